Context: an optimization exercise on an open-source flow, tuned for small area and a short achievable clock period. The choices shown serve that exercise and are no tape-out recipe. At most, simulation tests tie the RTL to the original design; equivalence was not proved. Order is by start time. A run may have started before the one above it ended, and the first run may already hold edits. The series may have gaps, and a smaller design here may also do less where the tests do not look. Only the layout flow was run in run 2; the RTL was not checked for function there. Power figures rest on the tool's default switching activity, not on a simulated workload.

[flow/config.mk]
export PLATFORM = sky130hd
export DESIGN_NAME = hpcalc_core
export DESIGN_NICKNAME = hpcalc_core
export VERILOG_FILES = /design/flow/design.v
export SDC_FILE = /design/flow/constraint.sdc
export NUM_CORES = 4
export LEC_CHECK = 0
export CAP_MARGIN = 20
export CORE_MARGIN = 2
export CORE_UTILIZATION = 40
export SLEW_MARGIN = 20
[flow/constraint.sdc]
create_clock -name core_clock -period 40.0 [get_ports {clk}]
set_input_delay 8.0000 -clock core_clock [delete_from_list [all_inputs] [get_ports {clk}]]
set_output_delay 8.0000 -clock core_clock [all_outputs]
set_load 0.01 [all_outputs]
[flow/design.v]
module hpcalc_au (
    input  wire        en,         
    input  wire [4:0]  op,         
    input  wire [13:0] mask,       
    input  wire [55:0] a_in,
    input  wire [55:0] b_in,
    input  wire [55:0] c_in,
    output reg  [55:0] a_out,
    output reg  [55:0] b_out,
    output reg  [55:0] c_out,
    output reg         carry_out
);
    localparam R_NONE = 2'd0, R_A = 2'd1, R_B = 2'd2, R_C = 2'd3;
    localparam S_ADD = 3'd0, S_SUB = 3'd1, S_SHL = 3'd2, S_SHR = 3'd3, S_XCH = 3'd4;
    reg [1:0] opa;       
    reg [1:0] opb;       
    reg       opb_k;     
    reg [1:0] dst;       
    reg [2:0] sense;
    reg       cin;
    always @(*) begin
        opa = R_NONE; opb = R_NONE; opb_k = 1'b0; dst = R_NONE;
        sense = S_ADD; cin = 1'b0;
        case (op)
            5'h00: begin                 opb = R_B;                  sense = S_SUB; end  
            5'h01: begin                                  dst = R_B; sense = S_ADD; end  
            5'h02: begin opa = R_A;      opb = R_C;                  sense = S_SUB; end  
            5'h03: begin opa = R_C;      opb_k = 1'b1;               sense = S_SUB; end  
            5'h04: begin opa = R_B;                       dst = R_C; sense = S_ADD; end  
            5'h05: begin                 opb = R_C;       dst = R_C; sense = S_SUB; end  
            5'h06: begin                                  dst = R_C; sense = S_ADD; end  
            5'h07: begin                 opb = R_C;       dst = R_C; sense = S_SUB; cin = 1'b1; end  
            5'h08: begin opa = R_A;                                  sense = S_SHL; end  
            5'h09: begin opa = R_A;                       dst = R_B; sense = S_ADD; end  
            5'h0A: begin opa = R_A;      opb = R_C;       dst = R_C; sense = S_SUB; end  
            5'h0B: begin opa = R_C;      opb_k = 1'b1;    dst = R_C; sense = S_SUB; end  
            5'h0C: begin opa = R_C;                       dst = R_A; sense = S_ADD; end  
            5'h0D: begin                 opb = R_C;                  sense = S_SUB; end  
            5'h0E: begin opa = R_A;      opb = R_C;       dst = R_C; sense = S_ADD; end  
            5'h0F: begin opa = R_C;      opb_k = 1'b1;    dst = R_C; sense = S_ADD; end  
            5'h10: begin opa = R_A;      opb = R_B;                  sense = S_SUB; end  
            5'h11: begin opa = R_B;      opb = R_C;                  sense = S_XCH; end  
            5'h12: begin opa = R_C;                                  sense = S_SHR; end  
            5'h13: begin opa = R_A;      opb_k = 1'b1;               sense = S_SUB; end  
            5'h14: begin opa = R_B;                                  sense = S_SHR; end  
            5'h15: begin opa = R_C;      opb = R_C;       dst = R_C; sense = S_ADD; end  
            5'h16: begin opa = R_A;                                  sense = S_SHR; end  
            5'h17: begin                                  dst = R_A; sense = S_ADD; end  
            5'h18: begin opa = R_A;      opb = R_B;       dst = R_A; sense = S_SUB; end  
            5'h19: begin opa = R_A;      opb = R_B;                  sense = S_XCH; end  
            5'h1A: begin opa = R_A;      opb = R_C;       dst = R_A; sense = S_SUB; end  
            5'h1B: begin opa = R_A;      opb_k = 1'b1;    dst = R_A; sense = S_SUB; end  
            5'h1C: begin opa = R_A;      opb = R_B;       dst = R_A; sense = S_ADD; end  
            5'h1D: begin opa = R_A;      opb = R_C;                  sense = S_XCH; end  
            5'h1E: begin opa = R_A;      opb = R_C;       dst = R_A; sense = S_ADD; end  
            5'h1F: begin opa = R_A;      opb_k = 1'b1;    dst = R_A; sense = S_ADD; end  
        endcase
    end
    function [3:0] digit_of;
        input [1:0]  sel;
        input integer i;
        begin
            case (sel)
                R_A:     digit_of = a_in[4*i +: 4];
                R_B:     digit_of = b_in[4*i +: 4];
                R_C:     digit_of = c_in[4*i +: 4];
                default: digit_of = 4'd0;
            endcase
        end
    endfunction
    integer   i;
    reg       first;       
    reg       k;           
    reg [3:0] buf_d;       
    reg [3:0] x, y, d, t;
    reg       c;
    reg [4:0] sum;
    reg [4:0] sub_rhs;
    reg       any_active;
    always @(*) begin
        a_out = a_in;
        b_out = b_in;
        c_out = c_in;
        first = 1'b1;
        k     = 1'b0;
        buf_d = 4'd0;
        x = 4'd0; y = 4'd0; d = 4'd0; t = 4'd0; c = 1'b0;
        sum = 5'd0; sub_rhs = 5'd0;
        if (en) begin
            if (sense == S_SHR) begin
                for (i = 13; i >= 0; i = i - 1) begin
                    if (mask[i]) begin
                        t = digit_of(opa, i);
                        case (opa)
                            R_A: a_out[4*i +: 4] = buf_d;
                            R_B: b_out[4*i +: 4] = buf_d;
                            R_C: c_out[4*i +: 4] = buf_d;
                            default: ;
                        endcase
                        buf_d = t;
                        first = 1'b0;
                    end
                end
            end else begin
                for (i = 0; i < 14; i = i + 1) begin
                    if (mask[i]) begin
                        x = digit_of(opa, i);
                        y = opb_k ? {3'd0, first} : digit_of(opb, i);
                        c = first ? cin : k;
                        case (sense)
                            S_ADD: begin
                                sum = {1'b0, x} + {1'b0, y} + {4'd0, c};
                                if (sum >= 5'd10) begin
                                    d = sum[3:0] + 4'd6;    
                                    k = 1'b1;
                                end else begin
                                    d = sum[3:0];
                                    k = 1'b0;
                                end
                            end
                            S_SUB: begin
                                sub_rhs = {1'b0, y} + {4'd0, c};
                                d = x - y - {3'd0, c};
                                if ({1'b0, x} < sub_rhs) begin
                                    d = d + 4'd10;          
                                    k = 1'b1;
                                end else begin
                                    k = 1'b0;
                                end
                            end
                            default: ;
                        endcase
                        if (sense == S_ADD || sense == S_SUB) begin
                            case (dst)
                                R_A: a_out[4*i +: 4] = d;
                                R_B: b_out[4*i +: 4] = d;
                                R_C: c_out[4*i +: 4] = d;
                                default: ;
                            endcase
                        end else if (sense == S_SHL) begin
                            t = x;
                            case (opa)
                                R_A: a_out[4*i +: 4] = buf_d;
                                R_B: b_out[4*i +: 4] = buf_d;
                                R_C: c_out[4*i +: 4] = buf_d;
                                default: ;
                            endcase
                            buf_d = t;
                        end else if (sense == S_XCH) begin
                            t = digit_of(opb, i);
                            case (opa)
                                R_A: a_out[4*i +: 4] = t;
                                R_B: b_out[4*i +: 4] = t;
                                R_C: c_out[4*i +: 4] = t;
                                default: ;
                            endcase
                            case (opb)
                                R_A: a_out[4*i +: 4] = x;
                                R_B: b_out[4*i +: 4] = x;
                                R_C: c_out[4*i +: 4] = x;
                                default: ;
                            endcase
                        end
                        first = 1'b0;
                    end
                end
            end
        end
        any_active = !first;
        carry_out  = any_active && (sense == S_ADD || sense == S_SUB) && k;
    end
endmodule
module hpcalc_core (
    input  wire        clk,
    input  wire        rst,        
    input  wire [9:0]  word,       
    input  wire [5:0]  kin,        
    output reg  [2:0]  rom,        
    output reg  [7:0]  off,        
    output reg         latch,      
    output reg  [11:0] s,          
    output reg  [3:0]  p,          
    output reg         fault,      
    output reg  [55:0] a,
    output reg  [55:0] b,
    output reg  [55:0] c
);
    wire [1:0] cls = word[1:0];
    wire [1:0] grp = word[3:2];
    wire [3:0] n4  = word[9:6];
    wire [1:0] sop = word[5:4];
    wire [5:0] m6  = word[9:4];
    wire is_jnc  = (cls == 2'b11);
    wire is_jc   = (cls == 2'b01);
    wire is_reg  = (cls == 2'b10);
    wire is_ctrl = (cls == 2'b00);
    wire is_stat = is_ctrl && (grp == 2'b01);
    wire is_ptr  = is_ctrl && (grp == 2'b11);
    wire is_wait = is_ctrl && (grp == 2'b10);
    wire is_misc = is_ctrl && (grp == 2'b00);
    wire misc_nop    = is_misc && (m6 == 6'b000000);
    wire misc_selrom = is_misc && (m6[2:0] == 3'b001);
    wire misc_ret    = is_misc && (m6 == 6'b000010);
    wire misc_keys   = is_misc && (m6 == 6'b000011);
    wire misc_waitnk = is_misc && (m6 == 6'b000100);
    wire illegal =
        (is_stat && sop == 2'b11 && n4 != 4'd0) ||
        (is_ptr  && sop[1]       && n4 != 4'd0) ||
        (is_misc && !(misc_nop || misc_selrom || misc_ret || misc_keys || misc_waitnk));
    wire [2:0] fld = word[4:2];
    reg  [13:0] mask;
    always @(*) begin
        case (fld)
            3'd0: mask = (p <= 4'd13) ? (14'd1 << p) : 14'd0;           
            3'd1: mask = 14'h1FF8;                                      
            3'd2: mask = 14'h0007;                                      
            3'd3: mask = 14'h3FFF;                                      
            3'd4: mask = (p >= 4'd13) ? 14'h3FFF : ((14'd2 << p) - 14'd1);  
            3'd5: mask = 14'h3FF8;                                      
            3'd6: mask = 14'h0004;                                      
            default: mask = 14'h2000;                                   
        endcase
    end
    wire [55:0] a_next, b_next, c_next;
    wire        au_carry;
    hpcalc_au u_au (
        .en        (is_reg),
        .op        (word[9:5]),
        .mask      (mask),
        .a_in      (a),
        .b_in      (b),
        .c_in      (c),
        .a_out     (a_next),
        .b_out     (b_next),
        .c_out     (c_next),
        .carry_out (au_carry)
    );
    wire au_clears = (word[9:5] == 5'h01) || (word[9:5] == 5'h06) || (word[9:5] == 5'h17);
    wire s_bit = (n4 <= 4'd11) ? s[n4] : 1'b0;
    wire [7:0] off_inc = off + 8'd1;
    always @(posedge clk) begin
        if (rst) begin
            rom   <= 3'd0;
            off   <= 8'd0;
            latch <= 1'b0;
            s     <= 12'd0;
            p     <= 4'd0;
            fault <= 1'b0;
            a     <= 56'd0;
            b     <= 56'd0;
            c     <= 56'd0;
        end else if (!fault) begin
            if (illegal) begin
                fault <= 1'b1;
            end else begin
                off <= off_inc;
                if (is_jnc) begin
                    if (!latch) off <= word[9:2];
                    latch <= 1'b0;
                end
                if (is_jc) begin
                    if (latch) off <= word[9:2];
                    latch <= 1'b0;
                end
                if (is_reg) begin
                    a <= a_next;
                    b <= b_next;
                    c <= c_next;
                    if (au_clears)
                        latch <= 1'b0;
                    else
                        latch <= latch | au_carry;
                end
                if (is_stat) begin
                    case (sop)
                        2'b00: if (n4 <= 4'd11) s[n4] <= 1'b1;    
                        2'b01: latch <= latch | s_bit;           
                        2'b10: if (n4 <= 4'd11) s[n4] <= 1'b0;    
                        2'b11: s <= 12'd0;                       
                    endcase
                end
                if (is_ptr) begin
                    case (sop)
                        2'b00: p <= n4;                          
                        2'b01: latch <= latch | (p == n4);       
                        2'b10: p <= p + 4'd1;                    
                        2'b11: p <= p - 4'd1;                    
                    endcase
                end
                if (is_wait) begin                               
                    if (kin != m6) off <= off;
                end
                if (misc_selrom) rom <= word[9:7];
                if (misc_ret)    off <= 8'd0;                    
                if (misc_keys)   off <= {2'b00, kin};
                if (misc_waitnk && kin != 6'd0) off <= off;
            end
        end
    end
endmodule
[flow/run.sh]
#!/bin/bash
# synth_recipe.tcl (not shown) runs the flow's synth.tcl, then flattens the netlist and writes it again
# the make line also repeats each setting of config.mk as NAME=value (left out here)
make -C /OpenROAD-flow-scripts/flow DESIGN_CONFIG=/design/flow/config.mk WORK_HOME=/design/flow/orfs CLKGATE_MAP_FILE= SYNTH_SCRIPT=/design/flow/synth_recipe.tcl finish
==> metrics.cfg, run 1 <==
[synth]
synth_seq_cells = 197
synth_warnings = 2
ys.flop_type = dfxtp_1
synthArstFlopShare_pct = 0
synthesis.nets = 4355
netlist_instances = 4071
synth_area_um2 = 28400
ys_seq_area_share_pct = 13.9
synth.distinct_cells = 113
synth-edff-count = 0
syn_avg_cell_area_um2 = 6.97

[critical_path]
arrival_ps = 38890
critPathRequiredTime_ps = 40450
crit_slowest_cell = fa_2
crit_type = primary input to register
end_kind = register
start_kind = primary input
cp_max_fo = 4
crit_path_frequent_cell = fa_2
slowest_delay_ps = 460

[floorplanning]
die_w_um = 270
start_util_pct = 40.4
core.rowCount = 97
dieHeight_um = 270
core_um2 = 70100
dieArea_um2 = 73100
pin_count = 215

[placed_design]
hpwl_mm = 111
routabilityCongestion = 1.02
port_buffers = 214
place_ws_ps = -949

[sta]
final-setup-viol-count = 0
tightest_slew_ps = 1170
period_needed_ps = 38440
fin_crit_sh_pct = 96.1
clock_skew_ps = 22.9
fin_ws_ps = 1560
fmax_mhz = 26.0
maxSlewHeadroom_pct = 21.6
finalHoldViolCount = 0
final-max-slew-violation-count = 0
finalSetupTns_ps = 0

[worst_hold_path]
worst_hold_path_type = register to register

[final_layout]
most-common-layout-cells = nand2_1, a21oi_1, buf_4
fillers = 7202
layout_commonest_cell = nand2_1
layout-drive-gt1-share_pct = 15.4
fin_nets = 4696
area_growth_pct = 22.5

[clock_tree]
cts_root_buf = clkbuf_16
clock_path_buffers = 2
hold_buffers = 0
clock_sinks = 197
cts-buffers-inserted = 17
clk_latency_ps = 550
htreeDepth = 4
clkTransAtPathRegs_ps = 90
tritoncts = done

[drt]
num_vias = 36000
vias_per_cell = 6.71
drt_iter0_markers = 5308
routed_wl_mm = 154
ant_nets = 0
drc = 0
wl_per_cell_um = 28.7
drt_pass1_iterations = 9

[power]
power.total_mw = 0.913
ir_worst_vdd_uv = 25.5
power.leakage_nw = 13.4
powerDensity_nw_per_um2 = 26.3

[global_route]
grt_use_total_pct = 40.4
grt_pass1_wl_mm = 223
grt_pass1_vias = 33300
grt_max_degree = 72
grt_overflow = 0
antenna_found_initial = 7

[job]
drv_cap = 0

[status]
status = no timing/DRC/antenna violations

-- state kept, by name (all words and copies together) (netlist names) --
name / cells
a: 56
b: 56
s: 12
off: 8
rom: 3
c: 56
p: 4
fault: 1
latch: 1
-- cell type report --
cell class,instances,area [µm²],area share [%]
well taps,940,1180,3.38
clock inverters,15,161,0.464
inverters,186,701,2.02
diodes,7,17.5,0.0504
repair buffers,605,5080,14.6
clock buffers,17,425,1.22
flip-flops and latches,197,3940,11.3
multi-input cells,3405,23200,66.9
-- kinds of logic after synthesis --
| family | Yosys count | share of synthesized area (%) |
|---|---|---|
| simple gates | 1346 | 21.7 |
| flops | 197 | 13.9 |
| xor+xnor | 145 | 4.48 |
| fa+ha+maj | 266 | 13.2 |
| compound gates | 1547 | 36.1 |
| buf+inv | 469 | 6.81 |
| mux | 101 | 3.75 |
-- critical path, delay by kind of cell --
kind | cells | cell delay, ps
adder cells (fa/ha/maj) | 40 | 13090
AO/OA/AOI/OAI | 60 | 9120
AND/OR/NAND/NOR | 33 | 4470
buffers and inverters | 22 | 2070
XOR/XNOR | 10 | 1810
multiplexers | 3 | 310
-- stage by stage --
stage / hold WS (ps) / util [%] / std cells / cell area [µm²]
floorplan: 500 / - / 4071 / 28500
global placement: 478 / 47.8 / 5317 / 33500
detailed placement: 481 / 47.8 / 5317 / 33500
CTS: 495 / 48.8 / 5350 / 34200
global route: 539 / 49.5 / 5365 / 34700
finish: 493 / 49.5 / 5372 / 34800
-- synth_stat cells (all sizes together) (16+ instances only) --
cell type | n | area, µm²
a21oi | 440 | 2210
a2111oi | 28 | 269
a21boi | 18 | 135
a22oi | 37 | 297
a31o | 19 | 166
o32ai | 20 | 175
nand2 | 512 | 1930
o221ai | 22 | 224
or2 | 17 | 106
buf | 110 | 583
nor3 | 79 | 405
dfxtp | 197 | 3940
nand2b | 43 | 277
a211o | 18 | 158
a311oi | 25 | 225
xnor2 | 94 | 823
nor2 | 366 | 1390
o31ai | 46 | 345
and3 | 16 | 100
mux2i | 88 | 885
nor2b | 49 | 307
nand3 | 131 | 656
xor2 | 51 | 447
fa | 56 | 1120
a221oi | 20 | 188
clkbuf | 173 | 651
o21a | 32 | 240
o22ai | 38 | 238
a211oi | 85 | 653
ha | 210 | 2630
a31oi | 62 | 394
inv | 183 | 687
o211ai | 61 | 468
o21ai | 332 | 1680
and2 | 37 | 231
a21o | 56 | 420
o2111ai | 47 | 412
-- power breakdown --
part	total (mW)	switching, mW	internal, mW
Sequential	0.210	0.00919	0.201
Clock	0.194	0.106	0.0887
Combinational	0.508	0.321	0.188
Total	0.913	0.435	0.477
-- final timing paths --
| check | startpoint | endpoint | slack, ps | cells past startpoint |
|---|---|---|---|---|
| max reg2reg | c[2]$_SDFFE_PP0P_ | b[55]$_SDFFE_PP0P_ | 9440 | 162 |
| min reg2reg | a[40]$_SDFFE_PP0P_ | a[40]$_SDFFE_PP0P_ | 490 | 2 |
| max | word[7] | b[55]$_SDFFE_PP0P_ | 1560 | 168 |
| min | a[40]$_SDFFE_PP0P_ | a[40]$_SDFFE_PP0P_ | 490 | 2 |
-- per-layer routing --
layer  vias to the layer above  track usage (%)  part of all wire, %
li1                      15700                -                    -
met1                     16800             51.7                   38
met2                      2831             58.3                   40
met3                       731             14.0                   14
met4                        14             23.9                  7.2
met5                         -                0                0.092
-- what timing repair did --
action | 4_1_cts | 5_1_grt
gates resized for setup | 13 | 121
setup buffers | 1 | 15
pin swaps | 2 | 53
setup endpoints to repair | 10 | 22
==> run 2, diff against run 1 <==
==> flow/design.v (replaced) <==
module hpcalc_au (
    input  wire [55:0] x,
    input  wire [55:0] y,
    input  wire        sub,
    input  wire        cin,        
    input  wire [13:0] mask,
    output wire [55:0] d,
    output wire        cout        
);
    wire [14:0] gg0, pp0;
    assign gg0[0] = sub ^ cin;    
    assign pp0[0] = 1'b0;
    wire [55:0] u;
    genvar i;
    generate
        for (i = 0; i < 14; i = i + 1) begin : dg
            wire [3:0] xi = x[4*i +: 4];
            wire [3:0] yr = y[4*i +: 4];
            wire [3:0] yi = sub ? {~(yr[3] | yr[2] | yr[1]), yr[2] ^ yr[1], yr[1], ~yr[0]} : yr;
            wire [4:0] s;
            wire [4:1] cy;
            assign s[0]  = xi[0] ^ yi[0];
            assign cy[1] = xi[0] & yi[0];
            assign s[1]  = xi[1] ^ yi[1] ^ cy[1];
            assign cy[2] = (xi[1] & yi[1]) | (cy[1] & (xi[1] ^ yi[1]));
            assign s[2]  = xi[2] ^ yi[2] ^ cy[2];
            assign cy[3] = (xi[2] & yi[2]) | (cy[2] & (xi[2] ^ yi[2]));
            assign s[3]  = xi[3] ^ yi[3] ^ cy[3];
            assign cy[4] = (xi[3] & yi[3]) | (cy[3] & (xi[3] ^ yi[3]));
            assign s[4]  = cy[4];
            wire       g  = s[4] | (s[3] & (s[2] | s[1]));
            wire [3:0] ui = {s[3] ^ (g & (s[2] | s[1])), s[2] ^ (g & ~s[1]), s[1] ^ g, s[0]};
            wire       p  = g | (ui == 4'd9);
            assign u[4*i +: 4] = ui;
            assign gg0[i+1] = mask[i] & g;
            assign pp0[i+1] = ~mask[i] | p;
        end
    endgenerate
    wire [14:0] gg1, pp1, gg2, pp2, gg3, pp3, gg4;
    generate
        for (i = 0; i < 15; i = i + 1) begin : ks
            if (i >= 1) begin : l1
                assign gg1[i] = gg0[i] | (pp0[i] & gg0[i-1]);
                assign pp1[i] = pp0[i] & pp0[i-1];
            end else begin : l1n
                assign gg1[i] = gg0[i];
                assign pp1[i] = pp0[i];
            end
            if (i >= 2) begin : l2
                assign gg2[i] = gg1[i] | (pp1[i] & gg1[i-2]);
                assign pp2[i] = pp1[i] & pp1[i-2];
            end else begin : l2n
                assign gg2[i] = gg1[i];
                assign pp2[i] = pp1[i];
            end
            if (i >= 4) begin : l3
                assign gg3[i] = gg2[i] | (pp2[i] & gg2[i-4]);
                assign pp3[i] = pp2[i] & pp2[i-4];
            end else begin : l3n
                assign gg3[i] = gg2[i];
                assign pp3[i] = pp2[i];
            end
            if (i >= 8) begin : l4
                assign gg4[i] = gg3[i] | (pp3[i] & gg3[i-8]);
            end else begin : l4n
                assign gg4[i] = gg3[i];
            end
        end
    endgenerate
    generate
        for (i = 0; i < 14; i = i + 1) begin : ds
            wire [3:0] ui = u[4*i +: 4];
            wire       k  = gg4[i];
            assign d[4*i +: 4] = {ui[3] ^ (k & ((ui[2] & ui[1] & ui[0]) | (ui[3] & ui[0]))),
                                  ui[2] ^ (k & ui[1] & ui[0]),
                                  ui[1] ^ (k & ui[0] & ~ui[3]),
                                  ui[0] ^ k};
        end
    endgenerate
    assign cout = sub ^ gg4[14];
endmodule
module hpcalc_core (
    input  wire        clk,
    input  wire        rst,        
    input  wire [9:0]  word,       
    input  wire [5:0]  kin,        
    output reg  [2:0]  rom,        
    output reg  [7:0]  off,        
    output reg         latch,      
    output reg  [11:0] s,          
    output reg  [3:0]  p,          
    output reg         fault,      
    output reg  [55:0] a,
    output reg  [55:0] b,
    output reg  [55:0] c
);
    wire [1:0] cls = word[1:0];
    wire [1:0] grp = word[3:2];
    wire [3:0] n4  = word[9:6];
    wire [1:0] sop = word[5:4];
    wire [5:0] m6  = word[9:4];
    wire is_jnc  = (cls == 2'b11);
    wire is_jc   = (cls == 2'b01);
    wire is_reg  = (cls == 2'b10);
    wire is_ctrl = (cls == 2'b00);
    wire is_stat = is_ctrl && (grp == 2'b01);
    wire is_ptr  = is_ctrl && (grp == 2'b11);
    wire is_wait = is_ctrl && (grp == 2'b10);
    wire is_misc = is_ctrl && (grp == 2'b00);
    wire misc_nop    = is_misc && (m6 == 6'b000000);
    wire misc_selrom = is_misc && (m6[2:0] == 3'b001);
    wire misc_ret    = is_misc && (m6 == 6'b000010);
    wire misc_keys   = is_misc && (m6 == 6'b000011);
    wire misc_waitnk = is_misc && (m6 == 6'b000100);
    wire illegal =
        (is_stat && sop == 2'b11 && n4 != 4'd0) ||
        (is_ptr  && sop[1]       && n4 != 4'd0) ||
        (is_misc && !(misc_nop || misc_selrom || misc_ret || misc_keys || misc_waitnk));
    wire [2:0] fld = word[4:2];
    reg  [13:0] mask;
    integer j;
    always @(*) begin
        for (j = 0; j < 14; j = j + 1) begin
            case (fld)
                3'd0: mask[j] = (p == j);
                3'd1: mask[j] = (j >= 3) && (j <= 12);
                3'd2: mask[j] = (j <= 2);
                3'd3: mask[j] = 1'b1;
                3'd4: mask[j] = (j <= p);
                3'd5: mask[j] = (j >= 3);
                3'd6: mask[j] = (j == 2);
                default: mask[j] = (j == 13);
            endcase
        end
    end
    wire any_active = !((fld == 3'd0) && (p >= 4'd14));
    wire [4:0] op = word[9:5];
    reg xa, xb, xc, yb, yc, sub, cin1, arith;
    reg da, db, dc;            
    reg shla, shra, shrb, shrc;
    reg b_from_a, c_from_a, c_from_b;
    always @(*) begin
        {xa, xb, xc, yb, yc, sub, cin1, arith} = 8'd0;
        {da, db, dc} = 3'd0;
        {shla, shra, shrb, shrc} = 4'd0;
        {b_from_a, c_from_a, c_from_b} = 3'd0;
        case (op)
            5'h00: begin yb = 1; sub = 1; arith = 1; end
            5'h01: begin db = 1; end
            5'h02: begin xa = 1; yc = 1; sub = 1; arith = 1; end
            5'h03: begin xc = 1; sub = 1; cin1 = 1; arith = 1; end
            5'h04: begin xb = 1; dc = 1; arith = 1; end
            5'h05: begin yc = 1; sub = 1; dc = 1; arith = 1; end
            5'h06: begin dc = 1; end
            5'h07: begin yc = 1; sub = 1; cin1 = 1; dc = 1; arith = 1; end
            5'h08: begin shla = 1; end
            5'h09: begin xa = 1; db = 1; arith = 1; end
            5'h0A: begin xa = 1; yc = 1; sub = 1; dc = 1; arith = 1; end
            5'h0B: begin xc = 1; sub = 1; cin1 = 1; dc = 1; arith = 1; end
            5'h0C: begin xc = 1; da = 1; arith = 1; end
            5'h0D: begin yc = 1; sub = 1; arith = 1; end
            5'h0E: begin xa = 1; yc = 1; dc = 1; arith = 1; end
            5'h0F: begin xc = 1; cin1 = 1; dc = 1; arith = 1; end
            5'h10: begin xa = 1; yb = 1; sub = 1; arith = 1; end
            5'h11: begin xc = 1; db = 1; c_from_b = 1; end
            5'h12: begin shrc = 1; end
            5'h13: begin xa = 1; sub = 1; cin1 = 1; arith = 1; end
            5'h14: begin shrb = 1; end
            5'h15: begin xc = 1; yc = 1; dc = 1; arith = 1; end
            5'h16: begin shra = 1; end
            5'h17: begin da = 1; end
            5'h18: begin xa = 1; yb = 1; sub = 1; da = 1; arith = 1; end
            5'h19: begin xb = 1; da = 1; b_from_a = 1; end
            5'h1A: begin xa = 1; yc = 1; sub = 1; da = 1; arith = 1; end
            5'h1B: begin xa = 1; sub = 1; cin1 = 1; da = 1; arith = 1; end
            5'h1C: begin xa = 1; yb = 1; da = 1; arith = 1; end
            5'h1D: begin xc = 1; da = 1; c_from_a = 1; end
            5'h1E: begin xa = 1; yc = 1; da = 1; arith = 1; end
            5'h1F: begin xa = 1; cin1 = 1; da = 1; arith = 1; end
        endcase
    end
    wire [55:0] xop = ({56{xa}} & a) | ({56{xb}} & b) | ({56{xc}} & c);
    wire [55:0] yop = ({56{yb}} & b) | ({56{yc}} & c);
    wire [55:0] dsum;
    wire        acarry;
    hpcalc_au u_au (
        .x    (xop),
        .y    (yop),
        .sub  (sub),
        .cin  (cin1),
        .mask (mask),
        .d    (dsum),
        .cout (acarry)
    );
    wire au_carry  = any_active & arith & acarry;
    wire au_clears = (op == 5'h01) || (op == 5'h06) || (op == 5'h17);
    wire run = !rst && !fault;
    wire wr  = run && is_reg;
    wire [15:0] mk = {1'b0, mask, 1'b0};    
    wire [55:0] a_nx, b_nx, c_nx;
    genvar i;
    generate
        for (i = 0; i < 14; i = i + 1) begin : rg
            wire w   = wr & mask[i];
            wire sad = w & da;
            wire sal = w & shla & mk[i];
            wire sar = w & shra & mk[i+2];
            wire ha  = !rst & !(w & (da | shla | shra));
            wire sbd = w & db;
            wire sbr = w & shrb & mk[i+2];
            wire sba = w & b_from_a;
            wire hb  = !rst & !(w & (db | shrb | b_from_a));
            wire scd = w & dc;
            wire scr = w & shrc & mk[i+2];
            wire sca = w & c_from_a;
            wire scb = w & c_from_b;
            wire hc  = !rst & !(w & (dc | shrc | c_from_a | c_from_b));
            wire [3:0] al = (i > 0)  ? a[4*i-4 +: 4] : 4'd0;
            wire [3:0] ar = (i < 13) ? a[4*i+4 +: 4] : 4'd0;
            wire [3:0] br = (i < 13) ? b[4*i+4 +: 4] : 4'd0;
            wire [3:0] cr = (i < 13) ? c[4*i+4 +: 4] : 4'd0;
            wire [3:0] dd = dsum[4*i +: 4];
            assign a_nx[4*i +: 4] = ({4{ha}} & a[4*i +: 4]) | ({4{sad}} & dd) |
                                    ({4{sal}} & al) | ({4{sar}} & ar);
            assign b_nx[4*i +: 4] = ({4{hb}} & b[4*i +: 4]) | ({4{sbd}} & dd) |
                                    ({4{sbr}} & br) | ({4{sba}} & a[4*i +: 4]);
            assign c_nx[4*i +: 4] = ({4{hc}} & c[4*i +: 4]) | ({4{scd}} & dd) |
                                    ({4{scr}} & cr) | ({4{sca}} & a[4*i +: 4]) |
                                    ({4{scb}} & b[4*i +: 4]);
        end
    endgenerate
    always @(posedge clk) begin
        a <= a_nx;
        b <= b_nx;
        c <= c_nx;
    end
    wire s_bit = (n4 <= 4'd11) ? s[n4] : 1'b0;
    wire [7:0] off_inc = off + 8'd1;
    always @(posedge clk) begin
        if (rst) begin
            rom   <= 3'd0;
            off   <= 8'd0;
            latch <= 1'b0;
            s     <= 12'd0;
            p     <= 4'd0;
            fault <= 1'b0;
        end else if (!fault) begin
            if (illegal) begin
                fault <= 1'b1;
            end else begin
                off <= off_inc;
                if (is_jnc) begin
                    if (!latch) off <= word[9:2];
                    latch <= 1'b0;
                end
                if (is_jc) begin
                    if (latch) off <= word[9:2];
                    latch <= 1'b0;
                end
                if (is_reg) begin
                    if (au_clears)
                        latch <= 1'b0;
                    else
                        latch <= latch | au_carry;
                end
                if (is_stat) begin
                    case (sop)
                        2'b00: if (n4 <= 4'd11) s[n4] <= 1'b1;    
                        2'b01: latch <= latch | s_bit;           
                        2'b10: if (n4 <= 4'd11) s[n4] <= 1'b0;    
                        2'b11: s <= 12'd0;                       
                    endcase
                end
                if (is_ptr) begin
                    case (sop)
                        2'b00: p <= n4;                          
                        2'b01: latch <= latch | (p == n4);       
                        2'b10: p <= p + 4'd1;                    
                        2'b11: p <= p - 4'd1;                    
                    endcase
                end
                if (is_wait) begin                               
                    if (kin != m6) off <= off;
                end
                if (misc_selrom) rom <= word[9:7];
                if (misc_ret)    off <= 8'd0;                    
                if (misc_keys)   off <= {2'b00, kin};
                if (misc_waitnk && kin != 6'd0) off <= off;
            end
        end
    end
endmodule
==> run 2 against run 1 <==
Compared with the run above:
- final cell count down 49%
- via count is 48% lower
- clock skew fell by 7.5 ps
- critical path type unchanged
- critical endpoint is now b[33]$_DFF_P_
- highest routed layer is now met4
==> metrics.cfg, run 2 <==
[status]
status = no timing/DRC/antenna violations

[placed_design]
dp_cells = 2704
routabilityCongestion = 0.911
port_buffers = 214
place_area_um2 = 18900
hpwl_mm = 51.0

[clock_tree]
clkTransAtPathRegs_ps = 80
clk_latency_ps = 470
hold_buffers = 0
clock_sinks = 197
tritoncts = done
cts_setup_buffers = 0
cts-buffers-inserted = 17
cts_root_buf = clkbuf_16
clock_path_buffers = 2
post_cts_resized = 0
htreeDepth = 4

[synth]
synth.top_cells.by_area = dfxtp_1, a222oi_1, nand2_1
synth_seq_cells = 197
netlist_instances = 2059
syn_avg_cell_area_um2 = 7.92
ys_seq_area_share_pct = 24.2
synth-edff-count = 0
synthesis.nets = 2177
synth_area_um2 = 16300
yosysTopAreaCell = dfxtp_1
synthArstFlopShare_pct = 0
synth_commonest_cells = nand2_1, dfxtp_1, nor2_1
synth.distinct_cells = 89
ys.flop_type = dfxtp_1
synth_warnings = 1
synth_top_area_share_pct = 24.2
synth_most_common_cell = nand2_1

[floorplanning]
dieArea_um2 = 42400
dieHeight_um = 206
start_util_pct = 40.8
core_um2 = 40000
die_w_um = 206
core.rowCount = 73
pin_count = 215

[global_route]
antenna_found_initial = 1
grt_max_degree = 49
grt_pass1_vias = 17700
grt_use_total_pct = 33.5
grt_overflow = 0
grt_pass1_wl_mm = 108

[final_layout]
layout-drive-gt1-share_pct = 4.88
most-common-layout-cells = nand2_1, clkdlybuf4s50_1, dfxtp_1
fillers = 3920
utilization_pct = 48.7
fin_nets = 2316
stdcell_count = 2737
area_growth_pct = 19.5
fin_area_um2 = 19500
reg.largest.list = a: 56 flops, b: 56 flops, c: 56 flops
layout_commonest_cell = nand2_1

[critical_path]
cp_max_fo = 42
path_buf_inv = 8
crit_type = primary input to register
crit_path_frequent_cell = ha_1
crit_slowest_cell = fa_1
arrival_ps = 16080
slowest_delay_ps = 580
end_kind = register
start_kind = primary input
critPathRequiredTime_ps = 40360
cpLargestDelayFamily = compound AO/OA/AOI/OAI gates

[power]
ir_worst_vdd_uv = 32.7
powerDensity_nw_per_um2 = 25.2
power.leakage_nw = 7.02
power.total_mw = 0.490

[drt]
drt_iter0_markers = 3188
num_vias = 18900
vias_per_cell = 6.91
ant_nets = 0
drt_pass1_iterations = 11
drc = 0
routed_wl_mm = 72.9
wl_per_cell_um = 26.6

[sta]
fmax_mhz = 63.6
final-setup-viol-count = 0
finalHoldViolCount = 0
period_needed_ps = 15720
tightest_slew_ps = 1230
rsz0062_at_grt = no
maxSlewHeadroom_pct = 17.5
final-max-slew-violation-count = 0
clock_skew_ps = 15.4
fin_crit_sh_pct = 39.3
finalSetupTns_ps = 0

[worst_hold_path]
worst_hold_path_type = register to register

[job]
drv_cap = 0

run 2: cell types whose count changed after synthesis, sizes merged, moves of 116 or more:
cell	previous run	this run
nand2	512	234
a222oi	1	117
a21oi	440	147
o21ai	332	133
nor2	366	189
ha	210	58
run 2: layout make-up:
cell class	instances	area, µm²	share of cell area, %
clock inverter	12	143	0.732
sequential	197	3940	20.2
antenna	1	2.50	0.0128
clock buffer	20	447	2.29
tap	525	657	3.37
multi-input combinational	1634	11500	59.2
timing repair buffer	247	2380	12.2
inverter	101	379	1.95
run 2: cell families (layout without fill, tap and decap cells):
group	Yosys count	in the layout	share of synthesized area, %
adders and majority gates	100	100	9.60
AOI/OAI and AO/OA	752	752	34.5
DFF	197	197	24.2
xor gates and xnor gates	86	86	4.62
and+or+nand+nor	640	640	17.9
other	0	1	0
muxes	56	56	3.71
buffers and inverters	228	380	5.53
run 2: metal layers:
| metal | GRT usage [%] | vias to the layer above | wire, µm | part of all wire [%] |
|---|---|---|---|---|
| met2 | 52.9 | 1429 | 32200 | 44 |
| met3 | 7.77 | 279 | 9190 | 13 |
| li1 | - | 8184 | - | - |
| met4 | 15.3 | 0 | 3770 | 5.2 |
| met5 | 0 | - | 0 | 0 |
| met1 | 43.5 | 9020 | 27800 | 38 |
run 2: tightest hold or removal path, cell delays in order (launching register included):
cell and delay, ps:
dfxtp_1 330, nand2_1 60, a21oi_1 50
run 2: worst paths after layout:
kind / startpoint / end / slack, ps / cells past startpoint
setup / recovery: word[5] / b[33]$_DFF_P_ / 24280 / 34
hold / removal: s[6]$_SDFFE_PP0P_ / s[6]$_SDFFE_PP0P_ / 480 / 2
setup reg to reg: b[12]$_DFF_P_ / b[33]$_DFF_P_ / 33920 / 25
hold reg to reg: s[6]$_SDFFE_PP0P_ / s[6]$_SDFFE_PP0P_ / 480 / 2
run 2: power breakdown:
part	switching, mW	leakage [nW]	internal (mW)
combinational	0.0732	5.15	0.0332
clock	0.0858	0.280	0.0949
sequential	0.00494	1.59	0.198
total	0.164	7.02	0.326
run 2: per-stage QoR:
step           hold WS, ps  setup slack [ps]
6_report               479             24280
5_1_grt                514             23680
4_1_cts                477             24410
3_5_place_dp           466             23900
3_3_place_gp           470             24170
2_1_floorplan          490             25250
==> run 3, diff against run 2 <==
--- a/flow/design.v
+++ b/flow/design.v
@@ -9,5 +9,5 @@
 );
-    wire [14:0] gg0, pp0;
-    assign gg0[0] = sub ^ cin;    
-    assign pp0[0] = 1'b0;
+    wire [14:0] g0, p0;
+    assign g0[0] = sub ^ cin;    
+    assign p0[0] = 1'b0;
     wire [55:0] u;
@@ -34,37 +34,64 @@
             assign u[4*i +: 4] = ui;
-            assign gg0[i+1] = mask[i] & g;
-            assign pp0[i+1] = ~mask[i] | p;
-        end
-    endgenerate
-    wire [14:0] gg1, pp1, gg2, pp2, gg3, pp3, gg4;
-    generate
-        for (i = 0; i < 15; i = i + 1) begin : ks
-            if (i >= 1) begin : l1
-                assign gg1[i] = gg0[i] | (pp0[i] & gg0[i-1]);
-                assign pp1[i] = pp0[i] & pp0[i-1];
-            end else begin : l1n
-                assign gg1[i] = gg0[i];
-                assign pp1[i] = pp0[i];
-            end
-            if (i >= 2) begin : l2
-                assign gg2[i] = gg1[i] | (pp1[i] & gg1[i-2]);
-                assign pp2[i] = pp1[i] & pp1[i-2];
-            end else begin : l2n
-                assign gg2[i] = gg1[i];
-                assign pp2[i] = pp1[i];
-            end
-            if (i >= 4) begin : l3
-                assign gg3[i] = gg2[i] | (pp2[i] & gg2[i-4]);
-                assign pp3[i] = pp2[i] & pp2[i-4];
-            end else begin : l3n
-                assign gg3[i] = gg2[i];
-                assign pp3[i] = pp2[i];
-            end
-            if (i >= 8) begin : l4
-                assign gg4[i] = gg3[i] | (pp3[i] & gg3[i-8]);
-            end else begin : l4n
-                assign gg4[i] = gg3[i];
-            end
+            assign g0[i+1] = mask[i] & g;
+            assign p0[i+1] = ~mask[i] | p;
         end
     endgenerate
+    wire pg1 = g0[1] | (p0[1] & g0[0]);
+    wire pg2 = g0[3] | (p0[3] & g0[2]);
+    wire pp2 = p0[3] & p0[2];
+    wire pg3 = g0[5] | (p0[5] & g0[4]);
+    wire pp3 = p0[5] & p0[4];
+    wire pg4 = g0[7] | (p0[7] & g0[6]);
+    wire pp4 = p0[7] & p0[6];
+    wire pg5 = g0[9] | (p0[9] & g0[8]);
+    wire pp5 = p0[9] & p0[8];
+    wire pg6 = g0[11] | (p0[11] & g0[10]);
+    wire pp6 = p0[11] & p0[10];
+    wire pg7 = g0[13] | (p0[13] & g0[12]);
+    wire pp7 = p0[13] & p0[12];
+    wire pg8 = g0[2] | (p0[2] & pg1);
+    wire pg9 = pg2 | (pp2 & pg1);
+    wire pg10 = g0[6] | (p0[6] & pg3);
+    wire pp10 = p0[6] & pp3;
+    wire pg11 = pg4 | (pp4 & pg3);
+    wire pp11 = pp4 & pp3;
+    wire pg12 = g0[10] | (p0[10] & pg5);
+    wire pp12 = p0[10] & pp5;
+    wire pg13 = pg6 | (pp6 & pg5);
+    wire pp13 = pp6 & pp5;
+    wire pg14 = g0[14] | (p0[14] & pg7);
+    wire pp14 = p0[14] & pp7;
+    wire pg15 = g0[4] | (p0[4] & pg9);
+    wire pg16 = pg3 | (pp3 & pg9);
+    wire pg17 = pg10 | (pp10 & pg9);
+    wire pg18 = pg11 | (pp11 & pg9);
+    wire pg19 = g0[12] | (p0[12] & pg13);
+    wire pp19 = p0[12] & pp13;
+    wire pg20 = pg7 | (pp7 & pg13);
+    wire pp20 = pp7 & pp13;
+    wire pg21 = pg14 | (pp14 & pg13);
+    wire pp21 = pp14 & pp13;
+    wire pg22 = g0[8] | (p0[8] & pg18);
+    wire pg23 = pg5 | (pp5 & pg18);
+    wire pg24 = pg12 | (pp12 & pg18);
+    wire pg25 = pg13 | (pp13 & pg18);
+    wire pg26 = pg19 | (pp19 & pg18);
+    wire pg27 = pg20 | (pp20 & pg18);
+    wire pg28 = pg21 | (pp21 & pg18);
+    wire [14:0] cc;
+    assign cc[0] = g0[0];
+    assign cc[1] = pg1;
+    assign cc[2] = pg8;
+    assign cc[3] = pg9;
+    assign cc[4] = pg15;
+    assign cc[5] = pg16;
+    assign cc[6] = pg17;
+    assign cc[7] = pg18;
+    assign cc[8] = pg22;
+    assign cc[9] = pg23;
+    assign cc[10] = pg24;
+    assign cc[11] = pg25;
+    assign cc[12] = pg26;
+    assign cc[13] = pg27;
+    assign cc[14] = pg28;
     generate
@@ -72,10 +99,11 @@
             wire [3:0] ui = u[4*i +: 4];
-            wire       k  = gg4[i];
-            assign d[4*i +: 4] = {ui[3] ^ (k & ((ui[2] & ui[1] & ui[0]) | (ui[3] & ui[0]))),
-                                  ui[2] ^ (k & ui[1] & ui[0]),
-                                  ui[1] ^ (k & ui[0] & ~ui[3]),
-                                  ui[0] ^ k};
+            wire       k  = cc[i];
+            wire [3:0] u1 = {(ui[2] & ui[1] & ui[0]) | (ui[3] & ~ui[0]),
+                             ui[2] ^ (ui[1] & ui[0]),
+                             ui[1] ^ (ui[0] & ~ui[3]),
+                             ~ui[0]};
+            assign d[4*i +: 4] = (k ? u1 : ui);
         end
     endgenerate
-    assign cout = sub ^ gg4[14];
+    assign cout = sub ^ cc[14];
 endmodule
@@ -137,4 +165,5 @@
     wire [4:0] op = word[9:5];
-    reg xa, xb, xc, yb, yc, sub, cin1, arith;
+    reg xa, xc, yb, yc, sub, cin1, arith;
     reg da, db, dc;            
+    reg ca, cb, cc;            
     reg shla, shra, shrb, shrc;
@@ -142,4 +171,4 @@
     always @(*) begin
-        {xa, xb, xc, yb, yc, sub, cin1, arith} = 8'd0;
-        {da, db, dc} = 3'd0;
+        {xa, xc, yb, yc, sub, cin1, arith} = 7'd0;
+        {da, db, dc, ca, cb, cc} = 6'd0;
         {shla, shra, shrb, shrc} = 4'd0;
@@ -147,38 +176,45 @@
         case (op)
-            5'h00: begin yb = 1; sub = 1; arith = 1; end
-            5'h01: begin db = 1; end
-            5'h02: begin xa = 1; yc = 1; sub = 1; arith = 1; end
-            5'h03: begin xc = 1; sub = 1; cin1 = 1; arith = 1; end
-            5'h04: begin xb = 1; dc = 1; arith = 1; end
-            5'h05: begin yc = 1; sub = 1; dc = 1; arith = 1; end
-            5'h06: begin dc = 1; end
-            5'h07: begin yc = 1; sub = 1; cin1 = 1; dc = 1; arith = 1; end
+            5'h00: begin yb = 1; sub = 1; arith = 1; end                      
+            5'h01: begin cb = 1; end                                          
+            5'h02: begin xa = 1; yc = 1; sub = 1; arith = 1; end              
+            5'h03: begin xc = 1; sub = 1; cin1 = 1; arith = 1; end            
+            5'h04: begin yb = 1; dc = 1; arith = 1; end                       
+            5'h05: begin yc = 1; sub = 1; dc = 1; arith = 1; end              
+            5'h06: begin cc = 1; end                                          
+            5'h07: begin yc = 1; sub = 1; cin1 = 1; dc = 1; arith = 1; end    
             5'h08: begin shla = 1; end
-            5'h09: begin xa = 1; db = 1; arith = 1; end
-            5'h0A: begin xa = 1; yc = 1; sub = 1; dc = 1; arith = 1; end
-            5'h0B: begin xc = 1; sub = 1; cin1 = 1; dc = 1; arith = 1; end
-            5'h0C: begin xc = 1; da = 1; arith = 1; end
-            5'h0D: begin yc = 1; sub = 1; arith = 1; end
-            5'h0E: begin xa = 1; yc = 1; dc = 1; arith = 1; end
-            5'h0F: begin xc = 1; cin1 = 1; dc = 1; arith = 1; end
-            5'h10: begin xa = 1; yb = 1; sub = 1; arith = 1; end
-            5'h11: begin xc = 1; db = 1; c_from_b = 1; end
+            5'h09: begin xa = 1; db = 1; arith = 1; end                       
+            5'h0A: begin xa = 1; yc = 1; sub = 1; dc = 1; arith = 1; end      
+            5'h0B: begin xc = 1; sub = 1; cin1 = 1; dc = 1; arith = 1; end    
+            5'h0C: begin xc = 1; da = 1; arith = 1; end                       
+            5'h0D: begin yc = 1; sub = 1; arith = 1; end                      
+            5'h0E: begin xa = 1; yc = 1; dc = 1; arith = 1; end               
+            5'h0F: begin xc = 1; cin1 = 1; dc = 1; arith = 1; end             
+            5'h10: begin xa = 1; yb = 1; sub = 1; arith = 1; end              
+            5'h11: begin yc = 1; db = 1; c_from_b = 1; end                    
             5'h12: begin shrc = 1; end
-            5'h13: begin xa = 1; sub = 1; cin1 = 1; arith = 1; end
+            5'h13: begin xa = 1; sub = 1; cin1 = 1; arith = 1; end            
             5'h14: begin shrb = 1; end
-            5'h15: begin xc = 1; yc = 1; dc = 1; arith = 1; end
+            5'h15: begin xc = 1; yc = 1; dc = 1; arith = 1; end               
             5'h16: begin shra = 1; end
-            5'h17: begin da = 1; end
-            5'h18: begin xa = 1; yb = 1; sub = 1; da = 1; arith = 1; end
-            5'h19: begin xb = 1; da = 1; b_from_a = 1; end
-            5'h1A: begin xa = 1; yc = 1; sub = 1; da = 1; arith = 1; end
-            5'h1B: begin xa = 1; sub = 1; cin1 = 1; da = 1; arith = 1; end
-            5'h1C: begin xa = 1; yb = 1; da = 1; arith = 1; end
-            5'h1D: begin xc = 1; da = 1; c_from_a = 1; end
-            5'h1E: begin xa = 1; yc = 1; da = 1; arith = 1; end
-            5'h1F: begin xa = 1; cin1 = 1; da = 1; arith = 1; end
+            5'h17: begin ca = 1; end                                          
+            5'h18: begin xa = 1; yb = 1; sub = 1; da = 1; arith = 1; end      
+            5'h19: begin yb = 1; da = 1; b_from_a = 1; end                    
+            5'h1A: begin xa = 1; yc = 1; sub = 1; da = 1; arith = 1; end      
+            5'h1B: begin xa = 1; sub = 1; cin1 = 1; da = 1; arith = 1; end    
+            5'h1C: begin xa = 1; yb = 1; da = 1; arith = 1; end               
+            5'h1D: begin yc = 1; da = 1; c_from_a = 1; end                    
+            5'h1E: begin xa = 1; yc = 1; da = 1; arith = 1; end               
+            5'h1F: begin xa = 1; cin1 = 1; da = 1; arith = 1; end             
         endcase
     end
-    wire [55:0] xop = ({56{xa}} & a) | ({56{xb}} & b) | ({56{xc}} & c);
-    wire [55:0] yop = ({56{yb}} & b) | ({56{yc}} & c);
+    wire o4 = op[4], o3 = op[3], o2 = op[2], o1 = op[1], o0 = op[0];
+    wire fxa  = (o1 & ~o0) | (~o4 & o3 & ~o2 & ~o1) | (o4 & ~o0) | (o4 & o1);
+    wire fxc  = (~o4 & ~o2 & o1 & o0) | (~o4 & o3 & ~o1 & ~o0) | (o4 & ~o3 & o2) | (~o4 & o3 & o1 & o0);
+    wire fyb  = (~o3 & ~o1 & ~o0) | (o4 & o3 & ~o2 & ~o1) | (o4 & ~o1 & ~o0);
+    wire fyc  = (o1 & ~o0) | (o2 & ~o1 & o0) | (~o3 & ~o1 & o0) | (~o3 & o2 & o0);
+    wire fsub = (~o2 & ~o0) | (~o2 & o1) | (~o4 & o2 & ~o1 & o0) | (~o3 & o1);
+    wire fcin = o1 & o0;
+    wire [55:0] xop = ({56{fxa}} & a) | ({56{fxc}} & c);
+    wire [55:0] yop = ({56{fyb}} & b) | ({56{fyc}} & c);
     wire [55:0] dsum;
@@ -188,4 +224,4 @@
         .y    (yop),
-        .sub  (sub),
-        .cin  (cin1),
+        .sub  (fsub),
+        .cin  (fcin),
         .mask (mask),
@@ -195,3 +231,3 @@
     wire au_carry  = any_active & arith & acarry;
-    wire au_clears = (op == 5'h01) || (op == 5'h06) || (op == 5'h17);
+    wire au_clears = ca | cb | cc;
     wire run = !rst && !fault;
@@ -207,3 +243,3 @@
             wire sar = w & shra & mk[i+2];
-            wire ha  = !rst & !(w & (da | shla | shra));
+            wire ha  = !rst & !(w & (da | ca | shla | shra));
             wire sbd = w & db;
@@ -211,3 +247,3 @@
             wire sba = w & b_from_a;
-            wire hb  = !rst & !(w & (db | shrb | b_from_a));
+            wire hb  = !rst & !(w & (db | cb | shrb | b_from_a));
             wire scd = w & dc;
@@ -216,3 +252,3 @@
             wire scb = w & c_from_b;
-            wire hc  = !rst & !(w & (dc | shrc | c_from_a | c_from_b));
+            wire hc  = !rst & !(w & (dc | cc | shrc | c_from_a | c_from_b));
             wire [3:0] al = (i > 0)  ? a[4*i-4 +: 4] : 4'd0;
==> run 3 against run 2 <==
Compared with the run above:
- still clean
- final area down 2.7%
- register-to-register slack better by 660 ps
- area after synthesis down 3.4%
- power down 0.37%
- wire length down 5.3%
- global-route usage down 1.0 points
- via count down 5.2%
- largest power group unchanged
==> metrics.cfg, run 3 <==
[clock_tree]
hold_buffers = 0
post_cts_resized = 0
cts_root_buf = clkbuf_16
clkTransAtPathRegs_ps = 80
cts_setup_buffers = 0
clock_path_buffers = 2
htreeDepth = 4
cts-buffers-inserted = 17
clock_sinks = 197
tritoncts = done
clk_latency_ps = 460

[final_layout]
most-common-layout-cells = clkdlybuf4s50_1, dfxtp_1, nand2_1
layout-drive-gt1-share_pct = 6.09
multi_input_comb_area_um2 = 11200
utilization_pct = 48.9
layout_commonest_cell = clkdlybuf4s50_1
seq_area_um2 = 3940
fin_nets = 2226
fillers = 3842
reg.largest.list = a: 56 flops, b: 56 flops, c: 56 flops
area_growth_pct = 20.4

[synth]
synth_area_um2 = 15700
synth-edff-count = 0
synth_top_area_share_pct = 25.0
synth_warnings = 1
ys.flop_type = dfxtp_1
synth_seq_cells = 197
syn_avg_cell_area_um2 = 7.98
synth.distinct_cells = 101
netlist_instances = 1974
ys_seq_area_share_pct = 25.0
synthArstFlopShare_pct = 0
synth_commonest_cells = dfxtp_1, nand2_1, a21oi_1
synth_most_common_cell = dfxtp_1
synth.top_cells.by_area = dfxtp_1, a22oi_1, a21oi_1
synthesis.nets = 2077
yosysTopAreaCell = dfxtp_1

[global_route]
antenna_found_initial = 1
grt_overflow = 0
grt_max_degree = 57
grt_pass1_wl_mm = 104
grt_use_total_pct = 32.5
grt_pass1_vias = 16900

[power]
netSwitchingPower_mw = 0.166
power.leakage_nw = 6.44
internal_power_mw = 0.323
p_seq_share_pct = 41.7
power.total_mw = 0.489
switching_share_pct = 34.0
powerDensity_nw_per_um2 = 25.8
pwr-share-clk_pct = 35.9
combPwrFrac_pct = 22.4
ir_worst_vdd_uv = 30.5

[sta]
fin_hold_ws_ps = 516
tightest_slew_ps = 1230
clock_skew_ps = 11.0
rsz0062_at_grt = no
maxSlewHeadroom_pct = 17.6
fin_crit_sh_pct = 37.5
fmax_mhz = 66.7
final-max-slew-violation-count = 0
finalSetupTns_ps = 0
finalHoldViolCount = 0
period_needed_ps = 14990
final-setup-viol-count = 0

[drt]
num_vias = 17900
routed_wl_mm = 69.1
drc = 0
drt_pass1_iterations = 8
ant_nets = 0
vias_per_cell = 6.75
wl_per_cell_um = 26.0
drt_iter0_markers = 2633

[floorplanning]
core_um2 = 38700
core.rowCount = 72
die_w_um = 202
dieArea_um2 = 41000
start_util_pct = 40.7
pin_count = 215
dieHeight_um = 202

[critical_path]
critPathRequiredTime_ps = 40340
end_kind = register
crit_type = primary input to register
arrival_ps = 15330
cp_max_fo = 40
start_kind = primary input

[worst_hold_path]
worst_hold_path_type = register to register

[job]
drv_cap = 0

[placed_design]
routabilityCongestion = 0.967
hpwl_mm = 48.1
port_buffers = 214

[status]
status = no timing/DRC/antenna violations

## run 3: cell count changes in the layout (fill, tap and decap cells not counted), moves of 21 or more
| cell | delta |
|---|---|
| nor2_1 | -24 |
| o21ai_0 | +21 |
| a221o_1 | -30 |
| a21oi_1 | +21 |
| a22oi_1 | +46 |
| mux2i_1 | -28 |
| a22o_1 | +28 |
| nand2_1 | -49 |
| inv_1 | -26 |
| a222oi_1 | -50 |
## run 3: logic make-up (layout without fill, tap and decap cells)
family | after synthesis | count (layout) | synth area share (%)
and+or+nand+nor | 577 | 577 | 17.4
other | 0 | 1 | 0
adders and majority gates | 85 | 85 | 8.76
muxes | 31 | 31 | 2.30
xor gates and xnor gates | 99 | 99 | 5.55
AOI/OAI and AO/OA | 797 | 797 | 36.4
buffers and inverters | 188 | 350 | 4.62
DFF | 197 | 197 | 25.0
## run 3: power groups by stage
| stage | Combinational, mW | Clock [mW] | Sequential, mW |
|---|---|---|---|
| 3_3_place_gp | 0.105 | 0 | 0.208 |
| 4_1_cts | 0.106 | 0.177 | 0.204 |
| 2_1_floorplan | 0.0690 | 0 | 0.207 |
| 3_5_place_dp | 0.106 | 0 | 0.208 |
| 5_1_grt | 0.116 | 0.184 | 0.204 |
| 6_report | 0.109 | 0.175 | 0.204 |
## run 3: final timing paths
kind         slack (ps)                start  cells after the start                   to
min reg2reg         520  rom[0]$_SDFFE_PP0P_                      2  rom[0]$_SDFFE_PP0P_
min                 520  rom[0]$_SDFFE_PP0P_                      2  rom[0]$_SDFFE_PP0P_
max reg2reg       34580        b[20]$_DFF_P_                     21        c[51]$_DFF_P_
max               25010              word[8]                     26        c[51]$_DFF_P_
## run 3: through the flow
step	cell area, µm²	std cells	setup WS (ps)
2_1_floorplan	15700	1974	25770
3_3_place_gp	18400	2621	24840
3_5_place_dp	18400	2622	24680
4_1_cts	19000	2654	25150
5_1_grt	19000	2655	24560
6_report	19000	2655	25010
## run 3: routing by layer
| metal | share of wire, % | wire (µm) | vias to the layer above | track usage [%] |
|---|---|---|---|---|
| met5 | 0 | 0 | - | 0 |
| li1 | - | - | 7837 | - |
| met2 | 44 | 30200 | 1306 | 50.0 |
| met3 | 11 | 7570 | 198 | 5.66 |
| met4 | 4.3 | 3000 | 0 | 14.9 |
| met1 | 41 | 28300 | 8590 | 44.3 |
## run 3: layout make-up
type	instances	area share, %
Inverter	74	1.47
Antenna cell	1	0.0132
Timing Repair Buffer	244	12.4
Clock buffer	20	2.41
Sequential cell	197	20.8
Tap cell	518	3.42
Clock inverter	12	0.548
Multi-Input combinational cell	1589	58.9
## run 3: worst max-delay path, cell delays in order
cell,delay [ps]
clkdlybuf4s50_1,460
buf_4,320
inv_1,310
o32a_1,460
a21oi_4,520
buf_4,550
a22o_1,210
ha_1,140
inv_1,60
fa_1,420
inv_1,90
fa_1,160
inv_1,50
fa_1,510
o21ai_0,400
ha_1,240
xnor2_1,110
and3_1,220
a211oi_2,350
inv_1,100
a21oi_1,300
a2bb2oi_2,450
o211ai_2,200
and4b_4,260
a21oi_1,280
o21ai_1,90
==> run 4, diff against run 3 <==
==> flow/flow/run.sh (new file) <==
#!/bin/bash
# Layout flow: the standard ORFS flow, with the port buffers made of the
# smallest buffer instead of the delay buffer that buffer_ports picks itself.
set -uo pipefail
export BUFFER_PORTS_ARGS="-buffer_cell sky130_fd_sc_hd__buf_1"
bash standard.sh > standard_flow.log 2>&1
==> flow/standard.sh (new file) <==
#!/bin/bash
# synth_recipe.tcl (not shown) runs the flow's synth.tcl, then flattens the netlist and writes it again
# the make line also repeats each setting of config.mk as NAME=value (left out here)
make -C /OpenROAD-flow-scripts/flow DESIGN_CONFIG=/design/flow/config.mk WORK_HOME=/design/flow/orfs CLKGATE_MAP_FILE= SYNTH_SCRIPT=/design/flow/synth_recipe.tcl "${@:-finish}"
removed: flow/run.sh
==> run 4 against run 3 <==
Compared with the run above:
- still clean on timing, DRC and antenna
- wire length fell by 1.4%
- global-route usage rose by 0.11 points
- non-clock buffer count rose by 2
- combinational power fell by 4%
- count of clock-buffer cells in the layout rose by 1
- sequential share of layout area rose by 1.5 points
- final cell count barely moved
- critical endpoint unchanged
==> metrics.cfg, run 4 <==
[status]
status = no timing/DRC/antenna violations

[critical_path]
start_kind = primary input
worstSetupStartpoint = word[7]
arrival_ps = 14880
critPathRequiredTime_ps = 40360
crit_path_frequent_cell = inv_1
slowest_delay_ps = 690
crit_slowest_cell = or4_2
end_kind = register
r2r-start = b[20]$_DFF_P_
cp_max_fo = 38
crit_type = primary input to register

[synth]
synth_seq_cells = 197
synth-edff-count = 0
synth_commonest_cells = dfxtp_1, nand2_1, a21oi_1
synthArstFlopShare_pct = 0
syn_avg_cell_area_um2 = 7.98
synth_top_area_share_pct = 25.0
synth.top_cells.by_area = dfxtp_1, a22oi_1, a21oi_1
synth_area_um2 = 15700
synthesis.nets = 2077
yosysTopAreaCell = dfxtp_1
synth.distinct_cells = 101
ys.flop_type = dfxtp_1
netlist_instances = 1974
synth_most_common_cell = dfxtp_1
synth_warnings = 1
ys_seq_area_share_pct = 25.0

[power]
powerDensity_nw_per_um2 = 28.1
combPwrFrac_pct = 21.2
power.leakage_nw = 5.99
switching_share_pct = 32.6
pwr-share-clk_pct = 37.8
power.total_mw = 0.497
internal_power_mw = 0.335
ir_worst_vdd_uv = 34.2
netSwitchingPower_mw = 0.162
p_seq_share_pct = 41.0

[floorplanning]
start_util_pct = 40.7
die_w_um = 202
pin_count = 215
dieHeight_um = 202
dieArea_um2 = 41000
core_um2 = 38700
core.rowCount = 72

[placed_design]
port_buffers = 214
hpwl_mm = 47.5
routabilityCongestion = 0.948
dp_cells = 2623

[worst_hold_path]
min_from = s[2]$_SDFFE_PP0P_
worst_hold_path_type = register to register

[global_route]
grt_max_degree = 57
antenna_found_initial = 0
grt_overflow = 0
grt_use_total_pct = 32.6
grt_pass1_vias = 16800
grt_pass1_wl_mm = 103

[final_layout]
n_antenna_cell = 0
fin_nets = 2228
area_growth_pct = 12.3
utilization_pct = 45.7
reg.largest.list = a: 56 flops, b: 56 flops, c: 56 flops
layout-drive-gt1-share_pct = 6.09
stdcell_count = 2654
most-common-layout-cells = buf_1, dfxtp_1, nand2_1
layout_commonest_cell = buf_1

[drt]
num_vias = 17800
routed_wl_mm = 68.1
vias_per_cell = 6.72
ant_nets = 0
drc = 0
drt_pass1_iterations = 7
drt_iter0_markers = 2439
wl_per_cell_um = 25.7

[sta]
fmax_mhz = 68.9
clock_skew_ps = 14.4
rsz0062_at_grt = no
tightest_slew_ps = 1250
period_needed_ps = 14520
finalHoldViolCount = 0
fin_crit_sh_pct = 36.3
finalSetupTns_ps = 0
final-max-slew-violation-count = 0
final-setup-viol-count = 0
maxSlewHeadroom_pct = 16.4

[clock_tree]
cts_root_buf = clkbuf_16
htreeDepth = 4
clk_latency_ps = 480
clkTransAtPathRegs_ps = 70
hold_buffers = 0
clock_path_buffers = 2
cts-buffers-inserted = 17
tritoncts = done
post_cts_resized = 0
cts_setup_buffers = 0
clock_sinks = 197

[job]
drv_cap = 0

==> run 4: critical path, delay by kind of cell <==
family,cells,cell delay [ps]
AOI/OAI and AO/OA,7,2050
xor gates and xnor gates,2,370
adders and majority gates,6,1900
buffers and inverters,8,1320
and+or+nand+nor,3,1160
==> run 4: cells by family (layout without fill, tap and decap cells) <==
| family | count (synthesis) | count (layout) | synth area share [%] |
|---|---|---|---|
| AOI/OAI and AO/OA | 797 | 797 | 36.4 |
| xor gates and xnor gates | 99 | 99 | 5.55 |
| adders and majority gates | 85 | 85 | 8.76 |
| buffers and inverters | 188 | 350 | 4.62 |
| DFF | 197 | 197 | 25.0 |
| muxes | 31 | 31 | 2.30 |
| and+or+nand+nor | 577 | 577 | 17.4 |
==> run 4: metrics by stage <==
step                      cell area (µm²)  setup slack, ps  hold WS [ps]
final                               17700            25480           521
after global routing                17700            24960           538
after CTS                           17700            25580           522
after detailed placement            17100            25090           505
after global placement              17100            25300           503
after floorplan                     15700            25770           506
==> run 4: cell type report <==
type / instances / area, µm²
Multi-Input combinational cell: 1589 / 11200
Clock inverter: 9 / 154
Fill cell: 3991 / 21100
Inverter: 74 / 278
Timing Repair Buffer: 246 / 1040
Clock buffer: 21 / 450
Tap cell: 518 / 648
Sequential cell: 197 / 3940
==> run 4: path summary, 6_finish.rpt <==
check	endpoint	slack (ps)	cells past startpoint
max	c[51]$_DFF_P_	25480	26
min	s[2]$_SDFFE_PP0P_	520	2
max reg2reg	c[51]$_DFF_P_	34580	21
min reg2reg	s[2]$_SDFFE_PP0P_	520	2
==> run 4: routing by layer <==
| metal | GRT usage [%] | vias up | share of wire [%] |
|---|---|---|---|
| li1 | - | 7864 | - |
| met1 | 44.0 | 8507 | 40 |
| met2 | 49.1 | 1242 | 43 |
| met3 | 7.16 | 222 | 12 |
| met4 | 15.6 | 2 | 4.5 |
| met5 | 1.07 | - | 0.098 |
==> run 4: power by group through the flow <==
stage / Sequential [mW] / Combinational (mW) / Clock, mW
after detailed placement: 0.208 / 0.102 / 0
after CTS: 0.204 / 0.102 / 0.189
after floorplan: 0.207 / 0.0690 / 0
after global routing: 0.204 / 0.113 / 0.196
after global placement: 0.208 / 0.101 / 0
final: 0.204 / 0.105 / 0.188
==> run 5, diff against run 4 <==
--- a/flow/design.v
+++ b/flow/design.v
@@ -165,3 +165,10 @@
     wire [4:0] op = word[9:5];
-    reg xa, xc, yb, yc, sub, cin1, arith;
+    wire o4 = op[4], o3 = op[3], o2 = op[2], o1 = op[1], o0 = op[0];
+    wire xa   = (o1 & ~o0) | (o3 & ~o2 & ~o1) | (o4 & o3) | (o4 & ~o0) | (o4 & o1);
+    wire xc   = (~o4 & ~o2 & o1 & o0) | (o4 & ~o3 & o2);
+    wire yb   = (~o3 & ~o1 & ~o0) | (o4 & ~o1 & ~o0);
+    wire yc   = (~o3 & ~o1 & o0) | (~o4 & o3 & o2) | (~o3 & o2 & o1) | (o1 & ~o0);
+    wire sub  = (~o2 & ~o0) | (~o2 & o1) | (~o4 & o2 & ~o1 & o0) | (~o3 & o1);
+    wire cin1 = o1 & o0;
+    reg arith;                 
     reg da, db, dc;            
@@ -169,52 +176,45 @@
     reg shla, shra, shrb, shrc;
-    reg b_from_a, c_from_a, c_from_b;
+    reg a_from_b, a_from_c, c_from_b;
     always @(*) begin
-        {xa, xc, yb, yc, sub, cin1, arith} = 7'd0;
+        arith = 1'b0;
         {da, db, dc, ca, cb, cc} = 6'd0;
         {shla, shra, shrb, shrc} = 4'd0;
-        {b_from_a, c_from_a, c_from_b} = 3'd0;
+        {a_from_b, a_from_c, c_from_b} = 3'd0;
         case (op)
-            5'h00: begin yb = 1; sub = 1; arith = 1; end                      
-            5'h01: begin cb = 1; end                                          
-            5'h02: begin xa = 1; yc = 1; sub = 1; arith = 1; end              
-            5'h03: begin xc = 1; sub = 1; cin1 = 1; arith = 1; end            
-            5'h04: begin yb = 1; dc = 1; arith = 1; end                       
-            5'h05: begin yc = 1; sub = 1; dc = 1; arith = 1; end              
-            5'h06: begin cc = 1; end                                          
-            5'h07: begin yc = 1; sub = 1; cin1 = 1; dc = 1; arith = 1; end    
-            5'h08: begin shla = 1; end
-            5'h09: begin xa = 1; db = 1; arith = 1; end                       
-            5'h0A: begin xa = 1; yc = 1; sub = 1; dc = 1; arith = 1; end      
-            5'h0B: begin xc = 1; sub = 1; cin1 = 1; dc = 1; arith = 1; end    
-            5'h0C: begin xc = 1; da = 1; arith = 1; end                       
-            5'h0D: begin yc = 1; sub = 1; arith = 1; end                      
-            5'h0E: begin xa = 1; yc = 1; dc = 1; arith = 1; end               
-            5'h0F: begin xc = 1; cin1 = 1; dc = 1; arith = 1; end             
-            5'h10: begin xa = 1; yb = 1; sub = 1; arith = 1; end              
-            5'h11: begin yc = 1; db = 1; c_from_b = 1; end                    
-            5'h12: begin shrc = 1; end
-            5'h13: begin xa = 1; sub = 1; cin1 = 1; arith = 1; end            
-            5'h14: begin shrb = 1; end
-            5'h15: begin xc = 1; yc = 1; dc = 1; arith = 1; end               
-            5'h16: begin shra = 1; end
-            5'h17: begin ca = 1; end                                          
-            5'h18: begin xa = 1; yb = 1; sub = 1; da = 1; arith = 1; end      
-            5'h19: begin yb = 1; da = 1; b_from_a = 1; end                    
-            5'h1A: begin xa = 1; yc = 1; sub = 1; da = 1; arith = 1; end      
-            5'h1B: begin xa = 1; sub = 1; cin1 = 1; da = 1; arith = 1; end    
-            5'h1C: begin xa = 1; yb = 1; da = 1; arith = 1; end               
-            5'h1D: begin yc = 1; da = 1; c_from_a = 1; end                    
-            5'h1E: begin xa = 1; yc = 1; da = 1; arith = 1; end               
-            5'h1F: begin xa = 1; cin1 = 1; da = 1; arith = 1; end             
+            5'h00: arith = 1;                         
+            5'h01: cb = 1;                            
+            5'h02: arith = 1;                         
+            5'h03: arith = 1;                         
+            5'h04: begin dc = 1; arith = 1; end       
+            5'h05: begin dc = 1; arith = 1; end       
+            5'h06: cc = 1;                            
+            5'h07: begin dc = 1; arith = 1; end       
+            5'h08: shla = 1;                          
+            5'h09: begin db = 1; arith = 1; end       
+            5'h0A: begin dc = 1; arith = 1; end       
+            5'h0B: begin dc = 1; arith = 1; end       
+            5'h0C: begin da = 1; arith = 1; end       
+            5'h0D: arith = 1;                         
+            5'h0E: begin dc = 1; arith = 1; end       
+            5'h0F: begin dc = 1; arith = 1; end       
+            5'h10: arith = 1;                         
+            5'h11: begin db = 1; c_from_b = 1; end    
+            5'h12: shrc = 1;                          
+            5'h13: arith = 1;                         
+            5'h14: shrb = 1;                          
+            5'h15: begin dc = 1; arith = 1; end       
+            5'h16: shra = 1;                          
+            5'h17: ca = 1;                            
+            5'h18: begin da = 1; arith = 1; end       
+            5'h19: begin db = 1; a_from_b = 1; end    
+            5'h1A: begin da = 1; arith = 1; end       
+            5'h1B: begin da = 1; arith = 1; end       
+            5'h1C: begin da = 1; arith = 1; end       
+            5'h1D: begin dc = 1; a_from_c = 1; end    
+            5'h1E: begin da = 1; arith = 1; end       
+            5'h1F: begin da = 1; arith = 1; end       
         endcase
     end
-    wire o4 = op[4], o3 = op[3], o2 = op[2], o1 = op[1], o0 = op[0];
-    wire fxa  = (o1 & ~o0) | (~o4 & o3 & ~o2 & ~o1) | (o4 & ~o0) | (o4 & o1);
-    wire fxc  = (~o4 & ~o2 & o1 & o0) | (~o4 & o3 & ~o1 & ~o0) | (o4 & ~o3 & o2) | (~o4 & o3 & o1 & o0);
-    wire fyb  = (~o3 & ~o1 & ~o0) | (o4 & o3 & ~o2 & ~o1) | (o4 & ~o1 & ~o0);
-    wire fyc  = (o1 & ~o0) | (o2 & ~o1 & o0) | (~o3 & ~o1 & o0) | (~o3 & o2 & o0);
-    wire fsub = (~o2 & ~o0) | (~o2 & o1) | (~o4 & o2 & ~o1 & o0) | (~o3 & o1);
-    wire fcin = o1 & o0;
-    wire [55:0] xop = ({56{fxa}} & a) | ({56{fxc}} & c);
-    wire [55:0] yop = ({56{fyb}} & b) | ({56{fyc}} & c);
+    wire [55:0] xop = ({56{xa}} & a) | ({56{xc}} & c);
+    wire [55:0] yop = ({56{yb}} & b) | ({56{yc}} & c);
     wire [55:0] dsum;
@@ -224,4 +224,4 @@
         .y    (yop),
-        .sub  (fsub),
-        .cin  (fcin),
+        .sub  (sub),
+        .cin  (cin1),
         .mask (mask),
@@ -243,12 +243,12 @@
             wire sar = w & shra & mk[i+2];
-            wire ha  = !rst & !(w & (da | ca | shla | shra));
+            wire sab = w & a_from_b;
+            wire sac = w & a_from_c;
+            wire ha  = !rst & !(w & (da | ca | shla | shra | a_from_b | a_from_c));
             wire sbd = w & db;
             wire sbr = w & shrb & mk[i+2];
-            wire sba = w & b_from_a;
-            wire hb  = !rst & !(w & (db | cb | shrb | b_from_a));
+            wire hb  = !rst & !(w & (db | cb | shrb));
             wire scd = w & dc;
             wire scr = w & shrc & mk[i+2];
-            wire sca = w & c_from_a;
             wire scb = w & c_from_b;
-            wire hc  = !rst & !(w & (dc | cc | shrc | c_from_a | c_from_b));
+            wire hc  = !rst & !(w & (dc | cc | shrc | c_from_b));
             wire [3:0] al = (i > 0)  ? a[4*i-4 +: 4] : 4'd0;
@@ -259,8 +259,8 @@
             assign a_nx[4*i +: 4] = ({4{ha}} & a[4*i +: 4]) | ({4{sad}} & dd) |
-                                    ({4{sal}} & al) | ({4{sar}} & ar);
+                                    ({4{sal}} & al) | ({4{sar}} & ar) |
+                                    ({4{sab}} & b[4*i +: 4]) | ({4{sac}} & c[4*i +: 4]);
             assign b_nx[4*i +: 4] = ({4{hb}} & b[4*i +: 4]) | ({4{sbd}} & dd) |
-                                    ({4{sbr}} & br) | ({4{sba}} & a[4*i +: 4]);
+                                    ({4{sbr}} & br);
             assign c_nx[4*i +: 4] = ({4{hc}} & c[4*i +: 4]) | ({4{scd}} & dd) |
-                                    ({4{scr}} & cr) | ({4{sca}} & a[4*i +: 4]) |
-                                    ({4{scb}} & b[4*i +: 4]);
+                                    ({4{scr}} & cr) | ({4{scb}} & b[4*i +: 4]);
         end
==> flow/flow/run.sh (replaced) <==
#!/bin/bash
set -uo pipefail
export BUFFER_PORTS_ARGS="-buffer_cell sky130_fd_sc_hd__buf_1"
export SETUP_SLACK_MARGIN=28
export SETUP_MOVE_SEQUENCE="unbuffer,sizeup,swap"
bash standard.sh > standard_flow.log 2>&1
--- a/flow/config.mk
+++ b/flow/config.mk
@@ -10,2 +10,3 @@
 export CORE_UTILIZATION = 40
+export CTS_BUF_LIST = sky130_fd_sc_hd__clkbuf_8
 export SLEW_MARGIN = 20
==> run 5 against run 4 <==
Compared with the run above:
- setup slack improved by 1200 ps
- flip-flop and latch count unchanged
- hold slack worse by 15 ps
- still clean on timing, DRC and antenna
- die area down 0.11%
- wire length is 2.2% higher
- synthesized cell count fell by 0.46%
==> metrics.cfg, run 5 <==
[critical_path]
end_kind = register
start_kind = primary input
cpLargestDelayFamily = compound AO/OA/AOI/OAI gates
cp_max_fo = 56
path_buf_inv = 7
crit_slowest_cell = fa_1
arrival_ps = 13790
critPathRequiredTime_ps = 40480
cp.depth = 27
slowest_delay_ps = 510
crit_type = primary input to register
r2r_cells = 21

[placed_design]
port_buffers = 214
place_area_um2 = 17300
routabilityCongestion = 0.932
hpwl_mm = 47.3

[clock_tree]
clock_path_buffers = 2
tritoncts = done
clkTransAtPathRegs_ps = 100
clock_sinks = 197
htreeDepth = 4
cts-buffers-inserted = 17
clk_latency_ps = 560
cts_root_buf = clkbuf_8
hold_buffers = 0

[final_layout]
reg.largest.list = a: 56 flops, b: 56 flops, c: 56 flops
fillers = 3828
layout-drive-gt1-share_pct = 15.7
multi_input_comb_area_um2 = 12400
n_antenna_cell = 0
seq_area_um2 = 3940
area_growth_pct = 20.8
fin_nets = 2217
layout_commonest_cell = buf_1
fin_area_um2 = 19000
most-common-layout-cells = buf_1, dfxtp_1, nand2_1

[synth]
synth_warnings = 1
ys_seq_area_share_pct = 25.1
synth_commonest_cells = dfxtp_1, nor2_1, nand2_1
synthesis.nets = 2068
yosysTopAreaCell = dfxtp_1
ys.flop_type = dfxtp_1
synth_most_common_cell = dfxtp_1
syn_avg_cell_area_um2 = 8.01
synth.distinct_cells = 93
synth_seq_cells = 197
synthArstFlopShare_pct = 0
netlist_instances = 1965
synth_area_um2 = 15700
synth-edff-count = 0
synth_top_area_share_pct = 25.1
synth.top_cells.by_area = dfxtp_1, a22oi_1, fa_1

[power]
switching_share_pct = 34.4
pwr-share-clk_pct = 32.5
netSwitchingPower_mw = 0.166
p_seq_share_pct = 42.1
ir_worst_vdd_uv = 23.5
combPwrFrac_pct = 25.4
internal_power_mw = 0.317
power.leakage_nw = 6.33
powerDensity_nw_per_um2 = 25.4

[job]
drv_cap = 0

[drt]
drt_iter0_markers = 2716
routed_wl_mm = 69.6
drt_pass1_iterations = 12
drc = 0
wl_per_cell_um = 26.3
num_vias = 17800
ant_nets = 0
vias_per_cell = 6.75

[floorplanning]
core_um2 = 38700
core.rowCount = 72
die_w_um = 202
dieArea_um2 = 40900
start_util_pct = 40.6
pin_count = 215
dieHeight_um = 202

[sta]
finalHoldViolCount = 0
rsz0062_at_grt = yes
clock_skew_ps = 22.5
fmax_mhz = 75.1
fin_crit_sh_pct = 33.3
final-setup-viol-count = 0
period_needed_ps = 13310
finalSetupTns_ps = 0
tightest_slew_ps = 1170
final-max-slew-violation-count = 0
maxSlewHeadroom_pct = 21.0

[global_route]
grt_use_total_pct = 32.9
antenna_found_initial = 0
grt_pass1_wl_mm = 104
grt_overflow = 0
grt_pass1_vias = 16800
grt_max_degree = 57

[status]
status = no timing/DRC/antenna violations

[worst_hold_path]
worst_hold_path_type = register to register
holdPathStages = 2

run 5: changes by cell type in the layout (fill, tap and decap cells not counted), sizes merged, moves of 11 or more:
cell / delta
a31o: +14
nand3: -22
nor2: +18
o21ai: -23
a32o: -11
a21oi: -27
a221o: +24
inv: +18
run 5: final cells by class:
class,instances,area share (%)
Clock buffer,19,1.38
Clock inverter,12,1.05
Inverter,92,1.97
Multi-Input combinational cell,1561,65.2
Sequential cell,197,20.8
Tap cell,518,3.41
Timing Repair Buffer,245,6.19
run 5: what timing repair did:
| item | CTS | global route |
|---|---|---|
| endpoints found under the setup margin | 166 | 160 |
| gates resized for setup | 117 | 113 |
| pin swaps | 67 | 97 |
| setup buffers | 0 | 0 |
| gates cloned | 0 | 0 |
| endpoints found under the hold margin | 0 | 0 |
run 5: worst reg2reg max path: stages, from the launching register on:
cell      delay (ps)
dfxtp_1          560
a22oi_2          130
xnor2_2          170
ha_2             200
fa_2             350
inv_2             60
fa_2             180
inv_2             40
fa_2             500
a21oi_4          240
inv_2             90
ha_4             180
xor2_4           200
nand3_2          130
o221ai_4         190
o221ai_4         180
a21bo_2          290
o211ai_1         490
a32oi_4          290
nor4b_2          380
a21oi_2           80
o21ai_1          160
run 5: power groups by stage:
stage	combinational [mW]	clock, mW	sequential, mW
after floorplan	0.0713	0	0.207
after global placement	0.101	0	0.207
after detailed placement	0.102	0	0.207
after CTS	0.111	0.159	0.203
after global routing	0.129	0.165	0.203
final	0.123	0.157	0.203
run 5: cell families (layout without fill, tap and decap cells):
kind of cell               count (synthesis)  in the layout  synth area share [%]
AOI/OAI and AO/OA                        785            785                  36.8
and+or+nand+nor                          562            562                  16.4
buffers and inverters                    207            368                  5.11
DFF                                      197            197                  25.1
xor gates and xnor gates                  98             98                  5.55
adders and majority gates                 85             85                  8.76
muxes                                     31             31                  2.28
run 5: metrics by stage:
step           power [mW]  util (%)  setup slack, ps  hold WS [ps]  cells
2_1_floorplan       0.278         -            26820           498   1965
3_3_place_gp        0.308      44.7            25800           479   2612
3_5_place_dp        0.309      44.7            25630           481   2612
4_1_cts             0.472      47.4            26920           511   2643
5_1_grt             0.498      49.1            26510           533   2644
6_report            0.483      49.1            26690           506   2644
run 5: worst paths after layout:
kind                       startpoint                  end  slack [ps]
setup / recovery              word[5]        b[42]$_DFF_P_       26690
hold / removal    rom[1]$_SDFFE_PP0P_  rom[1]$_SDFFE_PP0P_         510
setup reg to reg         b[4]$_DFF_P_        b[42]$_DFF_P_       34850
hold reg to reg   rom[1]$_SDFFE_PP0P_  rom[1]$_SDFFE_PP0P_         510
run 5: layer usage:
layer / wire length (µm) / global-route usage, %
met1: 27500 / 43.7
met2: 30500 / 49.5
met3: 8660 / 9.14
met4: 2980 / 14.9
met5: 0 / 0
==> run 6, diff against run 5 <==
==> flow/flow/run.sh (replaced) <==
#!/bin/bash
set -uo pipefail
export BUFFER_PORTS_ARGS="-buffer_cell sky130_fd_sc_hd__buf_1"
export SETUP_SLACK_MARGIN=26.5
export SETUP_MOVE_SEQUENCE="unbuffer,sizeup,swap"
bash standard.sh > standard_flow.log 2>&1
--- a/flow/config.mk
+++ b/flow/config.mk
@@ -10,3 +10,2 @@
 export CORE_UTILIZATION = 40
-export CTS_BUF_LIST = sky130_fd_sc_hd__clkbuf_8
 export SLEW_MARGIN = 20
==> run 6 against run 5 <==
Compared with the run above:
- sequential share of layout area increased by 0.80 points
- final cell count unchanged
- hold slack improved by 8.9 ps
- flip-flop and latch count unchanged
- largest power group unchanged
- still clean on timing, DRC and antenna
- final area decreased by 3.7%
- maximum frequency decreased by 0.79%
- synthesized cell count unchanged
- highest routed layer is now met5
- non-clock buffer count decreased by 2
==> metrics.cfg, run 6 <==
[status]
status = no timing/DRC/antenna violations

[global_route]
grt_overflow = 0
grt_pass1_wl_mm = 103
grt_max_degree = 57
grt_pass1_vias = 16700
grt_use_total_pct = 32.5
antenna_found_initial = 1

[synth]
synth_xor_xnor_area_share_pct = 5.55
synthesis.nets = 2068
synthAdderAreaFrac_pct = 8.76
synth_comb_area_leader = compound AO/OA/AOI/OAI gates
syn_avg_cell_area_um2 = 8.01
synth_top_area_share_pct = 25.1
synthArstFlopShare_pct = 0
netlist_instances = 1965
yosysTopAreaCell = dfxtp_1
synth.distinct_cells = 93
ys_seq_area_share_pct = 25.1
synth_area_um2 = 15700
synth-simple-area-share_pct = 16.4
synth.top_cells.by_area = dfxtp_1, a22oi_1, fa_1
synth_most_common_cell = dfxtp_1
synth_compound_area_share_pct = 36.8
synth_warnings = 1
synthMuxAreaShare_pct = 2.28
synth_seq_cells = 197
synth_commonest_cells = dfxtp_1, nor2_1, nand2_1
ys.flop_type = dfxtp_1
synth-edff-count = 0

[sta]
rsz0062_at_grt = yes
clock_skew_ps = 16.6
final-max-slew-violation-count = 0
tightest_slew_ps = 1210
final-setup-viol-count = 0
finalHoldViolCount = 0
fmax_mhz = 74.6
maxSlewHeadroom_pct = 18.3
fin_hold_ws_ps = 514
fin_ws_ps = 26590
fin_crit_sh_pct = 33.5
finalSetupTns_ps = 0
period_needed_ps = 13410

[critical_path]
end_kind = register
cp_max_fo = 43
arrival_ps = 13780
start_kind = primary input
crit_type = primary input to register
r2r-start = c[16]$_DFF_P_
worstSetupStartpoint = word[7]
critPathRequiredTime_ps = 40360

[final_layout]
fillers = 3921
fin_nets = 2215
most-common-layout-cells = buf_1, dfxtp_1, nor2_1, nand2_1, a22oi_1
utilization_pct = 47.2
reg.largest.list = a: 56 flops, b: 56 flops, c: 56 flops
stdcell_count = 2644
area_growth_pct = 16.3
layout_commonest_cell = buf_1
fin_area_um2 = 18300
layout-drive-gt1-share_pct = 10.4
seq_area_um2 = 3940
multi_input_comb_area_um2 = 11600

[drt]
routed_wl_mm = 68.5
num_vias = 17700
ant_nets = 0
drt_pass1_iterations = 9
vias_per_cell = 6.70
wl_per_cell_um = 25.9
drt_iter0_markers = 2608
drc = 0

[placed_design]
place_ws_ps = 25310
place_area_um2 = 17000
routabilityCongestion = 0.928
dp_cells = 2611
hpwl_mm = 46.9
port_buffers = 214

[floorplanning]
core.rowCount = 72
dieHeight_um = 202
start_util_pct = 40.6
pin_count = 215
die_w_um = 202
core_um2 = 38700
dieArea_um2 = 40900

[clock_tree]
htreeDepth = 4
hold_buffers = 0
cts_setup_buffers = 0
cts-buffers-inserted = 17
clock_sinks = 197
tritoncts = done
clock_path_buffers = 2
clkTransAtPathRegs_ps = 80
cts_root_buf = clkbuf_16
clk_latency_ps = 490

[power]
combPwrFrac_pct = 22.0
powerDensity_nw_per_um2 = 27.1
netSwitchingPower_mw = 0.169
power.leakage_nw = 6.12
ir_worst_vdd_uv = 29.5
switching_share_pct = 34.1
pwr-share-clk_pct = 37.0
power.total_mw = 0.496
internal_power_mw = 0.327
p_seq_share_pct = 41.0

[worst_hold_path]
worst_hold_path_type = register to register
min_from = rom[0]$_SDFFE_PP0P_

[job]
drv_cap = 0

run 6: final cells by class:
cell class                      instances  area share [%]
Sequential cell                       197            21.6
Inverter                               92            1.99
Clock inverter                         14           0.910
Antenna cell                            1          0.0137
Clock buffer                           18            2.35
Timing Repair Buffer                  243            6.26
Multi-Input combinational cell       1561            63.4
Tap cell                              518            3.54
run 6: kinds of logic (layout without fill, tap and decap cells):
group                    after synthesis  in the layout
XOR/XNOR                              98             98
adder cells (fa/ha/maj)               85             85
AND/OR/NAND/NOR                      562            562
AO/OA/AOI/OAI                        785            785
buffers and inverters                207            367
other                                  0              1
multiplexers                          31             31
flip-flops                           197            197
run 6: final timing paths:
kind              slack [ps]  cells after the start                   to
setup / recovery       26590                     25        a[37]$_DFF_P_
hold / removal           510                      2  rom[0]$_SDFFE_PP0P_
setup reg to reg       34820                     20        a[37]$_DFF_P_
hold reg to reg          510                      2  rom[0]$_SDFFE_PP0P_
run 6: critical path, cell delays in order:
cell and delay (ps):
clkbuf_2 100, buf_12 170, inv_8 60, ha_4 210, or4_4 550, buf_16 210, xnor2_2 180, ha_2 180
fa_1 410, inv_1 90, fa_1 180, inv_2 40, fa_2 510, a21oi_4 220, inv_2 60, ha_4 180
xor2_4 190, a41oi_2 160, a221oi_2 300, a21bo_2 280, o211ai_1 530, nand3_2 330, nor2_4 210, xor2_2 220
o21ai_1 90
run 6: what timing repair did:
| item | 4_1_cts | 5_1_grt |
|---|---|---|
| pin swaps | 9 | 59 |
| gates resized for setup | 36 | 117 |
| endpoints found under the setup margin | 137 | 121 |
run 6: metal layers:
layer | global-route usage [%] | vias to the layer above | wire, µm
met5 | 0.714 | - | 13
met3 | 10.4 | 211 | 9310
met2 | 48.5 | 1286 | 29500
met4 | 13.9 | 2 | 2950
li1 | - | 7784 | -
met1 | 42.9 | 8423 | 26700
run 6: power groups by stage:
stage	Combinational (mW)	Sequential, mW	Clock, mW
2_1_floorplan	0.0663	0.206	0
3_3_place_gp	0.0962	0.207	0
3_5_place_dp	0.0973	0.207	0
4_1_cts	0.100	0.203	0.186
5_1_grt	0.116	0.203	0.194
6_report	0.109	0.203	0.183
==> run 7, diff against run 6 <==
==> flow/flow/run.sh (replaced) <==
#!/bin/bash
set -uo pipefail
W=$(pwd)
export BUFFER_PORTS_ARGS="-buffer_cell sky130_fd_sc_hd__buf_1"
export SETUP_SLACK_MARGIN=26.5
export SETUP_MOVE_SEQUENCE="unbuffer,sizeup,swap"

sed 's#  log_cmd abc {\*}$abc_args#  log_cmd abc {*}[lreplace $abc_args 1 1 '"$W"'/flow/abc_map.script]#' \
    "$FLOW_HOME/scripts/synth.tcl" > "$W/synth_abc.tcl"
grep -q 'flow/abc_map.script' "$W/synth_abc.tcl" || { echo "synth.tcl: abc call not found"; exit 1; }
sed "s#source \$::env(SCRIPTS_DIR)/synth.tcl#source $W/synth_abc.tcl#" "$W/synth_recipe.tcl" > "$W/synth_wrap.tcl"
grep -q 'synth_abc.tcl' "$W/synth_wrap.tcl" || { echo "synth_recipe.tcl: source line not found"; exit 1; }
sed "s#SYNTH_SCRIPT=[^ ]*#SYNTH_SCRIPT=$W/synth_wrap.tcl#" "$W/standard.sh" > "$W/synth_step.sh"
grep -q 'synth_wrap.tcl' "$W/synth_step.sh" || { echo "standard.sh: SYNTH_SCRIPT not found"; exit 1; }

bash "$W/synth_step.sh" synth > "$W/synth_flow.log" 2>&1 || { echo "synthesis failed"; exit 1; }
bash "$W/standard.sh" > "$W/standard_flow.log" 2>&1
==> flow/flow/abc_map.script (new file) <==
&get -n
&st
&dch
&nf -R 1000
&put
topo
stime -c
upsize -c
dnsize -c
==> run 7 against run 6 <==
Compared with the run above:
- still clean on timing, DRC and antenna
- clock power fell by 3%
- clock skew rose by 3.6 ps
- via count fell by 0.46%
- count of clock-buffer cells in the layout fell by 1
- first-iteration DRC count rose by 22%
- combinational power barely moved
- non-clock buffer count rose by 9
- synthesized cell count fell by 5.5%
- global-route usage rose by 0.66 points
- wire length fell by 4.6%
- sequential share of layout area rose by 0.74 points
- critical path type unchanged
==> metrics.cfg, run 7 <==
[status]
status = no timing/DRC/antenna violations

[synth]
synth.distinct_cells = 64
synth_most_common_cell = nand2_1
synth.top_cells.by_area = dfxtp_1, nand2_1, a22oi_1
synth_compound_area_share_pct = 33.4
synth_comb_area_leader = compound AO/OA/AOI/OAI gates
ys.flop_type = dfxtp_1
synthesis.nets = 1959
synthMuxAreaShare_pct = 0.599
synth_top_area_share_pct = 27.0
netlist_instances = 1856
synth_xor_xnor_area_share_pct = 5.87
synthArstFlopShare_pct = 0
synth-simple-area-share_pct = 21.8
synth_warnings = 1
syn_avg_cell_area_um2 = 7.87
synth_seq_cells = 197
ys_seq_area_share_pct = 27.0
synthAdderAreaFrac_pct = 9.44
synth-edff-count = 0
synth_commonest_cells = nand2_1, dfxtp_1, nor2_1
synth_area_um2 = 14600
yosysTopAreaCell = dfxtp_1

[global_route]
grt_pass1_wl_mm = 98.6
grt_max_degree = 48
grt_overflow = 0
grt_pass1_vias = 16300
antenna_found_initial = 1
grt_use_total_pct = 33.1

[final_layout]
most-common-layout-cells = nand2_1, buf_1, dfxtp_1
utilization_pct = 49.5
layout-drive-gt1-share_pct = 9.44
area_growth_pct = 21.0
fin_nets = 2230
layout_commonest_cell = nand2_1
reg.largest.list = a: 56 flops, b: 56 flops, c: 56 flops

[critical_path]
end_kind = register
start_kind = primary input
cp.depth = 31
r2r-start = c[0]$_DFF_P_
cpLargestDelayFamily = compound AO/OA/AOI/OAI gates
path_buf_inv = 7
crit_type = primary input to register
worstSetupStartpoint = word[6]
slowest_delay_ps = 560
r2r_cells = 26
crit_slowest_cell = or4_4
cp_max_fo = 44
arrival_ps = 13970
critPathRequiredTime_ps = 40420

[placed_design]
routabilityCongestion = 0.933
hpwl_mm = 45.5
port_buffers = 214

[clock_tree]
htreeDepth = 4
clock_path_buffers = 2
tritoncts = done
cts_root_buf = clkbuf_16
cts_setup_buffers = 0
cts-buffers-inserted = 17
clkTransAtPathRegs_ps = 80
clock_sinks = 197
clk_latency_ps = 480

[sta]
fmax_mhz = 73.8
finalHoldViolCount = 0
tightest_slew_ps = 1050
maxSlewHeadroom_pct = 29.9
final-setup-viol-count = 0
fin_crit_sh_pct = 33.9
period_needed_ps = 13550
final-max-slew-violation-count = 0
fin_hold_ws_ps = 500
clock_skew_ps = 20.2
rsz0062_at_grt = yes
finalSetupTns_ps = 0

[floorplanning]
dieHeight_um = 195
start_util_pct = 40.9
core.rowCount = 69
pin_count = 215
die_w_um = 195
core_um2 = 35700
dieArea_um2 = 38100

[power]
power.leakage_nw = 6.07
ir_worst_vdd_uv = 32.4
power.total_mw = 0.489
powerDensity_nw_per_um2 = 27.7

[drt]
drc = 0
wl_per_cell_um = 25.1
num_vias = 17600
drt_pass1_iterations = 11
vias_per_cell = 6.77
routed_wl_mm = 65.3
ant_nets = 0
drt_iter0_markers = 3172

[worst_hold_path]
min_from = rom[1]$_SDFFE_PP0P_
worst_hold_path_type = register to register
holdPathStages = 2

[job]
drv_cap = 0

[run 7: kinds of logic after synthesis]
family | after synthesis
AOI/OAI and AO/OA | 679
xor gates and xnor gates | 98
adders and majority gates | 85
buffers and inverters | 71
DFF | 197
muxes | 5
and+or+nand+nor | 721
[run 7: what timing repair did]
action                                  in CTS  in global routing
pin swaps                                   20                 48
hold buffers                                 0                  0
resized for setup                           67                 75
endpoints found under the setup margin     120                 84
[run 7: path summary, 6_finish.rpt]
path	endpoint	slack [ps]
setup / recovery	a[41]$_DFF_P_	26450
hold / removal	rom[1]$_SDFFE_PP0P_	500
setup reg to reg	a[41]$_DFF_P_	34520
hold reg to reg	rom[1]$_SDFFE_PP0P_	500
[run 7: layer usage]
metal | global-route usage (%) | vias to the layer above | share of wire [%]
li1 | - | 7749 | -
met1 | 43.9 | 8276 | 39
met5 | 0 | - | 0
met3 | 7.84 | 260 | 13
met2 | 50.6 | 1340 | 43
met4 | 16.2 | 0 | 5.4
[run 7: area by class of cell]
class,count,area (µm²)
antenna,1,2.50
tap,461,577
clock buffer,17,425
fill,3575,18100
multi-input combinational,1588,11000
timing repair buffer,252,1240
sequential,197,3940
inverter,71,340
clock inverter,15,145
[run 7: stage by stage]
stage	setup WS, ps	cells	cell area (µm²)
after floorplan	25980	1856	14800
after global placement	25280	2567	16500
after detailed placement	25150	2568	16500
after CTS	26470	2600	17400
after global routing	26260	2602	17700
final	26450	2602	17700
[run 7: worst register-to-register path, stage by stage (launching register included)]
cell      delay (ps)
dfxtp_1          500
a22oi_2          150
xnor2_2          200
ha_2             200
fa_2             200
clkinv_2          60
fa_2             350
clkinv_2          50
fa_1             430
a21o_1           250
ha_4             190
xor2_4           150
a41o_1           200
a22o_4           240
o21a_1           140
a211oi_2         250
a31oi_4           90
and3b_4          230
a21oi_4          280
inv_2             80
a21o_4           260
a21o_1           210
nand2_4          100
nor2_1            50
xor2_1           170
or3_1            310
nand3_1           70
[run 7: report_power, final]
part,internal [mW],switching [mW]
Combinational,0.0337,0.0741
Sequential,0.199,0.00550
Clock,0.0876,0.0898
==> run 8, diff against run 7 <==
--- a/flow/flow/run.sh
+++ b/flow/flow/run.sh
@@ -6,2 +6,4 @@
 export SETUP_MOVE_SEQUENCE="unbuffer,sizeup,swap"
+export TNS_END_PERCENT=0
+export CTS_ARGS="-sink_clustering_enable -repair_clock_nets -dont_use_dummy_load"
 
==> run 8 against run 7 <==
Compared with the run above:
- utilization is 1.3 points lower
- highest routed layer unchanged
- hold slack better by 16 ps
- largest power group unchanged
- critical path type unchanged
- die area stayed put
==> metrics.cfg, run 8 <==
[sta]
final-max-slew-violation-count = 0
fin_hold_ws_ps = 517
fmax_mhz = 73.0
tightest_slew_ps = 1250
clock_skew_ps = 28.5
fin_crit_sh_pct = 34.3
final-setup-viol-count = 0
finalSetupTns_ps = 0
finalHoldViolCount = 0
period_needed_ps = 13700
rsz0062_at_grt = yes
maxSlewHeadroom_pct = 16.5

[critical_path]
arrival_ps = 14110
crit_type = primary input to register
crit_slowest_cell = fa_1
r2r_cells = 26
start_kind = primary input
end_kind = register
cp_max_fo = 31
path_buf_inv = 7
crit_path_frequent_cell = a21o_1
slowest_delay_ps = 440
cp.depth = 33
cpLargestDelayFamily = compound AO/OA/AOI/OAI gates
critPathRequiredTime_ps = 40410

[global_route]
grt_pass1_wl_mm = 97.8
grt_pass1_vias = 16500
antenna_found_initial = 1
grt_overflow = 0
grt_max_degree = 45
grt_use_total_pct = 33.0

[floorplanning]
start_util_pct = 40.9
dieHeight_um = 195
dieArea_um2 = 38100
core_um2 = 35700
die_w_um = 195
pin_count = 215
core.rowCount = 69

[final_layout]
layout-drive-gt1-share_pct = 6.45
seq_area_um2 = 3940
fin_area_um2 = 17200
multi_input_comb_area_um2 = 10800
fin_nets = 2230
fillers = 3576
most-common-layout-cells = nand2_1, buf_1, dfxtp_1
area_growth_pct = 17.9
layout_commonest_cell = nand2_1
n_antenna_cell = 0
reg.largest.list = a: 56 flops, b: 56 flops, c: 56 flops

[synth]
synth_top_area_share_pct = 27.0
synth.top_cells.by_area = dfxtp_1, nand2_1, a22oi_1
synth_most_common_cell = nand2_1
synth_commonest_cells = nand2_1, dfxtp_1, nor2_1
synth_warnings = 1
ys_seq_area_share_pct = 27.0
synth.distinct_cells = 64
synth_area_um2 = 14600
synth_seq_cells = 197
synthesis.nets = 1959
synthArstFlopShare_pct = 0
syn_avg_cell_area_um2 = 7.87
ys.flop_type = dfxtp_1
synth-edff-count = 0
yosysTopAreaCell = dfxtp_1
netlist_instances = 1856

[clock_tree]
cts_setup_buffers = 0
hold_buffers = 0
tritoncts = done
clock_path_buffers = 2
cts_root_buf = clkbuf_16
clkTransAtPathRegs_ps = 70
clk_latency_ps = 470
htreeDepth = 4
clock_sinks = 197
cts-buffers-inserted = 17

[worst_hold_path]
holdPathStages = 2
worst_hold_path_type = register to register

[drt]
routed_wl_mm = 64.7
drt_iter0_markers = 2803
vias_per_cell = 6.74
num_vias = 17400
ant_nets = 0
drc = 0
drt_pass1_iterations = 11
wl_per_cell_um = 25.0

[placed_design]
place_area_um2 = 16400
routabilityCongestion = 0.959
port_buffers = 214
hpwl_mm = 45.1

[job]
drv_cap = 0

[power]
ir_worst_vdd_uv = 33.2
power.total_mw = 0.455
powerDensity_nw_per_um2 = 26.4
power.leakage_nw = 5.90

[status]
status = no timing/DRC/antenna violations

==> run 8: changes by cell type in the layout (fill, tap and decap cells not counted), moves of 6 or more <==
cell	change
o21ai_1	-30
a21oi_1	+6
fa_1	+6
clkinv_1	+8
fa_2	-6
inv_2	-6
o21ai_0	+32
==> run 8: repair_timing <==
item                                    in CTS  in global routing
resized for setup                           57                 36
pin swaps                                   21                 25
cloned                                       0                  0
endpoints found under the setup margin     120                112
==> run 8: power by group <==
part | switching, mW | internal (mW)
Sequential | 0.00553 | 0.199
Combinational | 0.0717 | 0.0318
Clock | 0.0734 | 0.0740
Total | 0.151 | 0.304
==> run 8: cell families (layout without fill, tap and decap cells) <==
kind of cell	Yosys count	in the layout	share of synthesized area, %
compound gates	679	679	33.4
xor+xnor	98	98	5.87
fa+ha+maj	85	85	9.44
buf+inv	71	340	1.82
flops	197	197	27.0
mux	5	5	0.599
simple gates	721	721	21.8
==> run 8: through the flow <==
stage               util (%)  cells  worst slack, ps
floorplan                  -   1856            25950
finish                  48.2   2586            26300
global route            48.2   2586            26060
global placement        45.8   2568            25310
CTS                     47.8   2585            26410
detailed placement      45.8   2568            25160
==> run 8: layout make-up <==
| type | instances | share of cell area (%) |
|---|---|---|
| well taps | 461 | 3.35 |
| repair buffers | 252 | 6.96 |
| clock buffers | 17 | 2.47 |
| flip-flops and latches | 197 | 22.9 |
| inverters | 71 | 1.79 |
| multi-input cells | 1588 | 62.5 |
==> run 8: layer usage <==
layer  vias up  share of wire, %  global-route usage (%)
li1       7729                 -                       -
met1      8154                39                    42.1
met2      1296                43                    51.0
met3       262                12                    8.89
met4         0               5.4                    17.0
met5         -                 0                       0
==> run 8: worst reg2reg max path, stage by stage, from the launching register on <==
cell      delay, ps
dfxtp_1         470
a22oi_2         150
xnor2_2         180
ha_2            200
fa_2            350
clkinv_2         60
fa_2            190
clkinv_2         50
fa_1            480
a21o_1          250
ha_4            170
xor2_2          150
a41o_1          200
a22o_4          240
o21a_1          140
a211oi_2        240
a31oi_4          80
and3b_4         230
a21oi_4         280
inv_2            70
a21o_1          210
a21o_1          210
nand2_2          90
nor2_1           50
xor2_1          160
or3_1           330
nand3_1          70
==> run 8: path summary, 6_finish.rpt <==
kind	slack, ps	from	endpoint
setup / recovery	26300	word[7]	a[42]$_DFF_P_
setup reg to reg	34630	c[0]$_DFF_P_	a[42]$_DFF_P_
hold reg to reg	520	rom[1]$_SDFFE_PP0P_	rom[1]$_SDFFE_PP0P_
hold / removal	520	rom[1]$_SDFFE_PP0P_	rom[1]$_SDFFE_PP0P_
==> run 9, diff against run 8 <==
--- a/flow/flow/run.sh
+++ b/flow/flow/run.sh
@@ -1,2 +1,11 @@
 #!/bin/bash
+# Layout flow: the standard ORFS flow (standard.sh), with these changes:
+#  - synthesis is the standard flow's own synthesis script (synth_recipe.tcl and ORFS's
+#    synth.tcl, so the same registers and names), except that ABC maps the
+#    logic with flow/abc_map.script (delay mapping with area recovery, no
+#    buffering: placement removes ABC's buffers and buffers the nets itself),
+#    and that no full or half adder cells are extracted (ADDER_MAP_FILE
+#    empty), so ABC maps the adders' logic together with the rest;
+#  - the port buffers are the smallest buffer (buf_1) instead of the delay
+#    buffer that buffer_ports picks by itself;
 set -uo pipefail
@@ -7,2 +16,3 @@
 export TNS_END_PERCENT=0
+export ADDER_MAP_FILE=
 export CTS_ARGS="-sink_clustering_enable -repair_clock_nets -dont_use_dummy_load"
==> run 9 against run 8 <==
Compared with the run above:
- wire length rose by 1.6%
- critical path depth fell by 10
- synthesized cell count rose by 1.8%
- global-route usage rose by 0.33 points
- clock power barely moved
- via count rose by 3.0%
- highest routed layer unchanged
- largest power group unchanged
- critical path type unchanged
- first-iteration DRC count rose by 3.8%
- non-clock buffer count did not move
- sequential power barely moved
==> metrics.cfg, run 9 <==
[status]
status = no timing/DRC/antenna violations

[drt]
vias_per_cell = 6.86
ant_nets = 0
routed_wl_mm = 65.7
drt_iter0_markers = 2909
drt_pass1_iterations = 26
num_vias = 18000
drc = 0
wl_per_cell_um = 25.1

[floorplanning]
pin_count = 215
core.rowCount = 69
core_um2 = 35700
start_util_pct = 40.6
die_w_um = 194
dieHeight_um = 194
dieArea_um2 = 37800

[clock_tree]
tritoncts = done
htreeDepth = 4
clkTransAtPathRegs_ps = 70
clock_sinks = 197
clock_path_buffers = 2
cts_root_buf = clkbuf_16
cts-buffers-inserted = 17
clk_latency_ps = 470
hold_buffers = 0

[synth]
syn_avg_cell_area_um2 = 7.67
synth.distinct_cells = 70
synth-edff-count = 0
synth_commonest_cells = nand2_1, nor2_1, dfxtp_1
synth_top_area_share_pct = 27.2
yosysTopAreaCell = dfxtp_1
synth_seq_cells = 197
synth_area_um2 = 14500
synth_warnings = 1
ys.flop_type = dfxtp_1
ys_seq_area_share_pct = 27.2
synthesis.nets = 1907
synth.top_cells.by_area = dfxtp_1, xnor2_1, a22oi_1
synthArstFlopShare_pct = 0
synth_most_common_cell = nand2_1
netlist_instances = 1889

[sta]
fin_crit_sh_pct = 33.0
finalSetupTns_ps = 0
finalHoldViolCount = 0
tightest_slew_ps = 1270
final-max-slew-violation-count = 0
maxSlewHeadroom_pct = 15.4
clock_skew_ps = 34.0
fin_hold_ws_ps = 510
rsz0062_at_grt = no
fmax_mhz = 75.7
period_needed_ps = 13210
final-setup-viol-count = 0

[final_layout]
area_growth_pct = 16.1
layout-drive-gt1-share_pct = 5.14
stdcell_count = 2620
reg.largest.list = a: 56 flops, b: 56 flops, c: 56 flops
layout_commonest_cell = nand2_1
fin_nets = 2178
most-common-layout-cells = nand2_1, nor2_1, buf_1

[critical_path]
critPathRequiredTime_ps = 40340
start_kind = primary input
crit_type = primary input to register
arrival_ps = 13540
end_kind = register
cp_max_fo = 56

[placed_design]
port_buffers = 214
routabilityCongestion = 0.964
hpwl_mm = 46.2
dp_cells = 2600

[global_route]
antenna_found_initial = 0
grt_pass1_wl_mm = 98.5
grt_max_degree = 57
grt_overflow = 0
grt_pass1_vias = 16500
grt_use_total_pct = 33.3

[power]
power.leakage_nw = 5.27
powerDensity_nw_per_um2 = 26.5
ir_worst_vdd_uv = 31.0

[job]
drv_cap = 0

[worst_hold_path]
worst_hold_path_type = register to register

-- run 9: layout make-up --
cell class                      count  area (µm²)
Antenna cell                        1        2.50
Clock buffer                       17         425
Fill cell                        3690       18800
Inverter                           33         133
Multi-Input combinational cell   1659       10600
Sequential cell                   197        3940
Tap cell                          461         577
Timing Repair Buffer              252        1180
-- run 9: what timing repair did --
action / in CTS / in global routing
setup buffers: 0 / 0
endpoints found under the setup margin: 97 / 101
gates resized for setup: 6 / 44
gates cloned: 0 / 0
pin swaps: 0 / 5
-- run 9: logic make-up after synthesis --
logic type	share of synthesized area [%]
multiplexers	0.276
AND/OR/NAND/NOR	22.7
AO/OA/AOI/OAI	35.2
flip-flops	27.2
adder cells (fa/ha/maj)	1.12
XOR/XNOR	12.6
buffers and inverters	0.872
-- run 9: final timing paths --
kind | from | slack (ps) | depth (start not counted) | endpoint
setup / recovery | word[6] | 26790 | 23 | c[50]$_DFF_P_
hold / removal | off[5]$_SDFFE_PP0P_ | 510 | 2 | off[5]$_SDFFE_PP0P_
hold reg to reg | off[5]$_SDFFE_PP0P_ | 510 | 2 | off[5]$_SDFFE_PP0P_
setup reg to reg | c[33]$_DFF_P_ | 35100 | 18 | c[50]$_DFF_P_
-- run 9: report_power, final --
| group | switching, mW | internal (mW) | total [mW] |
|---|---|---|---|
| Clock | 0.0731 | 0.0740 | 0.147 |
| Sequential | 0.00505 | 0.199 | 0.204 |
| Combinational | 0.0679 | 0.0281 | 0.0960 |
| Total | 0.146 | 0.301 | 0.447 |
-- run 9: metrics by stage --
stage | area (µm²) | worst slack, ps | util, % | power, mW
6_report | 16800 | 26790 | 47.2 | 0.447
5_1_grt | 16800 | 26500 | 47.2 | 0.461
4_1_cts | 16600 | 26510 | 46.6 | 0.442
3_5_place_dp | 16200 | 25470 | 45.4 | 0.297
3_3_place_gp | 16200 | 25710 | 45.3 | 0.296
2_1_floorplan | 14500 | 26520 | - | 0.263
-- run 9: routing by layer --
layer / GRT usage (%) / routed length (µm) / share of wire [%] / vias to the layer above
li1: - / - / - / 7929
met5: 0 / 0 / 0 / -
met4: 19.1 / 3600 / 5.5 / 0
met1: 42.2 / 25300 / 39 / 8464
met2: 52.5 / 29000 / 44 / 1305
met3: 7.01 / 7790 / 12 / 264
-- run 9: critical path: stages --
cell	delay, ps
clkbuf_4	260
clkinvlp_4	260
nor2_4	240
o311ai_4	120
buf_12	230
a22oi_1	390
xor2_1	260
a31oi_1	160
maj3_1	400
xnor2_1	290
nor2_1	110
nor2_2	210
xnor2_1	220
or4b_1	500
a31oi_1	320
and3_1	280
a21boi_2	110
a21boi_2	200
nand2b_1	110
nand2b_1	190
xor2_1	190
a222oi_1	350
nand2_1	90

-- port drivers added, routing unchanged --
In the flow no input, the clock included, has a driving cell. The finished layouts below were timed again as built, in two steps.
Step 1 assumes that a clkbuf_16 drives the clock port and a buf_2 every other input.
Step 2 adds t to the input delays and takes it off the output delays; t is the mean of the earliest and latest rising clock arrival at the registers after step 1. Input paths then give back, and output paths get back, about the clock's delay inside the block.
a / b / c = no drivers / after step 1 / after step 2; a / b = the first two.
| run | t (ns) | setup WS [ns] | worst data-port slew with drivers (ns) | pins driven straight from the clock port |
|---|---|---|---|---|
| run 1 | 0.601 | 1.563 / 1.598 / 0.996 | 0.04 | 1 |
| run 2 | 0.521 | 24.281 / 24.314 / 23.793 | 0.04 | 1 |
| run 3 | 0.512 | 25.009 / 25.042 / 24.529 | 0.04 | 1 |
| run 4 | 0.528 | 25.482 / 25.511 / 24.983 | 0.03 | 1 |
| run 5 | 0.605 | 26.693 / 26.699 / 26.094 | 0.05 | 1 |
| run 6 | 0.534 | 26.587 / 26.589 / 26.055 | 0.05 | 1 |
| run 7 | 0.521 | 26.453 / 26.474 / 25.953 | 0.05 | 1 |
| run 8 | 0.510 | 26.299 / 26.333 / 25.823 | 0.03 | 1 |
| run 9 | 0.505 | 26.794 / 26.813 / 26.308 | 0.08 | 1 |
After both steps every run listed still meets setup and hold. The setup slack of run 5, which loses most, moves by +0.006 ns with the drivers and by -0.599 ns with both steps.
